From an optimization exercise on the open Yosys and OpenROAD flow, aimed at small area and few clock cycles; shortcuts taken in it are not production practice. In this exercise RTL edits were held to simulation tests only and were not proved equivalent to the original. Order is by start time. A run may have started before the one above it ended, and the first run may already hold edits. Not every run is shown, and edits may drop behaviour that the tests do not exercise. Power is estimated from default activity; no workload was simulated.

$ cat design/flow/run.sh
#!/bin/bash
# synth_recipe.tcl (not shown) runs the flow's synth.tcl, then flattens the netlist and writes it again
# the make line also repeats each setting of config.mk as NAME=value (left out here)
make -C /OpenROAD-flow-scripts/flow DESIGN_CONFIG=/design/flow/config.mk WORK_HOME=/design/flow/orfs CLKGATE_MAP_FILE= SYNTH_SCRIPT=/design/flow/synth_recipe.tcl finish
$ cat design/flow/config.mk
export PLATFORM = sky130hd
export DESIGN_NAME = txfq
export DESIGN_NICKNAME = txfq
export VERILOG_FILES = /design/flow/design.v
export SDC_FILE = /design/flow/constraint.sdc
export NUM_CORES = 8
export LEC_CHECK = 0
export CAP_MARGIN = 20
export CORE_MARGIN = 2
export CORE_UTILIZATION = 35
export SLEW_MARGIN = 20
export SYNTH_MEMORY_MAX_BITS = 16384
$ cat design/flow/constraint.sdc
create_clock -name core_clock -period 12.0 [get_ports {clk}]
set_input_delay 2.4000 -clock core_clock [delete_from_list [all_inputs] [get_ports {clk}]]
set_output_delay 2.4000 -clock core_clock [all_outputs]
set_load 0.01 [all_outputs]
$ cat design/flow/design.v
module txfq #(
    parameter RING      = 1024,          
    parameter MAXP      = 256,           
    parameter TIMEOUT   = 50             
) (
    input  wire        clk,
    input  wire        rst,
    input  wire        cmd_valid,
    output wire        cmd_ready,
    input  wire [39:0] cmd_word,
    input  wire        wdata_valid,
    output wire        wdata_ready,
    input  wire [7:0]  wdata,
    output reg         rsp_valid,
    output reg  [47:0] rsp_word,
    output reg         rdata_valid,
    output reg  [7:0]  rdata,
    output wire        tx_valid,
    input  wire        tx_ready,
    output reg  [7:0]  tx_data,
    output wire        tx_last,
    input  wire        tx_busy,
    output wire        o_fsm_state,
    output wire [1:0]  o_retry_count,
    output wire [7:0]  o_pending_count,
    output wire [10:0] o_free_space,
    output wire        o_timer_active,
    output wire [2:0]  o_ev,
    output wire        o_send_busy
);
    localparam AW = $clog2(RING);        
    localparam UW = AW + 1;              
    localparam PW = $clog2(MAXP);        
    localparam OP_INIT  = 4'h0;
    localparam OP_RUN   = 4'h1;
    localparam OP_TICK  = 4'h2;
    localparam OP_ACK   = 4'h3;
    localparam OP_NACK  = 4'h4;
    localparam OP_WRITE = 4'h5;
    localparam OP_FETCH = 4'h6;
    localparam OP_COUNT = 4'h7;
    localparam ST_OK        = 3'd0;
    localparam ST_FULL      = 3'd1;
    localparam ST_TOO_LARGE = 3'd2;
    localparam ST_EMPTY     = 3'd3;
    localparam ST_ILLEGAL   = 3'd4;
    localparam S_IDLE  = 3'd0;
    localparam S_WHDR  = 3'd1;           
    localparam S_WPAY  = 3'd2;           
    localparam S_FHDR  = 3'd3;           
    localparam S_FPAY  = 3'd4;           
    localparam S_DEQ   = 3'd5;           
    localparam S_TX    = 3'd6;           
    reg [7:0]    buf_mem [0:RING-1];
    reg [AW-1:0] rd_ptr;
    reg [AW-1:0] wr_ptr;
    reg [UW-1:0] used;
    reg [7:0]    pending;
    reg          fsm_state;              
    reg [1:0]    retry_count;
    reg [6:0]    cur_src;
    reg          cur_ack;
    reg [7:0]    cur_type;
    reg [7:0]    cur_dircode;
    reg [15:0]   cur_len;
    reg [7:0]    cur_payload [0:MAXP-1];
    reg          ev_ack, ev_nack, ev_timeout;
    reg          timer_active;
    reg [31:0]   timer_start;
    reg          send_busy;
    reg [2:0]    state;
    reg [39:0]   cmd;                    
    reg [8:0]    idx;                    
    reg          fits;                   
    reg [7:0]    hdr [0:4];              
    reg [31:0]   crc;
    reg          r_dequeued;
    wire [15:0] cmd_len  = cmd[39:24];
    wire [31:0] cmd_now  = cmd[39:8];
    wire [8:0]  wr_end   = cmd_len[8:0] + 9'd5;     
    wire [8:0]  flen     = cur_len[8:0] + 9'd11;    
    assign cmd_ready   = (state == S_IDLE);
    assign wdata_ready = (state == S_WPAY) && (idx != wr_end);
    assign tx_valid    = (state == S_TX);
    assign tx_last     = (state == S_TX) && (idx == flen);
    assign o_fsm_state     = fsm_state;
    assign o_retry_count   = retry_count;
    assign o_pending_count = pending;
    assign o_free_space    = RING - used;
    assign o_timer_active  = timer_active;
    assign o_ev            = {ev_timeout, ev_nack, ev_ack};
    assign o_send_busy     = send_busy;
    function [31:0] crc32_byte;
        input [31:0] c;
        input [7:0]  b;
        integer k;
        reg [31:0] t;
        begin
            t = c ^ {24'd0, b};
            for (k = 0; k < 8; k = k + 1)
                t = t[0] ? ((t >> 1) ^ 32'hEDB88320) : (t >> 1);
            crc32_byte = t;
        end
    endfunction
    wire [AW-1:0] rd_addr = rd_ptr + idx;
    wire [7:0]    rd_byte = buf_mem[rd_addr];
    reg          mem_we;
    reg [AW-1:0] mem_waddr;
    reg [7:0]    mem_wdata;
    always @(*) begin
        mem_we    = 1'b0;
        mem_waddr = wr_ptr + idx;
        mem_wdata = wdata;
        if (state == S_WHDR && fits) begin
            mem_we = 1'b1;
            case (idx[2:0])
                3'd0:    mem_wdata = {cmd[11], cmd[10:4]};
                3'd1:    mem_wdata = cmd[19:12];
                3'd2:    mem_wdata = cmd[20] ? 8'hBB : 8'hAA;
                3'd3:    mem_wdata = cmd_len[7:0];
                default: mem_wdata = cmd_len[15:8];
            endcase
        end else if (state == S_WPAY && idx != wr_end && wdata_valid && fits) begin
            mem_we = 1'b1;
        end
    end
    always @(posedge clk) begin
        if (mem_we)
            buf_mem[mem_waddr] <= mem_wdata;
    end
    wire [31:0] crc_out = ~crc;
    wire [8:0]  pay_end = cur_len[8:0] + 9'd6;       
    always @(*) begin
        if (idx == 9'd0)                tx_data = 8'h7F;
        else if (idx == 9'd1)           tx_data = 8'hFF;
        else if (idx == 9'd2)           tx_data = cur_type;
        else if (idx == 9'd3)           tx_data = cur_dircode;
        else if (idx == 9'd4)           tx_data = cur_len[7:0];
        else if (idx == 9'd5)           tx_data = cur_len[15:8];
        else if (idx < pay_end)         tx_data = cur_payload[idx[PW-1:0] - 3'd6];
        else if (idx == pay_end)        tx_data = crc_out[7:0];
        else if (idx == pay_end + 9'd1) tx_data = crc_out[15:8];
        else if (idx == pay_end + 9'd2) tx_data = crc_out[23:16];
        else if (idx == pay_end + 9'd3) tx_data = crc_out[31:24];
        else if (idx == pay_end + 9'd4) tx_data = 8'hDF;
        else                            tx_data = 8'hDE;
    end
    wire [UW-1:0] rec_size = cmd_len[UW-1:0] + 5;    
    wire [8:0] deq_len  = (idx == 9'd4) ? {rd_byte[0], cur_len[7:0]} : cur_len[8:0];
    wire       deq_last = (idx >= 9'd4) && (idx == deq_len + 9'd4);
    task start_tx;
        begin
            ev_ack     <= 1'b0;
            ev_nack    <= 1'b0;
            ev_timeout <= 1'b0;
            timer_active <= 1'b0;
            fsm_state  <= 1'b1;
            idx        <= 9'd0;
            crc        <= 32'hFFFFFFFF;
            state      <= S_TX;
        end
    endtask
    task respond;
        input [47:0] w;
        begin
            rsp_valid <= 1'b1;
            rsp_word  <= w;
            state     <= S_IDLE;
        end
    endtask
    always @(posedge clk) begin
        rsp_valid   <= 1'b0;
        rdata_valid <= 1'b0;
        if (rst) begin
            state        <= S_IDLE;
            rsp_word     <= 48'd0;
            rd_ptr       <= {AW{1'b0}};
            wr_ptr       <= {AW{1'b0}};
            used         <= {UW{1'b0}};
            pending      <= 8'd0;
            fsm_state    <= 1'b0;
            retry_count  <= 2'd0;
            ev_ack       <= 1'b0;
            ev_nack      <= 1'b0;
            ev_timeout   <= 1'b0;
            timer_active <= 1'b0;
            send_busy    <= 1'b0;
            idx          <= 9'd0;
        end else begin
            case (state)
            S_IDLE: if (cmd_valid) begin
                cmd <= cmd_word;
                idx <= 9'd0;
                r_dequeued <= 1'b0;
                case (cmd_word[3:0])
                OP_INIT: begin
                    rd_ptr       <= {AW{1'b0}};
                    wr_ptr       <= {AW{1'b0}};
                    used         <= {UW{1'b0}};
                    pending      <= 8'd0;
                    fsm_state    <= 1'b0;
                    retry_count  <= 2'd0;
                    ev_ack       <= 1'b0;
                    ev_nack      <= 1'b0;
                    ev_timeout   <= 1'b0;
                    timer_active <= 1'b0;
                    send_busy    <= 1'b0;
                    respond({45'd0, ST_OK});
                end
                OP_RUN: begin
                    if (fsm_state == 1'b0) begin
                        if (pending != 8'd0)
                            state <= S_DEQ;
                        else
                            respond({45'd0, ST_OK});
                    end else if (ev_ack) begin
                        ev_ack <= 1'b0; ev_nack <= 1'b0; ev_timeout <= 1'b0;
                        timer_active <= 1'b0;
                        fsm_state    <= 1'b0;
                        respond({39'd0, 1'b0, 1'b1, 2'd0, 1'b0, 1'b0, ST_OK});    
                    end else if (ev_nack) begin
                        start_tx;
                    end else if (ev_timeout) begin
                        if (retry_count < 2'd2) begin
                            retry_count <= retry_count + 2'd1;
                            start_tx;
                        end else begin
                            ev_ack <= 1'b0; ev_nack <= 1'b0; ev_timeout <= 1'b0;
                            timer_active <= 1'b0;
                            fsm_state    <= 1'b0;
                            respond({39'd0, 1'b1, 1'b0, 2'd0, 1'b0, 1'b0, ST_OK});  
                        end
                    end else begin
                        respond({45'd0, ST_OK});
                    end
                end
                OP_TICK: begin
                    if (timer_active && (cmd_word[39:8] - timer_start) >= TIMEOUT) begin
                        ev_timeout   <= 1'b1;
                        timer_active <= 1'b0;
                    end
                    respond({45'd0, ST_OK});
                end
                OP_ACK: begin
                    ev_ack <= 1'b1;
                    respond({45'd0, ST_OK});
                end
                OP_NACK: begin
                    ev_nack <= 1'b1;
                    respond({45'd0, ST_OK});
                end
                OP_WRITE: begin
                    if (cmd_word[39:24] > MAXP) begin
                        respond({45'd0, ST_TOO_LARGE});
                    end else begin
                        fits  <= (RING - used) >= (cmd_word[24+UW-1:24] + 5);
                        state <= S_WHDR;
                    end
                end
                OP_FETCH: begin
                    if (pending == 8'd0)
                        respond({45'd0, ST_EMPTY});
                    else
                        state <= S_FHDR;
                end
                OP_COUNT: begin
                    respond({32'd0, pending, 5'd0, ST_OK});
                end
                default: begin
                    respond({45'd0, ST_ILLEGAL});
                end
                endcase
            end
            S_WHDR: begin
                idx <= idx + 9'd1;
                if (idx == 9'd4)
                    state <= S_WPAY;
            end
            S_WPAY: begin
                if (idx == wr_end) begin
                    if (fits) begin
                        wr_ptr  <= wr_ptr + rec_size[AW-1:0];
                        used    <= used + rec_size;
                        pending <= pending + 8'd1;
                        respond({45'd0, ST_OK});
                    end else begin
                        respond({45'd0, ST_FULL});
                    end
                end else if (wdata_valid) begin
                    idx <= idx + 9'd1;
                end
            end
            S_FHDR: begin
                hdr[idx[2:0]] <= rd_byte;
                idx <= idx + 9'd1;
                if (idx == 9'd4)
                    state <= S_FPAY;
            end
            S_FPAY: begin
                if (idx == {hdr[4][0], hdr[3]} + 9'd5) begin
                    respond({4'd0, hdr[4], hdr[3], hdr[2], hdr[1], hdr[0], 1'b0, ST_OK});
                end else begin
                    rdata_valid <= 1'b1;
                    rdata       <= rd_byte;
                    idx         <= idx + 9'd1;
                end
            end
            S_DEQ: begin
                case (idx)
                    9'd0: {cur_ack, cur_src} <= rd_byte;
                    9'd1: cur_type    <= rd_byte;
                    9'd2: cur_dircode <= rd_byte;
                    9'd3: cur_len[7:0]  <= rd_byte;
                    9'd4: cur_len[15:8] <= rd_byte;
                    default: cur_payload[idx[PW-1:0] - 3'd5] <= rd_byte;
                endcase
                if (deq_last) begin
                    rd_ptr      <= rd_ptr + idx + 1'b1;
                    used        <= used - (idx + 9'd1);
                    pending     <= pending - 8'd1;
                    retry_count <= 2'd0;
                    r_dequeued  <= 1'b1;
                    start_tx;
                end else begin
                    idx <= idx + 9'd1;
                end
            end
            S_TX: begin
                if (tx_ready) begin
                    if (idx >= 9'd2 && idx < pay_end)
                        crc <= crc32_byte(crc, tx_data);
                    if (tx_last) begin
                        if (tx_busy)
                            send_busy <= 1'b1;
                        if (cur_ack) begin
                            timer_start  <= cmd_now;
                            timer_active <= 1'b1;
                            respond({39'd0, 1'b0, 1'b0, tx_busy ? 2'd2 : 2'd1, r_dequeued, 1'b0, ST_OK});
                        end else begin
                            fsm_state <= 1'b0;
                            respond({39'd0, 1'b0, 1'b1, tx_busy ? 2'd2 : 2'd1, r_dequeued, 1'b0, ST_OK});
                        end
                    end else begin
                        idx <= idx + 9'd1;
                    end
                end
            end
            default: state <= S_IDLE;
            endcase
        end
    end
endmodule
==> results of run 1 <==
## per-stage QoR
step	setup slack, ns	power (mW)
after floorplan	-0.903	49.7
after detailed placement	2.63	53.1
after global placement	2.08	53.0
after CTS	1.24	86.1
after global routing	1.12	87.9
final	1.25	85.4
## report_power, final
part | leakage [nW] | total, mW | switching (mW) | internal [mW]
Sequential | 94.4 | 41.1 | 0.109 | 41.0
Clock | 16.9 | 33.3 | 14.3 | 18.9
Combinational | 28.9 | 11.1 | 6.21 | 4.84
## placed cells by master (no fill, tap or decap), types with 70 or more instances in the layout
cell type | Yosys | layout
clkinv_2 | 0 | 161
clkdlybuf4s50_1 | 0 | 144
clkinv_1 | 3 | 232
buf_12 | 9 | 92
nand2_1 | 393 | 361
edfxtp_1 | 10400 | 10400
inv_1 | 112 | 110
ha_1 | 135 | 133
o21ai_0 | 87 | 72
nor2_1 | 1482 | 1426
xnor2_1 | 159 | 147
clkbuf_16 | 0 | 1122
mux4_2 | 3246 | 3245
a21oi_1 | 180 | 172
nor3_1 | 75 | 70
dfxtp_1 | 104 | 99
buf_4 | 46 | 374
bufinv_16 | 0 | 76
clkbuf_1 | 640 | 234
mux2i_1 | 286 | 285
nand3_1 | 156 | 140
## final cells by class
type / count / area (um2)
fill: 103000 / 713000
tap: 15700 / 19600
inverter: 119 / 454
multi-input combinational: 6895 / 95400
clock buffer: 1362 / 29000
timing repair buffer: 616 / 6220
sequential: 10500 / 315000
clock inverter: 591 / 5690
antenna: 49 / 123
## critical path, stage by stage, from the launching register on
cell             delay [ns]
dfxtp_4                0.40
clkinv_1               0.71
buf_4                  0.52
ha_4                   0.84
buf_12                 0.51
mux4_2                 0.42
mux4_2                 0.57
and4_1                 0.25
a31oi_1                0.32
o2111ai_1              0.34
and4_1                 0.30
and2_1                 0.18
nor3_1                 0.30
o21ai_1                0.32
buf_4                  0.25
clkdlybuf4s50_1        0.53
## sequential cells by signal, summed over array words and instances (netlist names), 9 cells and up
name         cells
buf_mem       8192
cmd             36
crc             32
cur_len         16
cur_payload   2048
hdr             40
idx              9
rd_ptr          10
rsp_word        43
timer_start     32
used            11
wr_ptr          10
## cell families (layout without fill, tap and decap cells)
| kind of cell | Yosys count | after routing | synth area share (%) |
|---|---|---|---|
| adders and majority gates | 143 | 143 | 0.443 |
| xor gates and xnor gates | 242 | 242 | 0.576 |
| AOI/OAI and AO/OA | 622 | 622 | 1.02 |
| DFF | 10500 | 10500 | 75.9 |
| buffers and inverters | 1216 | 2688 | 1.31 |
| and+or+nand+nor | 2340 | 2340 | 2.36 |
| muxes | 3543 | 3543 | 18.4 |
| other | 1 | 54 | 0.000904 |
## worst paths after layout
| check | slack (ns) | depth (start not counted) | endpoint | from |
|---|---|---|---|---|
| setup / recovery | 1.25 | 15 | tx_data[4] | idx[1]$_SDFFE_PP0P_ |
| hold / removal | 0.42 | 0 | timer_start[13]$_DFFE_PP_ | cmd[21]$_DFFE_PP_ |
| setup reg to reg | 3.34 | 14 | cur_payload[59][0]$_DFFE_PP_ | idx[0]$_SDFFE_PP0P_ |
| hold reg to reg | 0.42 | 0 | timer_start[13]$_DFFE_PP_ | cmd[21]$_DFFE_PP_ |
## per-layer routing
metal | up-vias | routed length (um)
li1 | 79700 | -
met1 | 108000 | 438000
met2 | 8821 | 532000
met3 | 1540 | 89800
met4 | 8 | 36300
met5 | - | 51
==> run summary, run 1 <==
----------------------------------------------------
[Job]
  Max Cap Viol ... 0

[Layout]
  Final standard cell count with taps included and fillers excluded ... 35.8k
  Fraction of layout cells with a size suffix above 1 ... 27.0%
  Post-route cell area ... between 0.4 and 0.5 mm2
  End-of-flow core utilization ... about two fifths
  Final net count ... between 15k and 20k
  Layout Area Growth over Synthesis ... 13.7%

[Synthesis]
  Share of the yosys chip area belonging to registers ... between 70% and 80%
  Netlist cell types ... roughly 120
  Proportion of register bits with asynchronous set or reset after synthesis ... 0%
  Area share of the largest cell type after synthesis ... approximately three quarters
  Combined area of all synthesized cells ... roughly 0.41 mm2
  Synth Register Bits ... 10.5k
  Post-synthesis average cell area ... between 20 and 25 um2
  Synth warn ... 1
  Number of enable flip-flop cells after synthesis ... between 10k and 15k
  Cell types occupying the most area after synthesis ... edfxtp_1, mux4_2, nor2_1
  Synth top cells by count ... edfxtp_1, mux4_2, nor2_1, clkbuf_1, nand2_1
  Synthesized instance count ... approximately 19k
  Yosys top cell by area ... edfxtp_1
  Cell with the most instances after synthesis ... edfxtp_1
  Post-synth top flop ... edfxtp_1

[GRT]
  GR Layer Usage met1 ... between 20 and 25%
  Met2 track demand over resource in global routing ... between 20% and 30%
  Pin count of the biggest net entering global routing ... between 200 and 250
  Busiest layer in global routing ... met2
  Global-route usage over all layers ... between 10% and 20%
  Remaining global-route overflow ... 0
  Met3 GRT Util ... under 10%
  Antenna violations before repair ... 69
  Vias in the first global route ... between 150k and 200k
  First-pass GRT wire length ... between 1500 and 2000 mm

[STA]
  Part of the cycle the worst path needs ... around nine tenths
  Least-Margin Pin Slew ... ~1.4 ns
  Max-slew violation count ... 0
  Total negative slack for setup checks ... 0 ns
  Clock period minus final worst setup slack ... roughly 11 ns
  Final Hold Vio Count ... 0
  Setup Skew ... roughly 0.08 ns
  Setup-violating endpoint count in the final report ... 0
  RSZ-0062 raised after global routing ... false
  Tightest slew margin relative to the limit ... roughly 5.7%
  Worst hold-check slack ... roughly 0.42 ns
  Highest achievable clock rate ... ~93 MHz

[Detailed routing]
  Drt wl/cell ... roughly 31 um
  Aggregate routed wire length ... ~1100 mm
  Detailed-route vias per instance ... 5.52
  Residual antenna-violating net count after detailed routing ... 0
  Number of DRC violations after detailed routing ... 0
  Number of design-rule violations left by the first detailed-router iteration ... about 25k
  Vias after detailed routing ... ~200k
  First-pass iteration count of the detailed router ... 6

[Floorplanning]
  # IOs ... 151
  Number of rows created at floorplan ... 400
  Width of the chip ... ~1.1 mm
  Floorplan Core Area ... between 1 and 1.5 mm2
  Area of the die ... 1.19 mm2
  Die Y-Extent ... approximately 1.1 mm
  Starting Density ... about a third

[Placed design]
  Hpwl dp ... about 650 mm
  Dpl cells ... around 34k
  Placed standard-cell area ... about 0.44 mm2
  Global placer's final weighted congestion ... around 0.85
  Buffers on Ports ... 145

[Power and ir drop]
  Leakage power ... 140 nW
  VDD IR-drop max ... between 150 and 200 uV
  Power per Cell Area ... around 180 mW/mm2

[Outcome]
  Status ... complete, no violations

[Worst setup path]
  CP Data Arrival Time ... approximately 8.4 ns
  Worst Path Required ... around 9.6 ns
  Critical Path Sink Type ... output port
  Critical Path Source Type ... flop
  Critical Setup Path Class ... flop to output port
  Peak fanout along the critical path ... between 100 and 150

[CTS]
  Cts bufs inserted ... between 1k and 1.5k
  Clock transition at path regs ... 0.06 ns
  Number of gates given a new drive strength after cts ... 0
  Largest buffer count on any clock path ... 5
  TritonCTS sink count ... roughly 11k
  Clock Root Buffer ... clkbuf_16
  CTS H-tree lvls ... 7
  # hold bufs at CTS ... 0
  Clock tree from TritonCTS ... built
  Postcts setup bufs ... 0
  Clock latency at the later pin of the worst-skew pair ... 1.24 ns

[Min path]
  Path type of the worst min-delay path ... flop to flop

----------------------------------------------------
Testbench counts, summed over its fixed seeds: cycles 483,136.
==> run 2: changes to the inputs <==
==> design/flow/design.v (replaced) <==
module txfq #(
    parameter RING      = 1024,          
    parameter MAXP      = 256,           
    parameter TIMEOUT   = 50             
) (
    input  wire        clk,
    input  wire        rst,
    input  wire        cmd_valid,
    output wire        cmd_ready,
    input  wire [39:0] cmd_word,
    input  wire        wdata_valid,
    output wire        wdata_ready,
    input  wire [7:0]  wdata,
    output wire        rsp_valid,
    output reg  [47:0] rsp_word,
    output wire        rdata_valid,
    output wire [7:0]  rdata,
    output wire        tx_valid,
    input  wire        tx_ready,
    output reg  [7:0]  tx_data,
    output wire        tx_last,
    input  wire        tx_busy,
    output wire        o_fsm_state,
    output wire [1:0]  o_retry_count,
    output wire [7:0]  o_pending_count,
    output wire [10:0] o_free_space,
    output wire        o_timer_active,
    output wire [2:0]  o_ev,
    output wire        o_send_busy
);
    localparam M   = 16;                 
    localparam PB  = 4;                  
    localparam K   = 80;                 
    localparam CAP = K * M;              
    localparam AW  = 11;                 
    localparam JW  = AW - PB;            
    localparam D   = 24;                 
    localparam DW  = 5;                  
    localparam UW  = 11;                 
    localparam OP_INIT  = 4'h0;
    localparam OP_RUN   = 4'h1;
    localparam OP_TICK  = 4'h2;
    localparam OP_ACK   = 4'h3;
    localparam OP_NACK  = 4'h4;
    localparam OP_WRITE = 4'h5;
    localparam OP_FETCH = 4'h6;
    localparam OP_COUNT = 4'h7;
    localparam ST_OK        = 3'd0;
    localparam ST_FULL      = 3'd1;
    localparam ST_TOO_LARGE = 3'd2;
    localparam ST_EMPTY     = 3'd3;
    localparam ST_ILLEGAL   = 3'd4;
    localparam S_IDLE  = 3'd0;
    localparam S_WWAIT = 3'd1;           
    localparam S_WPAY  = 3'd2;           
    localparam S_FETCH = 3'd3;           
    localparam S_TX    = 3'd4;           
    localparam F_HDR  = 2'd0;            
    localparam F_PAY  = 2'd1;
    localparam F_TAIL = 2'd2;            
    function [AW-1:0] add_cap;
        input [AW-1:0] a;
        input [AW-1:0] b;
        reg   [AW:0]   s;
        begin
            s = {1'b0, a} + {1'b0, b};
            add_cap = (s >= CAP) ? s - CAP : s[AW-1:0];
        end
    endfunction
    function [AW-1:0] sub_cap;           
        input [AW-1:0] a;
        input [AW-1:0] b;
        begin
            sub_cap = (a >= b) ? a - b : a + CAP - b;
        end
    endfunction
    function [AW-1:0] inc_cap;
        input [AW-1:0] a;
        begin
            inc_cap = (a == CAP - 1) ? {AW{1'b0}} : a + 1'b1;
        end
    endfunction
    function [31:0] crc32_byte;
        input [31:0] c;
        input [7:0]  b;
        integer k;
        reg [31:0] t;
        begin
            t = c ^ {24'd0, b};
            for (k = 0; k < 8; k = k + 1)
                t = t[0] ? ((t >> 1) ^ 32'hEDB88320) : (t >> 1);
            crc32_byte = t;
        end
    endfunction
    function [7:0] hdr_byte;
        input [1:0]  i;
        input [25:0] h;                  
        begin
            case (i)
                2'd0:    hdr_byte = h[25:18];
                2'd1:    hdr_byte = h[17:10];
                2'd2:    hdr_byte = h[7:0];
                default: hdr_byte = {h[9], 6'd0, h[8]};
            endcase
        end
    endfunction
    reg [UW-1:0] used;
    reg [7:0]    pending;
    reg          fsm_state;              
    reg [1:0]    retry_count;
    reg          ev_ack, ev_nack, ev_timeout;
    reg          timer_active;
    reg [31:0]   timer_start;
    reg          send_busy;
    reg          cur_ack;
    reg [7:0]    cur_type;
    reg          cur_dir;
    reg [8:0]    cur_len;
    reg [AW-1:0] cur_pay;                
    reg [7:0]    h_acksrc;
    reg [7:0]    h_type;
    reg          h_dir;
    reg [8:0]    h_len;
    reg [AW-1:0] hp;                     
    reg [AW-1:0] wr;                     
    assign o_fsm_state     = fsm_state;
    assign o_retry_count   = retry_count;
    assign o_pending_count = pending;
    assign o_free_space    = RING - used;
    assign o_timer_active  = timer_active;
    assign o_ev            = {ev_timeout, ev_nack, ev_ack};
    assign o_send_busy     = send_busy;
    reg [PB-1:0] ph;
    always @(posedge clk)
        ph <= rst ? {PB{1'b0}} : ph + 1'b1;
    wire          wen;                   
    wire [JW-1:0] wj;
    wire [7:0]    wbus;
    wire [8*K-1:0] taps;
    genvar g;
    generate
        for (g = 0; g < K; g = g + 1) begin : LP
            reg  [8*M-1:0] s;
            wire [7:0] tap = s[8*M-1 -: 8];
            always @(posedge clk)
                s <= {s[8*M-9:0], (wen && wj == g) ? wbus : tap};
            assign taps[8*g +: 8] = tap;
        end
    endgenerate
    reg  [AW-1:0] c;                     
    reg  [PB-1:0] age;                   
    wire [JW-1:0] cj  = c[AW-1:PB];
    wire [PB-1:0] cp  = c[PB-1:0];
    wire [JW-1:0] cj1 = (cj == K - 1) ? {JW{1'b0}} : cj + 1'b1;
    wire [JW-1:0] rsel = (ph >= cp) ? cj : cj1;
    localparam KP = 128;
    wire [8*KP-1:0] rt [0:JW];
    assign rt[0] = {{(8*(KP-K)){1'b0}}, taps};
    genvar lv, e;
    generate
        for (lv = 0; lv < JW; lv = lv + 1) begin : RTL
            for (e = 0; e < (KP >> (lv + 1)); e = e + 1) begin : RTE
                assign rt[lv+1][8*e +: 8] = rsel[lv] ? rt[lv][8*(2*e+1) +: 8]
                                                     : rt[lv][8*(2*e) +: 8];
            end
            if ((KP >> (lv + 1)) < KP) begin : RTZ
                assign rt[lv+1][8*KP-1 : 8*(KP >> (lv + 1))] = {(8*KP - 8*(KP >> (lv + 1))){1'b0}};
            end
        end
    endgenerate
    wire [7:0] rbus_raw = rt[JW][7:0];
    wire [7:0] rbus = (wen && wj == rsel) ? wbus : rbus_raw;
    reg  [8*(M-1)-1:0] dl;               
    always @(posedge clk)
        dl <= {dl[8*(M-2)-1:0], rbus};
    wire [PB-1:0] lag = ph - cp;
    reg  [7:0]    cbyte;
    integer q;
    always @(*) begin
        cbyte = rbus;
        for (q = 1; q < M; q = q + 1)
            if (lag == q) cbyte = dl[8*(q-1) +: 8];
    end
    reg  [AW-1:0] wq;
    wire          c_pending = sub_cap(c, wq) < sub_cap(wr, wq);
    wire          cvalid = (lag <= age) && !c_pending;
    reg  [8*D-1:0] wl;                   
    reg  [D-1:0]   accf;                 
    wire           acc_now;
    reg            w_cv;
    reg  [25:0]    w_ch;                 
    reg  [DW-1:0]  w_cd;                 
    reg  [2:0]     w_chi;                
    reg  [8:0]     w_cpc;                
    reg            w_nv;
    reg  [25:0]    w_nh;
    reg  [DW-1:0]  w_nd;
    reg            w_busy;
    reg  [DW:0]    w_rem;
    wire           w_slot   = w_cv && (ph == wq[PB-1:0]);
    wire           w_inhdr  = (w_chi != 3'd4);
    wire [7:0]     w_pbyte  = wl[8*(w_cd-1) +: 8];
    wire           w_pready = accf[w_cd-1];
    assign wen  = w_slot && (w_inhdr || w_pready);
    assign wj   = wq[AW-1:PB];
    assign wbus = w_inhdr ? hdr_byte(w_chi[1:0], w_ch) : w_pbyte;
    wire           w_last   = wen && (w_inhdr ? (w_chi == 3'd3 && w_cpc == 9'd0)
                                              : (w_cpc == 9'd1));
    wire           w_can_assign = !w_nv || w_last;
    reg [2:0]    state;
    reg [39:0]   cmd;
    reg          fits;
    reg [8:0]    cnt;                    
    reg [PB-1:0] acc_ph;                 
    reg [DW-1:0] acc_d;                  
    reg [1:0]    fsec;                   
    reg          tx_deq;                 
    reg [31:0]   crc;
    reg          rsp_r;                  
    reg          l_act;
    reg          l_need;
    reg [2:0]    l_k;
    wire [8:0]   cmd_len9 = cmd[32:24];
    wire [25:0]  cmd_hdr  = {cmd[11], cmd[10:4], cmd[19:12], cmd[20], cmd_len9};
    assign cmd_ready   = (state == S_IDLE) && !l_act;
    assign wdata_ready = (state == S_WPAY) && (cnt != 9'd0) && (!fits || ph == acc_ph);
    assign acc_now     = (state == S_WPAY) && fits && wdata_valid && wdata_ready;
    wire [31:0] crc_out = ~crc;
    always @(*) begin
        tx_data = cbyte;
        if (fsec == F_HDR) begin
            case (cnt[2:0])
                3'd0:    tx_data = 8'h7F;
                3'd1:    tx_data = 8'hFF;
                3'd2:    tx_data = cur_type;
                3'd3:    tx_data = cur_dir ? 8'hBB : 8'hAA;
                3'd4:    tx_data = cur_len[7:0];
                default: tx_data = {7'd0, cur_len[8]};
            endcase
        end else if (fsec == F_TAIL) begin
            case (cnt[2:0])
                3'd0:    tx_data = crc_out[7:0];
                3'd1:    tx_data = crc_out[15:8];
                3'd2:    tx_data = crc_out[23:16];
                3'd3:    tx_data = crc_out[31:24];
                3'd4:    tx_data = 8'hDF;
                default: tx_data = 8'hDE;
            endcase
        end
    end
    wire tx_pay   = (state == S_TX) && (fsec == F_PAY);
    assign tx_valid = (state == S_TX) && (fsec != F_PAY || cvalid);
    assign tx_last  = (state == S_TX) && (fsec == F_TAIL) && (cnt[2:0] == 3'd5);
    wire tx_xfer  = tx_valid && tx_ready;
    assign rdata_valid = (state == S_FETCH) && cvalid;
    assign rdata       = cbyte;
    assign rsp_valid = rsp_r || (tx_xfer && tx_last) ||
                       (rdata_valid && cnt == 9'd1);
    wire l_take = l_act && (!l_need || cvalid);
    wire [3:0]  op      = cmd_word[3:0];
    wire [15:0] w_len   = cmd_word[39:24];
    wire        w_fits  = ({1'b0, used} + 12'd5 + {3'd0, w_len[8:0]}) <= RING;
    wire        resend_next = fsm_state && !ev_ack &&
                              (ev_nack || (ev_timeout && retry_count != 2'd2));
    wire [AW-1:0] c_target = resend_next ? cur_pay : hp;
    wire [AW-1:0] hp_next  = add_cap(hp, {2'd0, h_len} + 11'd4);
    wire [DW:0]   new_d_unc = w_busy ? (w_rem + 6'd4)
                                     : {2'd0, wr[PB-1:0] - ph - 1'b1} + 6'd4;
    wire [DW-1:0] new_d     = (new_d_unc > D) ? D[DW-1:0] : new_d_unc[DW-1:0];
    task start_write;
        input [25:0] hd;
        begin
            if (w_cv && !w_last) begin
                w_nv <= 1'b1;
                w_nh <= hd;
                w_nd <= new_d;
            end else if (w_last && w_nv) begin
                w_nv <= 1'b1;
                w_nh <= hd;
                w_nd <= new_d;
            end else begin
                w_cv  <= 1'b1;
                w_ch  <= hd;
                w_cd  <= new_d;
                w_chi <= 3'd0;
                w_cpc <= hd[8:0];
            end
            w_busy <= 1'b1;
            w_rem  <= new_d_unc - 1'b1;
            acc_d  <= new_d;
            acc_ph <= ph + 1'b1 + (new_d_unc[PB-1:0] - new_d[PB-1:0]);
            if (hd[8:0] == 9'd0) begin
                wr      <= add_cap(wr, 11'd4);
                used    <= used + 11'd5;
                pending <= pending + 8'd1;
                if (pending == 8'd0) begin
                    h_acksrc <= hd[25:18];
                    h_type   <= hd[17:10];
                    h_dir    <= hd[9];
                    h_len    <= hd[8:0];
                end
                rsp_r <= 1'b1;
                state <= S_IDLE;
            end else begin
                state <= S_WPAY;
            end
        end
    endtask
    integer i;
    always @(posedge clk) begin
        wl   <= {wl[8*(D-1)-1:0], wdata};
        accf <= {accf[D-2:0], acc_now};
        rsp_r <= 1'b0;
        if (wen) begin
            wq <= inc_cap(wq);
            if (w_inhdr) w_chi <= w_chi + 1'b1;
            else         w_cpc <= w_cpc - 1'b1;
        end
        if (w_last) begin
            if (w_nv) begin
                w_ch  <= w_nh;
                w_cd  <= w_nd;
                w_chi <= 3'd0;
                w_cpc <= w_nh[8:0];
                w_nv  <= 1'b0;
            end else begin
                w_cv  <= 1'b0;
            end
        end
        if (w_busy) begin
            if (w_rem == 0) w_busy <= 1'b0;
            else            w_rem  <= w_rem - 1'b1;
        end
        if (acc_now) begin
            w_busy <= 1'b1;
            w_rem  <= {1'b0, acc_d} - 1'b1;
            acc_ph <= acc_ph + 1'b1;
        end
        if (age != M - 1) age <= age + 1'b1;
        if (l_take) begin
            c   <= inc_cap(c);
            l_k <= l_k + 1'b1;
            case (l_k[1:0])
                2'd0: h_acksrc <= cbyte;
                2'd1: h_type   <= cbyte;
                2'd2: h_len[7:0] <= cbyte;
                default: begin h_len[8] <= cbyte[0]; h_dir <= cbyte[7]; end
            endcase
            if (l_k == 3'd3) l_act <= 1'b0;
        end
        case (state)
        S_IDLE: begin
            if (!l_act && c != c_target) begin
                c   <= c_target;
                age <= {PB{1'b0}};
            end
            if (cmd_valid && cmd_ready) begin
                cmd <= cmd_word;
                case (op)
                OP_INIT: begin
                    used         <= {UW{1'b0}};
                    pending      <= 8'd0;
                    fsm_state    <= 1'b0;
                    retry_count  <= 2'd0;
                    ev_ack       <= 1'b0;
                    ev_nack      <= 1'b0;
                    ev_timeout   <= 1'b0;
                    timer_active <= 1'b0;
                    send_busy    <= 1'b0;
                    hp           <= 11'd4;
                    wr           <= {AW{1'b0}};
                    wq           <= {AW{1'b0}};
                    w_cv         <= 1'b0;
                    w_nv         <= 1'b0;
                    w_busy       <= 1'b0;
                    accf         <= {D{1'b0}};
                    rsp_r        <= 1'b1;
                    rsp_word     <= {45'd0, ST_OK};
                end
                OP_RUN: begin
                    rsp_word <= {45'd0, ST_OK};
                    if (fsm_state == 1'b0) begin
                        if (pending != 8'd0) begin
                            cur_ack  <= h_acksrc[7];
                            cur_type <= h_type;
                            cur_dir  <= h_dir;
                            cur_len  <= h_len;
                            cur_pay  <= hp;
                            hp       <= hp_next;
                            used     <= used - ({2'd0, h_len} + 11'd5);
                            pending  <= pending - 8'd1;
                            retry_count <= 2'd0;
                            ev_ack <= 1'b0; ev_nack <= 1'b0; ev_timeout <= 1'b0;
                            if (tx_busy) send_busy <= 1'b1;
                            if (h_acksrc[7]) begin
                                timer_start  <= cmd_word[39:8];
                                timer_active <= 1'b1;
                                fsm_state    <= 1'b1;
                            end else begin
                                timer_active <= 1'b0;
                                fsm_state    <= 1'b0;
                            end
                            rsp_word <= {39'd0, 1'b0, !h_acksrc[7], tx_busy ? 2'd2 : 2'd1,
                                         1'b1, 1'b0, ST_OK};
                            tx_deq <= 1'b1;
                            l_need <= (pending != 8'd1);
                            state  <= S_TX;
                            fsec   <= F_HDR;
                            cnt    <= 9'd0;
                            crc    <= 32'hFFFFFFFF;
                            if (c != hp) begin
                                c   <= hp;
                                age <= {PB{1'b0}};
                            end
                        end else begin
                            rsp_r <= 1'b1;
                        end
                    end else if (ev_ack) begin
                        ev_ack <= 1'b0; ev_nack <= 1'b0; ev_timeout <= 1'b0;
                        timer_active <= 1'b0;
                        fsm_state    <= 1'b0;
                        rsp_r    <= 1'b1;
                        rsp_word <= {39'd0, 1'b0, 1'b1, 2'd0, 1'b0, 1'b0, ST_OK};
                    end else if (ev_nack || (ev_timeout && retry_count != 2'd2)) begin
                        if (!ev_nack) retry_count <= retry_count + 2'd1;
                        ev_ack <= 1'b0; ev_nack <= 1'b0; ev_timeout <= 1'b0;
                        if (tx_busy) send_busy <= 1'b1;
                        timer_start  <= cmd_word[39:8];
                        timer_active <= 1'b1;
                        rsp_word <= {39'd0, 1'b0, 1'b0, tx_busy ? 2'd2 : 2'd1,
                                     1'b0, 1'b0, ST_OK};
                        tx_deq <= 1'b0;
                        state  <= S_TX;
                        fsec   <= F_HDR;
                        cnt    <= 9'd0;
                        crc    <= 32'hFFFFFFFF;
                        if (c != cur_pay) begin
                            c   <= cur_pay;
                            age <= {PB{1'b0}};
                        end
                    end else if (ev_timeout) begin
                        ev_ack <= 1'b0; ev_nack <= 1'b0; ev_timeout <= 1'b0;
                        timer_active <= 1'b0;
                        fsm_state    <= 1'b0;
                        rsp_r    <= 1'b1;
                        rsp_word <= {39'd0, 1'b1, 1'b0, 2'd0, 1'b0, 1'b0, ST_OK};
                    end else begin
                        rsp_r <= 1'b1;
                    end
                end
                OP_TICK: begin
                    if (timer_active && (cmd_word[39:8] - timer_start) >= TIMEOUT) begin
                        ev_timeout   <= 1'b1;
                        timer_active <= 1'b0;
                    end
                    rsp_r    <= 1'b1;
                    rsp_word <= {45'd0, ST_OK};
                end
                OP_ACK: begin
                    ev_ack   <= 1'b1;
                    rsp_r    <= 1'b1;
                    rsp_word <= {45'd0, ST_OK};
                end
                OP_NACK: begin
                    ev_nack  <= 1'b1;
                    rsp_r    <= 1'b1;
                    rsp_word <= {45'd0, ST_OK};
                end
                OP_WRITE: begin
                    if (w_len > MAXP) begin
                        rsp_r    <= 1'b1;
                        rsp_word <= {45'd0, ST_TOO_LARGE};
                    end else begin
                        fits     <= w_fits;
                        cnt      <= w_len[8:0];
                        rsp_word <= {45'd0, w_fits ? ST_OK : ST_FULL};
                        if (!w_fits) begin
                            if (w_len[8:0] == 9'd0) rsp_r <= 1'b1;
                            else                    state <= S_WPAY;
                        end else if (w_can_assign) begin
                            start_write({cmd_word[11], cmd_word[10:4], cmd_word[19:12],
                                         cmd_word[20], w_len[8:0]});
                        end else begin
                            state <= S_WWAIT;
                        end
                    end
                end
                OP_FETCH: begin
                    if (pending == 8'd0) begin
                        rsp_r    <= 1'b1;
                        rsp_word <= {45'd0, ST_EMPTY};
                    end else begin
                        rsp_word <= {4'd0, 7'd0, h_len, h_dir ? 8'hBB : 8'hAA, h_type,
                                     h_acksrc, 1'b0, ST_OK};
                        if (h_len == 9'd0) begin
                            rsp_r <= 1'b1;
                        end else begin
                            state <= S_FETCH;
                            cnt   <= h_len;
                            if (c != hp) begin
                                c   <= hp;
                                age <= {PB{1'b0}};
                            end
                        end
                    end
                end
                OP_COUNT: begin
                    rsp_r    <= 1'b1;
                    rsp_word <= {32'd0, pending, 5'd0, ST_OK};
                end
                default: begin
                    rsp_r    <= 1'b1;
                    rsp_word <= {45'd0, ST_ILLEGAL};
                end
                endcase
            end
        end
        S_WWAIT: begin
            if (w_can_assign)
                start_write(cmd_hdr);
        end
        S_WPAY: begin
            if (wdata_valid && wdata_ready) begin
                cnt <= cnt - 9'd1;
                if (cnt == 9'd1) begin
                    if (fits) begin
                        wr      <= add_cap(wr, {2'd0, cmd_len9} + 11'd4);
                        used    <= used + {2'd0, cmd_len9} + 11'd5;
                        pending <= pending + 8'd1;
                        if (pending == 8'd0) begin
                            h_acksrc <= cmd_hdr[25:18];
                            h_type   <= cmd_hdr[17:10];
                            h_dir    <= cmd_hdr[9];
                            h_len    <= cmd_hdr[8:0];
                        end
                    end
                    rsp_r <= 1'b1;
                    state <= S_IDLE;
                end
            end
        end
        S_FETCH: begin
            if (cvalid) begin
                c   <= inc_cap(c);
                cnt <= cnt - 9'd1;
                if (cnt == 9'd1)
                    state <= S_IDLE;
            end
        end
        S_TX: begin
            if (tx_xfer) begin
                if (fsec == F_HDR) begin
                    if (cnt[2:0] >= 3'd2)
                        crc <= crc32_byte(crc, tx_data);
                    if (cnt[2:0] == 3'd5) begin
                        if (cur_len == 9'd0) begin
                            fsec <= F_TAIL;
                            cnt  <= 9'd0;
                            if (tx_deq) begin
                                l_act <= 1'b1;
                                l_k   <= 3'd0;
                            end
                        end else begin
                            fsec <= F_PAY;
                            cnt  <= cur_len;
                        end
                    end else begin
                        cnt <= cnt + 9'd1;
                    end
                end else if (fsec == F_PAY) begin
                    crc <= crc32_byte(crc, tx_data);
                    c   <= inc_cap(c);
                    if (cnt == 9'd1) begin
                        fsec <= F_TAIL;
                        cnt  <= 9'd0;
                        if (tx_deq) begin
                            l_act <= 1'b1;
                            l_k   <= 3'd0;
                        end
                    end else begin
                        cnt <= cnt - 9'd1;
                    end
                end else begin
                    if (cnt[2:0] == 3'd5)
                        state <= S_IDLE;
                    else
                        cnt <= cnt + 9'd1;
                end
            end
        end
        default: state <= S_IDLE;
        endcase
        if (rst) begin
            state        <= S_IDLE;
            rsp_r        <= 1'b0;
            used         <= {UW{1'b0}};
            pending      <= 8'd0;
            fsm_state    <= 1'b0;
            retry_count  <= 2'd0;
            ev_ack       <= 1'b0;
            ev_nack      <= 1'b0;
            ev_timeout   <= 1'b0;
            timer_active <= 1'b0;
            send_busy    <= 1'b0;
            hp           <= 11'd4;
            wr           <= {AW{1'b0}};
            wq           <= {AW{1'b0}};
            c            <= 11'd4;
            age          <= {PB{1'b0}};
            w_cv         <= 1'b0;
            w_nv         <= 1'b0;
            w_busy       <= 1'b0;
            accf         <= {D{1'b0}};
            l_act        <= 1'b0;
            fsec         <= F_HDR;
            cnt          <= 9'd0;
        end
    end
endmodule
==> run 2 against run 1 <==
Now fails the layout checks on antenna violations. Sequential power shrank about 10%. Flip-flop and latch count grew 417. Sequential share of layout area grew 5.7 points. Combinational power shrank 45%. Utilization grew 1.6 points. Critical path type unchanged.
==> run summary, run 2 <==
----------------------------------------------------
[Synthesis]
  Area share of the largest cell type after synthesis ... 83.5% (+8.0 points)
  Synth top cells by count ... dfxtp_1, nand2_1, nor2_1, a21oi_1, o21ai_0
  Synthesized instance count ... 16.9k (-9.3%)
  Post-synth top flop ... dfxtp_1
  Post-synthesis average cell area ... 15.3 um2 (-31%)
  Cell with the most instances after synthesis ... dfxtp_1
  Cell types occupying the most area after synthesis ... dfxtp_1, edfxtp_1, nand2_1
  Share of the yosys chip area belonging to registers ... 85.7% (+9.7 points)
  Combined area of all synthesized cells ... 0.258 mm2 (-38%)
  Synth warn ... 1 (unchanged)
  Yosys top cell by area ... dfxtp_1
  Number of enable flip-flop cells after synthesis ... 188 (-98%)
  Netlist cell types ... 121 (+5.2%)
  Synth Register Bits ... 10.9k (+4.0%)
  Proportion of register bits with asynchronous set or reset after synthesis ... 0% (unchanged)

[Detailed routing]
  Met3 Wirelength ... 27.1 mm (-70%)
  First-pass iteration count of the detailed router ... 8 (+2)
  Wire length on met2 ... 224 mm (-58%)
  Number of design-rule violations left by the first detailed-router iteration ... 8,268 (-67%)
  Drt wl/cell ... 18.5 um (-39%)
  Number of DRC violations after detailed routing ... 0 (unchanged)
  Detailed-route vias per instance ... 4.21 (-24%)
  Vias after detailed routing ... 119k (-40%)
  Highest routed metal layer ... met5
  Aggregate routed wire length ... 526 mm (-52%)
  Residual antenna-violating net count after detailed routing ... 1 (+1)
  Met1 layer wirelength in the final routing ... 251 mm (-43%)

[Placed design]
  Dpl cells ... 26.6k (-21%)
  Buffers on Ports ... 136 (-6.2%)
  Global placer's final weighted congestion ... 0.893 (+5.2%)
  Pre-CTS setup slack ... 2.30 ns (-0.328 ns)
  Hpwl dp ... 351 mm (-46%)

[Floorplanning]
  Width of the chip ... 862 um (-21%)
  Area of the die ... 0.744 mm2 (-38%)
  Die Y-Extent ... 862 um (-21%)
  Number of rows created at floorplan ... 315 (-21%)
  Floorplan Core Area ... 0.735 mm2 (-38%)
  Starting Density ... 35.1% (+0.051 points)
  # IOs ... 151 (unchanged)

[Worst setup path]
  Peak fanout along the critical path ... 27 (-79%)
  Slack of the worst reg-to-reg path ... 3.57 ns (+0.23 ns)
  CP Data Arrival Time ... 8.61 ns (+0.26 ns)
  Critical Path Sink Type ... output port
  Worst-path cell with the longest stage delay ... and2_2
  Critical Setup Path Class ... flop to output port
  Cells along the critical path ... clkinv_1, ha_1, nand2_1, o211ai_1, and2_2, xnor2_1, a2111o_1, a2111oi_4, buf_4, a211oi_2, o31ai_1, a31oi_1, o31a_1, inv_1, clkdlybuf4s50_1
  Worst Path Required ... 9.60 ns (about the same)
  Longest individual stage delay on the worst path ... 0.99 ns (+0.15 ns)
  Critical Path Source Type ... flop

[Outcome]
  Status ... finished with violations
  Violated checks ... antenna violations

[Job]
  Max Cap Viol ... 0 (unchanged)

[Layout]
  Number of fill cells ... 65.7k (-36%)
  Final net count ... 18.0k (-7.2%)
  Commonest cells after routing, fill and taps aside ... dfxtp_1, nand2_1, clkbuf_16
  Number of flip-flops under the largest register name ... 10.2k (+25%)
  Largest reg by FF count ... LP.s
  Layout Area Growth over Synthesis ... 18.1%
  Most common cell after layout, fill and taps aside ... dfxtp_1
  Final standard cell count with taps included and fillers excluded ... 28.4k (-21%)
  Fraction of layout cells with a size suffix above 1 ... 11.0% (-16 points)

[CTS]
  Clock latency at the later pin of the worst-skew pair ... 1.26 ns (+0.02 ns)
  TritonCTS sink count ... 10.9k (+4.0%)
  Largest buffer count on any clock path ... 4 (-1)
  # hold bufs at CTS ... 0 (unchanged)
  Cts bufs inserted ... 940 (-14%)
  Clock transition at path regs ... 0.07 ns (about the same)
  CTS H-tree lvls ... 6 (-1)
  Clock Root Buffer ... clkbuf_16
  Number of gates given a new drive strength after cts ... 0 (unchanged)
  Postcts setup bufs ... 0 (unchanged)
  Clock tree from TritonCTS ... built

[GRT]
  Antenna violations before repair ... 43 (-38%)
  Vias in the first global route ... 116k (-42%)
  Pin count of the biggest net entering global routing ... 71 (-65%)
  Remaining global-route overflow ... 0 (unchanged)
  Global-route usage over all layers ... 13.8% (-4.1 points)
  First-pass GRT wire length ... 763 mm (-51%)

[STA]
  Highest achievable clock rate ... 90.9 MHz (-2.3%)
  Total negative slack for setup checks ... 0 ns (unchanged)
  Clock period minus final worst setup slack ... 11.01 ns (+0.255 ns)
  Setup-violating endpoint count in the final report ... 0 (unchanged)
  Tightest slew margin relative to the limit ... 25.4% (+20 points)
  Least-Margin Pin Slew ... 1.12 ns (-0.297 ns)
  Max-slew violation count ... 0 (unchanged)
  Setup slack of the critical path after layout ... 0.995 ns (-0.255 ns)
  Final Hold Vio Count ... 0 (unchanged)
  RSZ-0062 raised after global routing ... false
  Setup Skew ... 0.210 ns (+0.130 ns)
  Part of the cycle the worst path needs ... 91.7% (+2.1 points)

[Power and ir drop]
  Part of the total power dissipated in sequential elements ... 49.9% (+1.8 points)
  Power per Cell Area ... 243 mW/mm2 (+34%)
  Switching power total ... 17.7 mW (-14%)
  Fraction of power consumed by the clock network ... 41.8% (+2.9 points)
  Leakage power ... 120 nW (-14%)
  Total internal power ... 56.4 mW (-13%)
  VDD IR-drop max ... 171 uV (+12%)
  Combinational share of power ... 8.3% (-4.6 points)
  Net switching share of the total power ... 23.9% (-0.32 points)

[Min path]
  Path type of the worst min-delay path ... flop to flop

----------------------------------------------------
## run 2: metal layers
| metal | vias to the layer above | track usage (%) |
|---|---|---|
| li1 | 57300 | - |
| met1 | 57800 | 19.5 |
| met2 | 3242 | 20.8 |
| met3 | 1010 | 2.31 |
| met4 | 2 | 5.94 |
| met5 | - | 0 |
## run 2: power groups by stage
stage	Combinational, mW	Clock [mW]	Sequential, mW
after floorplan	3.40	0	37.7
after global placement	6.09	0	37.7
after detailed placement	6.08	0	37.8
after CTS	6.11	31.7	36.9
after global routing	6.47	33.2	36.9
final	6.12	31.0	36.9
## run 2: layout make-up
class / count / area [um2] / share of cell area, %
inverters: 273 / 1020 / 0.336
repair buffers: 333 / 2960 / 0.970
diodes: 22 / 55.1 / 0.0181
clock buffers: 1332 / 27300 / 8.95
well taps: 9827 / 12300 / 4.04
multi-input cells: 5229 / 34200 / 11.2
flip-flops and latches: 10900 / 221000 / 72.6
clock inverters: 415 / 5820 / 1.91
## run 2: final timing paths
| kind | start | to | cells past startpoint |
|---|---|---|---|
| setup / recovery | c[2]$_SDFF_PP1_ | tx_data[6] | 15 |
| hold / removal | LP[9].s[92]$_DFF_P_ | LP[9].s[100]$_DFF_P_ | 0 |
| setup reg to reg | c[2]$_SDFF_PP1_ | crc[18]$_SDFFCE_PN1P_ | 17 |
| hold reg to reg | LP[9].s[92]$_DFF_P_ | LP[9].s[100]$_DFF_P_ | 0 |
## run 2: critical path: cells and delay by family, from the launching register on
kind / cells / cell delay, ns
XOR/XNOR: 1 / 0.21
flip-flops: 1 / 0.53
AND/OR/NAND/NOR: 2 / 1.25
AO/OA/AOI/OAI: 7 / 3.52
adder cells (fa/ha/maj): 1 / 0.59
buffers and inverters: 4 / 1.33
## run 2: logic make-up after synthesis
family	after synthesis	share of synthesized area, %
flip-flops	10900	85.7
other	1	0.00145
buffers and inverters	745	1.23
adder cells (fa/ha/maj)	267	1.38
AO/OA/AOI/OAI	1917	4.63
multiplexers	382	2.04
AND/OR/NAND/NOR	2370	3.97
XOR/XNOR	279	1.08
## run 2: metrics by stage
step	total power, mW	hold WS, ns	utilization [%]	cell area (um2)
finish	74.0	0.194	41.4	305000
global route	76.6	0.200	41.4	305000
CTS	74.7	0.199	41.4	305000
detailed placement	43.8	0.312	36.9	271000
global placement	43.8	0.309	36.9	271000
floorplan	41.1	0.310	-	258000
Testbench counts for the RTL of run 2, summed over its fixed seeds: cycles 399,415.
==> run 3: changes to the inputs <==
--- a/design/flow/config.mk
+++ b/design/flow/config.mk
@@ -9,3 +9,3 @@
 export CORE_MARGIN = 2
-export CORE_UTILIZATION = 35
+export CORE_UTILIZATION = 60
 export SLEW_MARGIN = 20
==> run 3 against run 2 <==
Now clean on timing, DRC and antenna. Clock skew down 0.099 ns. Synthesized cell count unchanged. Clock power down 5%. Utilization up 28 points. Non-clock buffer count down 18. Worst hold slack better by 0.070 ns. Power down 2.0%. Largest cell class unchanged. Largest power group unchanged.
==> run summary, run 3 <==
----------------------------------------------------
[Worst setup path]
  Family with the most delay on the worst path ... simple AND/OR/NAND/NOR gates
  Peak fanout along the critical path ... 37 (+37%)
  CP Data Arrival Time ... 8.30 ns (-0.31 ns)
  Cells along the critical path ... clkinv_1, ha_1, nand2_1, o211ai_1, nand2_4, buf_4, mux4_2, nand2_1, and3_1, or4_1, nand4bb_1, o21ai_1, nand3_1, a21boi_1, buf_4, mux2_2, clkdlybuf4s50_1
  Critical Path Sink Type ... output port
  Worst Path Required ... 9.60 ns (about the same)
  Longest individual stage delay on the worst path ... 0.90 ns (-0.09 ns)
  Count of buffering cells on the critical path with inverters included ... 4 (unchanged)
  Critical Path Source Type ... flop
  Critical Setup Path Class ... flop to output port
  Worst-path cell with the longest stage delay ... o211ai_1

[Layout]
  Largest reg by FF count ... LP.s
  Commonest cells after routing, fill and taps aside ... dfxtp_1, nand2_1, clkbuf_16
  Number of fill cells ... 28.7k (-56%)
  Area taken by flip-flops and latches ... 0.221 mm2 (unchanged)
  Final net count ... 18.0k (-0.25%)
  Most common cell after layout, fill and taps aside ... dfxtp_1
  Fraction of layout cells with a size suffix above 1 ... 10.4% (-0.64 points)
  Post-route cell area ... 0.297 mm2 (-2.4%)
  Layout Area Growth over Synthesis ... 15.3%
  Number of flip-flops under the largest register name ... 10.2k (unchanged)
  Area taken by multi-input logic gates ... 0.0342 mm2 (about the same)
  Final standard cell count with taps included and fillers excluded ... 24.2k (-15%)

[STA]
  Tightest slew margin relative to the limit ... 22.6% (-2.8 points)
  Final Hold Vio Count ... 0 (unchanged)
  Least-Margin Pin Slew ... 1.16 ns (+0.0420 ns)
  Setup slack of the critical path after layout ... 1.30 ns (+0.307 ns)
  Max-slew violation count ... 0 (unchanged)
  Highest achievable clock rate ... 93.5 MHz (+2.9%)
  Clock period minus final worst setup slack ... 10.70 ns (-0.307 ns)
  RSZ-0062 raised after global routing ... false
  Setup Skew ... 0.111 ns (-0.0994 ns)
  Part of the cycle the worst path needs ... 89.2% (-2.6 points)
  Total negative slack for setup checks ... 0 ns (unchanged)
  Setup-violating endpoint count in the final report ... 0 (unchanged)

[CTS]
  CTS H-tree lvls ... 6 (unchanged)
  Largest buffer count on any clock path ... 4 (unchanged)
  Clock tree from TritonCTS ... built
  Number of gates given a new drive strength after cts ... 0 (unchanged)
  TritonCTS sink count ... 10.9k (unchanged)
  Cts bufs inserted ... 912 (-3.0%)
  Postcts setup bufs ... 0 (unchanged)
  Clock transition at path regs ... 0.06 ns (about the same)
  Clock latency at the later pin of the worst-skew pair ... 1.13 ns (-0.13 ns)
  # hold bufs at CTS ... 0 (unchanged)
  Clock Root Buffer ... clkbuf_16

[Floorplanning]
  Number of rows created at floorplan ... 240 (-24%)
  Starting Density ... 60.3% (+25 points)
  Width of the chip ... 660 um (-24%)
  Floorplan Core Area ... 0.428 mm2 (-42%)
  Die Y-Extent ... 660 um (-24%)
  Area of the die ... 0.435 mm2 (-41%)
  # IOs ... 151 (unchanged)

[Synthesis]
  Area share of the largest cell type after synthesis ... 83.5% (unchanged)
  Post-synth top flop ... dfxtp_1
  Proportion of register bits with asynchronous set or reset after synthesis ... 0% (unchanged)
  Combined area of all synthesized cells ... 0.258 mm2 (unchanged)
  Cell with the most instances after synthesis ... dfxtp_1
  Post-synthesis average cell area ... 15.3 um2 (unchanged)
  Yosys top cell by area ... dfxtp_1
  Share of the yosys chip area belonging to registers ... 85.7% (unchanged)
  Synthesized instance count ... 16.9k (unchanged)
  Synth top cells by count ... dfxtp_1, nand2_1, nor2_1, a21oi_1, o21ai_0
  Synth warn ... 1 (unchanged)
  Synth Register Bits ... 10.9k (unchanged)
  Cell types occupying the most area after synthesis ... dfxtp_1, edfxtp_1, nand2_1
  Number of enable flip-flop cells after synthesis ... 188 (unchanged)
  Netlist cell types ... 121 (unchanged)

[GRT]
  Global-route usage over all layers ... 25.0% (+11 points)
  Remaining global-route overflow ... 0 (unchanged)
  Pin count of the biggest net entering global routing ... 79 (+11%)
  Antenna violations before repair ... 35 (-19%)
  Vias in the first global route ... 114k (-1.5%)
  First-pass GRT wire length ... 784 mm (+2.7%)

[Detailed routing]
  Detailed-route vias per instance ... 4.93 (+17%)
  Residual antenna-violating net count after detailed routing ... 0 (-1)
  Vias after detailed routing ... 119k (-0.18%)
  Drt wl/cell ... 22.7 um (+23%)
  Number of design-rule violations left by the first detailed-router iteration ... 9,426 (+14%)
  First-pass iteration count of the detailed router ... 6 (-2)
  Number of DRC violations after detailed routing ... 0 (unchanged)
  Aggregate routed wire length ... 550 mm (+4.6%)

[Placed design]
  Global placer's final weighted congestion ... 0.913 (+2.2%)
  Buffers on Ports ... 136 (unchanged)
  Dpl cells ... 22.4k (-16%)
  Placed standard-cell area ... 0.266 mm2 (-2.0%)
  Hpwl dp ... 370 mm (+5.6%)
  Pre-CTS setup slack ... 2.46 ns (+0.157 ns)

[Power and ir drop]
  Power per Cell Area ... 244 mW/mm2 (+0.38%)
  Overall power after layout ... 72.5 mW (-2.0%)
  VDD IR-drop max ... 208 uV (+22%)
  Leakage power ... 119 nW (-0.85%)

[Min path]
  Path type of the worst min-delay path ... flop to flop

[Job]
  Max Cap Viol ... 0 (unchanged)

[Outcome]
  Status ... complete, no violations

----------------------------------------------------
[run 3: cell counts after synthesis]
No cell type changed its count.
[run 3: through the flow]
step	utilization [%]	hold WS [ns]
2_1_floorplan	-	0.310
3_3_place_gp	62.2	0.309
3_5_place_dp	62.2	0.312
4_1_cts	69.5	0.280
5_1_grt	69.5	0.284
6_report	69.5	0.264
[run 3: path summary, 6_finish.rpt]
kind,from,endpoint,slack (ns),cells past startpoint
worst min register to register,LP[59].s[68]$_DFF_P_,LP[59].s[76]$_DFF_P_,0.26,0
worst max-delay path,c[2]$_SDFF_PP1_,tx_data[0],1.30,17
worst min-delay path,LP[59].s[68]$_DFF_P_,LP[59].s[76]$_DFF_P_,0.26,0
worst max register to register,c[2]$_SDFF_PP1_,crc[18]$_SDFFCE_PN1P_,3.90,17
[run 3: metal layers]
| metal | share of wire (%) | GRT usage, % | up-vias |
|---|---|---|---|
| met1 | 46 | 35.4 | 57600 |
| met3 | 5.7 | 4.24 | 1012 |
| met5 | 0.0020 | 0 | - |
| met4 | 4.7 | 11.0 | 2 |
| met2 | 44 | 38.2 | 3362 |
| li1 | - | - | 57200 |
[run 3: cell families (layout without fill, tap and decap cells)]
family	after synthesis	after routing	synth area share, %
buffers and inverters	745	2280	1.23
DFF	10900	10900	85.7
adders and majority gates	267	267	1.38
AOI/OAI and AO/OA	1917	1917	4.63
xor gates and xnor gates	279	279	1.08
other	1	35	0.00145
muxes	382	382	2.04
and+or+nand+nor	2370	2370	3.97
[run 3: report_power, final]
part	switching [mW]	total, mW	internal [mW]
Sequential	0.228	36.9	36.7
Combinational	4.26	6.01	1.75
Clock	12.8	29.6	16.8
Total	17.3	72.5	55.3
[run 3: worst reg2reg max path, delay by kind of cell (launching register included)]
kind	cells	cell delay, ns
AND/OR/NAND/NOR	8	2.56
AO/OA/AOI/OAI	3	1.97
flip-flops	1	0.52
XOR/XNOR	2	1.11
adder cells (fa/ha/maj)	1	0.57
buffers and inverters	2	0.87
multiplexers	1	0.29
[run 3: cell type report]
class	count	area share (%)
diodes	21	0.0177
clock buffers	1378	9.10
clock inverters	314	1.39
inverters	273	0.345
multi-input cells	5229	11.5
flip-flops and latches	10900	74.3
well taps	5687	2.39
repair buffers	315	0.936
==> run 4: changes to the inputs <==
--- a/design/flow/design.v
+++ b/design/flow/design.v
@@ -36,3 +36,3 @@
     localparam JW  = AW - PB;            
-    localparam D   = 24;                 
+    localparam D   = 19;                 
     localparam DW  = 5;                  
@@ -53,3 +53,2 @@
     localparam S_IDLE  = 3'd0;
-    localparam S_WWAIT = 3'd1;           
     localparam S_WPAY  = 3'd2;           
@@ -60,2 +59,27 @@
     localparam F_TAIL = 2'd2;            
+    function [12:0] radd;
+        input [11:0] a;
+        input [11:0] b;
+        input        ci;
+        integer k;
+        reg cy;
+        reg [11:0] t;
+        begin
+            cy = ci;
+            for (k = 0; k < 12; k = k + 1) begin
+                t[k] = a[k] ^ b[k] ^ cy;
+                cy   = (a[k] & b[k]) | (a[k] & cy) | (b[k] & cy);
+            end
+            radd = {cy, t};
+        end
+    endfunction
+    function rge;
+        input [11:0] a;
+        input [11:0] b;
+        reg [12:0] t;
+        begin
+            t   = radd(a, ~b, 1'b1);
+            rge = t[12];
+        end
+    endfunction
     function [AW-1:0] add_cap;
@@ -63,13 +87,16 @@
         input [AW-1:0] b;
-        reg   [AW:0]   s;
+        reg   [12:0]   s;
+        reg   [12:0]   h;
         begin
-            s = {1'b0, a} + {1'b0, b};
-            add_cap = (s >= CAP) ? s - CAP : s[AW-1:0];
+            s = radd({1'b0, a}, {1'b0, b}, 1'b0);
+            h = radd({8'd0, s[11:8]}, 12'hFFB, 1'b0);       
+            add_cap = (s[11] | (s[10] & (s[9] | s[8]))) ? {h[2:0], s[7:0]} : s[10:0];
         end
     endfunction
-    function [AW-1:0] sub_cap;           
+    function [AW-1:0] inc11;
         input [AW-1:0] a;
-        input [AW-1:0] b;
+        reg   [12:0]   t;
         begin
-            sub_cap = (a >= b) ? a - b : a + CAP - b;
+            t = radd({1'b0, a}, 12'd0, 1'b1);
+            inc11 = t[10:0];
         end
@@ -79,3 +106,3 @@
         begin
-            inc_cap = (a == CAP - 1) ? {AW{1'b0}} : a + 1'b1;
+            inc_cap = (a == CAP - 1) ? {AW{1'b0}} : inc11(a);
         end
@@ -106,3 +133,3 @@
     endfunction
-    reg [UW-1:0] used;
+    reg [UW-1:0] free;                   
     reg [7:0]    pending;
@@ -128,3 +155,3 @@
     assign o_pending_count = pending;
-    assign o_free_space    = RING - used;
+    assign o_free_space    = free;
     assign o_timer_active  = timer_active;
@@ -153,20 +180,12 @@
     wire [PB-1:0] cp  = c[PB-1:0];
-    wire [JW-1:0] cj1 = (cj == K - 1) ? {JW{1'b0}} : cj + 1'b1;
+    wire [12:0]   cj_inc = radd({5'd0, cj}, 12'd0, 1'b1);
+    wire [JW-1:0] cj1 = (cj == K - 1) ? {JW{1'b0}} : cj_inc[JW-1:0];
     wire [JW-1:0] rsel = (ph >= cp) ? cj : cj1;
-    localparam KP = 128;
-    wire [8*KP-1:0] rt [0:JW];
-    assign rt[0] = {{(8*(KP-K)){1'b0}}, taps};
-    genvar lv, e;
-    generate
-        for (lv = 0; lv < JW; lv = lv + 1) begin : RTL
-            for (e = 0; e < (KP >> (lv + 1)); e = e + 1) begin : RTE
-                assign rt[lv+1][8*e +: 8] = rsel[lv] ? rt[lv][8*(2*e+1) +: 8]
-                                                     : rt[lv][8*(2*e) +: 8];
-            end
-            if ((KP >> (lv + 1)) < KP) begin : RTZ
-                assign rt[lv+1][8*KP-1 : 8*(KP >> (lv + 1))] = {(8*KP - 8*(KP >> (lv + 1))){1'b0}};
-            end
-        end
-    endgenerate
-    wire [7:0] rbus_raw = rt[JW][7:0];
+    reg  [7:0] rbus_raw;
+    integer r;
+    always @(*) begin
+        rbus_raw = 8'd0;
+        for (r = 0; r < K; r = r + 1)
+            rbus_raw = rbus_raw | (taps[8*r +: 8] & {8{rsel == r}});
+    end
     wire [7:0] rbus = (wen && wj == rsel) ? wbus : rbus_raw;
@@ -175,3 +194,5 @@
         dl <= {dl[8*(M-2)-1:0], rbus};
-    wire [PB-1:0] lag = ph - cp;
+    reg           f_win;
+    reg  [PB-1:0] f_off;
+    wire [PB-1:0] lag = ph - cp - f_off;
     reg  [7:0]    cbyte;
@@ -184,3 +205,6 @@
     reg  [AW-1:0] wq;
-    wire          c_pending = sub_cap(c, wq) < sub_cap(wr, wq);
+    wire          c_ge_wq   = rge({1'b0, c}, {1'b0, wq});
+    wire          c_lt_wr   = !rge({1'b0, c}, {1'b0, wr});
+    wire          c_pending = rge({1'b0, wr}, {1'b0, wq}) ? (c_ge_wq && c_lt_wr)
+                                                         : (c_ge_wq || c_lt_wr);
     wire          cvalid = (lag <= age) && !c_pending;
@@ -210,3 +234,2 @@
     reg [2:0]    state;
-    reg [39:0]   cmd;
     reg          fits;
@@ -219,2 +242,9 @@
     reg          rsp_r;                  
+    localparam R_ST    = 2'd0;           
+    localparam R_RUN   = 2'd1;           
+    localparam R_COUNT = 2'd2;           
+    localparam R_FETCH = 2'd3;           
+    reg [1:0]    rsp_k;
+    reg [2:0]    rsp_st;
+    reg [4:0]    rsp_f;                  
     reg          l_act;
@@ -222,7 +252,19 @@
     reg [2:0]    l_k;
-    wire [8:0]   cmd_len9 = cmd[32:24];
-    wire [25:0]  cmd_hdr  = {cmd[11], cmd[10:4], cmd[19:12], cmd[20], cmd_len9};
-    assign cmd_ready   = (state == S_IDLE) && !l_act;
+    wire [3:0]  op      = cmd_word[3:0];
+    wire [15:0] w_len   = cmd_word[39:24];
+    wire [25:0] w_hdr   = {cmd_word[11], cmd_word[10:4], cmd_word[19:12], cmd_word[20],
+                           w_len[8:0]};
+    wire        w_stall = (op == OP_WRITE) && !w_can_assign;
+    assign cmd_ready   = (state == S_IDLE) && !l_act && !w_stall;
     assign wdata_ready = (state == S_WPAY) && (cnt != 9'd0) && (!fits || ph == acc_ph);
     assign acc_now     = (state == S_WPAY) && fits && wdata_valid && wdata_ready;
+    always @(*) begin
+        rsp_word = {45'd0, rsp_st};
+        case (rsp_k)
+            R_RUN:   rsp_word[8:4]   = rsp_f;
+            R_COUNT: rsp_word[15:8]  = pending;
+            R_FETCH: rsp_word[43:4]  = {7'd0, h_len, h_dir ? 8'hBB : 8'hAA, h_type, h_acksrc};
+            default: ;
+        endcase
+    end
     wire [31:0] crc_out = ~crc;
@@ -250,3 +292,2 @@
     end
-    wire tx_pay   = (state == S_TX) && (fsec == F_PAY);
     assign tx_valid = (state == S_TX) && (fsec != F_PAY || cvalid);
@@ -259,9 +300,13 @@
     wire l_take = l_act && (!l_need || cvalid);
-    wire [3:0]  op      = cmd_word[3:0];
-    wire [15:0] w_len   = cmd_word[39:24];
-    wire        w_fits  = ({1'b0, used} + 12'd5 + {3'd0, w_len[8:0]}) <= RING;
+    wire          f_sub      = (op == OP_WRITE);
+    wire [12:0]   f_amt5     = radd({3'd0, f_sub ? w_len[8:0] : h_len}, 12'd5, 1'b0);
+    wire [UW-1:0] f_amt      = f_amt5[UW-1:0];
+    wire [12:0]   f_add      = radd({1'b0, free}, {1'b0, f_sub ? ~f_amt : f_amt}, f_sub);
+    wire [UW:0]   f_sum      = f_add[UW:0];
+    wire          w_fits     = f_sum[UW];
+    wire [UW-1:0] deq_free   = f_sum[UW-1:0];
+    wire [UW:0]   w_rem_free = f_sum;
     wire        resend_next = fsm_state && !ev_ack &&
                               (ev_nack || (ev_timeout && retry_count != 2'd2));
-    wire [AW-1:0] c_target = resend_next ? cur_pay : hp;
-    wire [AW-1:0] hp_next  = add_cap(hp, {2'd0, h_len} + 11'd4);
+    wire [AW-1:0] c_want   = (resend_next && !(cmd_valid && op == OP_FETCH)) ? cur_pay : hp;
     wire [DW:0]   new_d_unc = w_busy ? (w_rem + 6'd4)
@@ -269,41 +314,18 @@
     wire [DW-1:0] new_d     = (new_d_unc > D) ? D[DW-1:0] : new_d_unc[DW-1:0];
-    task start_write;
-        input [25:0] hd;
-        begin
-            if (w_cv && !w_last) begin
-                w_nv <= 1'b1;
-                w_nh <= hd;
-                w_nd <= new_d;
-            end else if (w_last && w_nv) begin
-                w_nv <= 1'b1;
-                w_nh <= hd;
-                w_nd <= new_d;
-            end else begin
-                w_cv  <= 1'b1;
-                w_ch  <= hd;
-                w_cd  <= new_d;
-                w_chi <= 3'd0;
-                w_cpc <= hd[8:0];
-            end
-            w_busy <= 1'b1;
-            w_rem  <= new_d_unc - 1'b1;
-            acc_d  <= new_d;
-            acc_ph <= ph + 1'b1 + (new_d_unc[PB-1:0] - new_d[PB-1:0]);
-            if (hd[8:0] == 9'd0) begin
-                wr      <= add_cap(wr, 11'd4);
-                used    <= used + 11'd5;
-                pending <= pending + 8'd1;
-                if (pending == 8'd0) begin
-                    h_acksrc <= hd[25:18];
-                    h_type   <= hd[17:10];
-                    h_dir    <= hd[9];
-                    h_len    <= hd[8:0];
-                end
-                rsp_r <= 1'b1;
-                state <= S_IDLE;
-            end else begin
-                state <= S_WPAY;
-            end
+    wire [12:0] cnt_dec  = radd({3'd0, cnt}, 12'hFFF, 1'b0);
+    wire [12:0] cnt_inc  = radd({3'd0, cnt}, 12'd0, 1'b1);
+    wire [12:0] cpc_dec  = radd({3'd0, w_cpc}, 12'hFFF, 1'b0);
+    wire        p_dec    = (op != OP_WRITE);
+    wire [12:0] pend_upd = radd({4'd0, pending}, {12{p_dec}}, !p_dec);
+    reg  [31:0] t_diff;
+    reg         t_br;
+    integer tb;
+    always @(*) begin
+        t_br = 1'b0;
+        for (tb = 0; tb < 32; tb = tb + 1) begin
+            t_diff[tb] = cmd_word[8+tb] ^ timer_start[tb] ^ t_br;
+            t_br = (~cmd_word[8+tb] & (timer_start[tb] | t_br)) | (timer_start[tb] & t_br);
         end
-    endtask
+    end
+    wire        t_expired = (|t_diff[31:6]) | (t_diff[5:0] >= TIMEOUT);
     integer i;
@@ -316,3 +338,3 @@
             if (w_inhdr) w_chi <= w_chi + 1'b1;
-            else         w_cpc <= w_cpc - 1'b1;
+            else         w_cpc <= cpc_dec[8:0];
         end
@@ -348,3 +370,6 @@
             endcase
-            if (l_k == 3'd3) l_act <= 1'b0;
+            if (l_k == 3'd3) begin
+                l_act <= 1'b0;
+                hp    <= inc_cap(c);
+            end
         end
@@ -352,4 +377,4 @@
         S_IDLE: begin
-            if (!l_act && c != c_target) begin
-                c   <= c_target;
+            if (!l_act && c != c_want) begin
+                c   <= c_want;
                 age <= {PB{1'b0}};
@@ -357,6 +382,7 @@
             if (cmd_valid && cmd_ready) begin
-                cmd <= cmd_word;
+                rsp_k  <= R_ST;
+                rsp_st <= ST_OK;
                 case (op)
                 OP_INIT: begin
-                    used         <= {UW{1'b0}};
+                    free         <= RING;
                     pending      <= 8'd0;
@@ -377,6 +403,6 @@
                     rsp_r        <= 1'b1;
-                    rsp_word     <= {45'd0, ST_OK};
                 end
                 OP_RUN: begin
-                    rsp_word <= {45'd0, ST_OK};
+                    rsp_k <= R_RUN;
+                    rsp_f <= 5'd0;
                     if (fsm_state == 1'b0) begin
@@ -388,5 +414,4 @@
                             cur_pay  <= hp;
-                            hp       <= hp_next;
-                            used     <= used - ({2'd0, h_len} + 11'd5);
-                            pending  <= pending - 8'd1;
+                            free     <= deq_free;
+                            pending  <= pend_upd[7:0];
                             retry_count <= 2'd0;
@@ -402,4 +427,3 @@
                             end
-                            rsp_word <= {39'd0, 1'b0, !h_acksrc[7], tx_busy ? 2'd2 : 2'd1,
-                                         1'b1, 1'b0, ST_OK};
+                            rsp_f  <= {1'b0, !h_acksrc[7], tx_busy, !tx_busy, 1'b1};
                             tx_deq <= 1'b1;
@@ -410,6 +434,2 @@
                             crc    <= 32'hFFFFFFFF;
-                            if (c != hp) begin
-                                c   <= hp;
-                                age <= {PB{1'b0}};
-                            end
                         end else begin
@@ -421,4 +441,4 @@
                         fsm_state    <= 1'b0;
-                        rsp_r    <= 1'b1;
-                        rsp_word <= {39'd0, 1'b0, 1'b1, 2'd0, 1'b0, 1'b0, ST_OK};
+                        rsp_r <= 1'b1;
+                        rsp_f <= 5'b01000;                       
                     end else if (ev_nack || (ev_timeout && retry_count != 2'd2)) begin
@@ -429,4 +449,3 @@
                         timer_active <= 1'b1;
-                        rsp_word <= {39'd0, 1'b0, 1'b0, tx_busy ? 2'd2 : 2'd1,
-                                     1'b0, 1'b0, ST_OK};
+                        rsp_f  <= {2'b00, tx_busy, !tx_busy, 1'b0};
                         tx_deq <= 1'b0;
@@ -436,6 +455,2 @@
                         crc    <= 32'hFFFFFFFF;
-                        if (c != cur_pay) begin
-                            c   <= cur_pay;
-                            age <= {PB{1'b0}};
-                        end
                     end else if (ev_timeout) begin
@@ -444,4 +459,4 @@
                         fsm_state    <= 1'b0;
-                        rsp_r    <= 1'b1;
-                        rsp_word <= {39'd0, 1'b1, 1'b0, 2'd0, 1'b0, 1'b0, ST_OK};
+                        rsp_r <= 1'b1;
+                        rsp_f <= 5'b10000;                       
                     end else begin
@@ -451,3 +466,3 @@
                 OP_TICK: begin
-                    if (timer_active && (cmd_word[39:8] - timer_start) >= TIMEOUT) begin
+                    if (timer_active && t_expired) begin
                         ev_timeout   <= 1'b1;
@@ -455,32 +470,52 @@
                     end
-                    rsp_r    <= 1'b1;
-                    rsp_word <= {45'd0, ST_OK};
+                    rsp_r <= 1'b1;
                 end
                 OP_ACK: begin
-                    ev_ack   <= 1'b1;
-                    rsp_r    <= 1'b1;
-                    rsp_word <= {45'd0, ST_OK};
+                    ev_ack <= 1'b1;
+                    rsp_r  <= 1'b1;
                 end
                 OP_NACK: begin
-                    ev_nack  <= 1'b1;
-                    rsp_r    <= 1'b1;
-                    rsp_word <= {45'd0, ST_OK};
+                    ev_nack <= 1'b1;
+                    rsp_r   <= 1'b1;
                 end
                 OP_WRITE: begin
-                    if (w_len > MAXP) begin
-                        rsp_r    <= 1'b1;
-                        rsp_word <= {45'd0, ST_TOO_LARGE};
+                    if (|w_len[15:9] || (w_len[8] && |w_len[7:0])) begin
+                        rsp_r  <= 1'b1;
+                        rsp_st <= ST_TOO_LARGE;
                     end else begin
-                        fits     <= w_fits;
-                        cnt      <= w_len[8:0];
-                        rsp_word <= {45'd0, w_fits ? ST_OK : ST_FULL};
-                        if (!w_fits) begin
-                            if (w_len[8:0] == 9'd0) rsp_r <= 1'b1;
-                            else                    state <= S_WPAY;
-                        end else if (w_can_assign) begin
-                            start_write({cmd_word[11], cmd_word[10:4], cmd_word[19:12],
-                                         cmd_word[20], w_len[8:0]});
-                        end else begin
-                            state <= S_WWAIT;
+                        fits   <= w_fits;
+                        cnt    <= w_len[8:0];
+                        rsp_st <= w_fits ? ST_OK : ST_FULL;
+                        if (w_fits) begin
+                            if (w_cv && !w_last) begin
+                                w_nv <= 1'b1;
+                                w_nh <= w_hdr;
+                                w_nd <= new_d;
+                            end else if (w_last && w_nv) begin
+                                w_nv <= 1'b1;
+                                w_nh <= w_hdr;
+                                w_nd <= new_d;
+                            end else begin
+                                w_cv  <= 1'b1;
+                                w_ch  <= w_hdr;
+                                w_cd  <= new_d;
+                                w_chi <= 3'd0;
+                                w_cpc <= w_len[8:0];
+                            end
+                            w_busy <= 1'b1;
+                            w_rem  <= new_d_unc - 1'b1;
+                            acc_d  <= new_d;
+                            acc_ph <= ph + 1'b1 + (new_d_unc[PB-1:0] - new_d[PB-1:0]);
+                            wr      <= add_cap(wr, {2'd0, w_len[8:0]} + 11'd4);
+                            free    <= w_rem_free[UW-1:0];
+                            pending <= pend_upd[7:0];
+                            if (pending == 8'd0) begin
+                                h_acksrc <= w_hdr[25:18];
+                                h_type   <= w_hdr[17:10];
+                                h_dir    <= w_hdr[9];
+                                h_len    <= w_hdr[8:0];
+                            end
                         end
+                        if (w_len[8:0] == 9'd0) rsp_r <= 1'b1;
+                        else                    state <= S_WPAY;
                     end
@@ -489,7 +524,6 @@
                     if (pending == 8'd0) begin
-                        rsp_r    <= 1'b1;
-                        rsp_word <= {45'd0, ST_EMPTY};
+                        rsp_r  <= 1'b1;
+                        rsp_st <= ST_EMPTY;
                     end else begin
-                        rsp_word <= {4'd0, 7'd0, h_len, h_dir ? 8'hBB : 8'hAA, h_type,
-                                     h_acksrc, 1'b0, ST_OK};
+                        rsp_k <= R_FETCH;
                         if (h_len == 9'd0) begin
@@ -499,6 +533,3 @@
                             cnt   <= h_len;
-                            if (c != hp) begin
-                                c   <= hp;
-                                age <= {PB{1'b0}};
-                            end
+                            f_win <= (h_len[8:4] == 5'd0 || h_len == 9'd16) && !w_cv;
                         end
@@ -507,8 +538,8 @@
                 OP_COUNT: begin
-                    rsp_r    <= 1'b1;
-                    rsp_word <= {32'd0, pending, 5'd0, ST_OK};
+                    rsp_k <= R_COUNT;
+                    rsp_r <= 1'b1;
                 end
                 default: begin
-                    rsp_r    <= 1'b1;
-                    rsp_word <= {45'd0, ST_ILLEGAL};
+                    rsp_r  <= 1'b1;
+                    rsp_st <= ST_ILLEGAL;
                 end
@@ -517,21 +548,6 @@
         end
-        S_WWAIT: begin
-            if (w_can_assign)
-                start_write(cmd_hdr);
-        end
         S_WPAY: begin
             if (wdata_valid && wdata_ready) begin
-                cnt <= cnt - 9'd1;
+                cnt <= cnt_dec[8:0];
                 if (cnt == 9'd1) begin
-                    if (fits) begin
-                        wr      <= add_cap(wr, {2'd0, cmd_len9} + 11'd4);
-                        used    <= used + {2'd0, cmd_len9} + 11'd5;
-                        pending <= pending + 8'd1;
-                        if (pending == 8'd0) begin
-                            h_acksrc <= cmd_hdr[25:18];
-                            h_type   <= cmd_hdr[17:10];
-                            h_dir    <= cmd_hdr[9];
-                            h_len    <= cmd_hdr[8:0];
-                        end
-                    end
                     rsp_r <= 1'b1;
@@ -543,6 +559,9 @@
             if (cvalid) begin
-                c   <= inc_cap(c);
-                cnt <= cnt - 9'd1;
-                if (cnt == 9'd1)
+                if (f_win) f_off <= f_off + 1'b1;
+                else       c     <= inc_cap(c);
+                cnt <= cnt_dec[8:0];
+                if (cnt == 9'd1) begin
                     state <= S_IDLE;
+                    f_off <= {PB{1'b0}};
+                end
             end
@@ -567,3 +586,3 @@
                     end else begin
-                        cnt <= cnt + 9'd1;
+                        cnt <= cnt_inc[8:0];
                     end
@@ -580,3 +599,3 @@
                     end else begin
-                        cnt <= cnt - 9'd1;
+                        cnt <= cnt_dec[8:0];
                     end
@@ -586,3 +605,3 @@
                     else
-                        cnt <= cnt + 9'd1;
+                        cnt <= cnt_inc[8:0];
                 end
@@ -595,3 +614,3 @@
             rsp_r        <= 1'b0;
-            used         <= {UW{1'b0}};
+            free         <= RING;
             pending      <= 8'd0;
@@ -614,2 +633,3 @@
             l_act        <= 1'b0;
+            f_off        <= {PB{1'b0}};
             fsec         <= F_HDR;
==> design/flow/flow/run.sh (new file) <==
#!/bin/bash
# The standard layout (standard.sh: standard synthesis, floorplan, placement,
# routing, finish) with one change: clock tree synthesis groups up to 25
# flip-flops within 60 um under each clkbuf_16 leaf buffer and inserts no
# dummy loads, so the tree needs fewer buffers. The make output goes to
# standard.log here; ORFS writes each step's own log under orfs/logs/.
set -euo pipefail
CTS="-sink_clustering_enable -repair_clock_nets -dont_use_dummy_load"
CTS="$CTS -sink_buffer_max_cap_derate 1.0 -sink_clustering_size 25"
CTS="$CTS -sink_clustering_max_diameter 60 -buf_list sky130_fd_sc_hd__clkbuf_16"
export CTS_ARGS="$CTS"
bash standard.sh "CTS_ARGS=$CTS" finish > standard.log 2>&1
==> design/flow/standard.sh (new file) <==
#!/bin/bash
# synth_recipe.tcl (not shown) runs the flow's synth.tcl, then flattens the netlist and writes it again
# the make line also repeats each setting of config.mk as NAME=value (left out here)
make -C /OpenROAD-flow-scripts/flow DESIGN_CONFIG=/design/flow/config.mk WORK_HOME=/design/flow/orfs CLKGATE_MAP_FILE= SYNTH_SCRIPT=/design/flow/synth_recipe.tcl "${@:-finish}"
removed: design/flow/run.sh
==> run 4 against run 3 <==
The layout now fails its checks (negative setup slack). Area after synthesis fell by 4.1%. Critical path depth rose by 26. Clock power fell by 38%. Cell area fell by 9.2%. Clock skew fell by 0.012 ns. Sequential share of layout area rose by 6.8 points. Worst hold slack improved by 0.0031 ns. Fmax fell by 21%. Via count fell by 8.3%. Flip-flop and latch count fell by 86. Register-to-register slack got worse by 4.5 ns. Synthesized cell count fell by 7.3%. Critical path type is now input pin to flop. Critical endpoint is now timer_active$_SDFFE_PP0P_.
==> run summary, run 4 <==
----------------------------------------------------
[CTS]
  Clock tree from TritonCTS ... built
  TritonCTS sink count ... 10.9k (-0.79%)
  Clock transition at path regs ... 0.08 ns (+0.02 ns)
  Clock Root Buffer ... clkbuf_16
  Cts bufs inserted ... 548 (-40%)
  # hold bufs at CTS ... 0 (unchanged)
  Largest buffer count on any clock path ... 4 (unchanged)
  CTS H-tree lvls ... 6 (unchanged)
  Clock latency at the later pin of the worst-skew pair ... 1.07 ns (-0.06 ns)

[Min path]
  Hold path start ... LP[0].s[29]$_DFF_P_
  Path type of the worst min-delay path ... flop to flop

[Detailed routing]
  Detailed-route vias per instance ... 5.05 (+2.4%)
  Highest routed metal layer ... met5
  Residual antenna-violating net count after detailed routing ... 0 (unchanged)
  Met3 Wirelength ... 31.6 mm (+1.8%)
  Wire length on met2 ... 225 mm (-6.2%)
  Aggregate routed wire length ... 532 mm (-3.1%)
  Met1 layer wirelength in the final routing ... 250 mm (-1.1%)
  Number of design-rule violations left by the first detailed-router iteration ... 9,264 (-1.7%)
  Drt wl/cell ... 24.6 um (+8.1%)
  First-pass iteration count of the detailed router ... 6 (unchanged)
  Number of DRC violations after detailed routing ... 0 (unchanged)
  Vias after detailed routing ... 109k (-8.3%)

[Worst setup path]
  Launch point of the critical path ... cmd_word[8]
  Family with the most delay on the worst path ... adder cells
  Longest individual stage delay on the worst path ... 0.55 ns (-0.35 ns)
  Critical Path Sink Type ... flop
  CP Data Arrival Time ... 14.51 ns (+6.21 ns)
  Critical Setup Path Class ... input pin to flop
  Count of buffering cells on the critical path with inverters included ... 4 (unchanged)
  Worst Path Required ... 12.92 ns (+3.32 ns)
  Worst-path cell with the longest stage delay ... fa_2
  Crit-path most repeated cell ... fa_2
  Peak fanout along the critical path ... 2 (-95%)
  R2R Path Start ... timer_start[0]$_DFFE_PP_
  Critical Path Source Type ... input pin

[Power and ir drop]
  Leakage power ... 105 nW (-12%)
  Total internal power ... 45.3 mW (-18%)
  Net switching share of the total power ... 21.0% (-2.7 points)
  VDD IR-drop max ... 171 uV (-18%)
  Part of the total power dissipated in sequential elements ... 63.1% (+12 points)
  Power per Cell Area ... 213 mW/mm2 (-13%)
  Combinational share of power ... 4.7% (-3.6 points)
  Fraction of power consumed by the clock network ... 32.1% (-8.7 points)
  Switching power total ... 12.1 mW (-30%)

[Synthesis]
  Cell types occupying the most area after synthesis ... dfxtp_1, edfxtp_1, nand2_1
  Synthesized instance count ... 15.7k (-7.3%)
  Synth Register Bits ... 10.9k (-0.79%)
  Proportion of register bits with asynchronous set or reset after synthesis ... 0% (unchanged)
  Cell with the most instances after synthesis ... dfxtp_1
  Yosys top cell by area ... dfxtp_1
  Combined area of all synthesized cells ... 0.247 mm2 (-4.1%)
  Post-synth top flop ... dfxtp_1
  Area share of the largest cell type after synthesis ... 86.7% (+3.2 points)
  Synth warn ... 1 (unchanged)
  Number of enable flip-flop cells after synthesis ... 143 (-24%)
  Share of the yosys chip area belonging to registers ... 88.5% (+2.8 points)
  Synth top cells by count ... dfxtp_1, nand2_1, o21ai_0, nor2_1, clkbuf_1
  Netlist cell types ... 125 (+3.3%)
  Post-synthesis average cell area ... 15.8 um2 (+3.4%)

[Floorplanning]
  Area of the die ... 0.417 mm2 (-4.1%)
  Number of rows created at floorplan ... 235 (-2.1%)
  Starting Density ... 60.3% (about the same)
  Die Y-Extent ... 646 um (-2.1%)
  # IOs ... 151 (unchanged)
  Width of the chip ... 646 um (-2.1%)
  Floorplan Core Area ... 0.410 mm2 (-4.1%)

[GRT]
  Antenna violations before repair ... 42 (+20%)
  Global-route usage over all layers ... 25.3% (+0.31 points)
  Remaining global-route overflow ... 0 (unchanged)
  Pin count of the biggest net entering global routing ... 72 (-8.9%)
  First-pass GRT wire length ... 754 mm (-3.8%)
  Vias in the first global route ... 106k (-7.1%)

[Placed design]
  Hpwl dp ... 357 mm (-3.6%)
  Buffers on Ports ... 136 (unchanged)
  Global placer's final weighted congestion ... 0.928 (+1.7%)
  Pre-CTS setup slack ... -3.19 ns (-5.65 ns)
  Placed standard-cell area ... 0.256 mm2 (-3.8%)

[STA]
  Highest achievable clock rate ... 73.6 MHz (-21%)
  Setup slack of the critical path after layout ... -1.59 ns (-2.89 ns)
  Clock period minus final worst setup slack ... 13.59 ns (+2.89 ns)
  Setup Skew ... 0.0988 ns (-0.0121 ns)
  Part of the cycle the worst path needs ... 113% (+24 points)
  Setup-violating endpoint count in the final report ... 2 (+2)
  Final Hold Vio Count ... 0 (unchanged)
  RSZ-0062 raised after global routing ... true
  Least-Margin Pin Slew ... 1.27 ns (+0.110 ns)
  Tightest slew margin relative to the limit ... 15.3% (-7.3 points)
  Max-slew violation count ... 0 (unchanged)

[Layout]
  Layout Area Growth over Synthesis ... 9.08%
  End-of-flow core utilization ... 65.8% (-3.7 points)
  Commonest cells after routing, fill and taps aside ... dfxtp_1, nand2_1, o21ai_0
  Final net count ... 16.4k (-8.8%)
  Most common cell after layout, fill and taps aside ... dfxtp_1
  Fraction of layout cells with a size suffix above 1 ... 6.37% (-4.0 points)
  Largest reg by FF count ... LP.s
  Post-route cell area ... 0.270 mm2 (-9.2%)
  Number of flip-flops under the largest register name ... 10.2k (unchanged)

[Outcome]
  Status ... finished with violations
  Violated checks ... negative setup slack

[Job]
  Max Cap Viol ... 0 (unchanged)

----------------------------------------------------
==> run 4: changes by cell type after synthesis, sizes merged, moves of 77 or more <==
cell / previous run / this run
a21oi: 616 / 239
ha: 238 / 111
inv: 264 / 151
mux2i: 239 / 89
nand2: 1001 / 1134
nor2: 720 / 296
o21ai: 548 / 814
xnor2: 188 / 111
==> run 4: worst register-to-register path: cells and delay by family, from the launching register on <==
family	cells	cell delay, ns
fa+ha+maj	31	10.86
simple gates	6	0.77
flops	1	0.41
mux	1	0.22
buf+inv	2	0.11
compound gates	1	0.08
==> run 4: repair_timing <==
| item | CTS | global route |
|---|---|---|
| gates resized for setup | 8 | 5 |
| setup buffers | 0 | 1 |
| setup endpoints to repair | 2 | 2 |
| gates cloned | 0 | 0 |
| pin swaps | 2 | 2 |
| hold endpoints to repair | 0 | 0 |
==> run 4: through the flow <==
step	hold WS (ns)	std cells	setup TNS [ns]	power, mW
CTS	0.265	21600	-3.22	57.7
global placement	0.309	21100	-6.46	39.7
detailed placement	0.312	21100	-6.36	39.7
global route	0.287	21600	-3.69	59.2
finish	0.267	21600	-3.16	57.3
floorplan	0.310	15700	-3.36	38.7
==> run 4: metal layers <==
layer,track usage [%],up-vias
met2,37.5,3149
met4,10.7,8
li1,-,51500
met3,3.98,958
met1,37.2,53700
met5,0,-
==> run 4: cells by family after synthesis <==
group	Yosys count	synth area share [%]
compound gates	1659	4.19
xor+xnor	150	0.615
fa+ha+maj	181	1.09
buf+inv	592	1.05
flops	10900	88.5
mux	147	0.838
other cells	1	0.00152
simple gates	2088	3.75
==> run 4: final timing paths <==
path | endpoint | slack [ns] | cells past startpoint
worst min register to register | LP[0].s[37]$_DFF_P_ | 0.27 | 0
worst max register to register | timer_active$_SDFFE_PP0P_ | -0.55 | 41
worst max-delay path | timer_active$_SDFFE_PP0P_ | -1.59 | 43
worst min-delay path | LP[0].s[37]$_DFF_P_ | 0.27 | 0
==> run 4: power by group through the flow <==
| stage | Combinational (mW) | Clock [mW] | Sequential (mW) |
|---|---|---|---|
| 6_report | 2.71 | 18.4 | 36.2 |
| 5_1_grt | 2.88 | 20.1 | 36.2 |
| 2_1_floorplan | 1.72 | 0 | 37.0 |
| 3_5_place_dp | 2.69 | 0 | 37.0 |
| 3_3_place_gp | 2.67 | 0 | 37.0 |
| 4_1_cts | 2.71 | 18.8 | 36.2 |
==> run 4: final cells by class <==
cell class	instances	area [um2]
Antenna cell	17	42.5
Clock buffer	548	13700
Fill cell	29100	140000
Inverter	157	602
Multi-Input combinational cell	4239	26500
Sequential cell	10900	219000
Tap cell	5451	6820
Timing Repair Buffer	375	3280
Testbench counts for the RTL of run 4, summed over its fixed seeds: cycles 398,759.

[port drivers added, routing unchanged]
No port has a modelled driver above. Below, the same layouts with a new extraction and two added sets of constraints.
Step 1, drivers: a clkbuf_16 drives clk and a buf_2 each remaining input, both assumed.
Step 2 also shifts input and output timing later by t, the mid clock arrival at the registers, as if the neighbouring blocks saw the same clock.
Slacks: ideal ports / drivers / drivers and shift; pairs: ideal ports / drivers.
run	t, ns	slack for setup (ns)	worst setup path at the end
run 1	1.341	1.250 / 1.116 / 2.457	register to output
run 2	1.305	0.995 / 0.847 / 2.152	register to output
run 3	1.192	1.302 / 1.182 / 2.375	register to output
run 4	1.131	-1.590 / -1.542 / -2.673	input to register
The setup slack of run 4, which loses most, moves by +0.048 ns with the drivers and by -1.083 ns with both steps.
